This design comes from an exercise in tuning for small area, a short achievable clock period and few clock cycles on the open sky130 flow, not from production work. In this exercise RTL edits were held to simulation tests only and were not proved equivalent to the original. Runs are listed by start time; runs that overlapped did not see each other's results, and the first one shown may already differ from the original design. The series may have gaps, and a smaller design here may also do less where the tests do not look.

==> flow/config.mk <==
export PLATFORM = sky130hd
export DESIGN_NAME = xsalsa20_ksg
export DESIGN_NICKNAME = xsalsa20_ksg
export VERILOG_FILES = /design/flow/design.v
export SDC_FILE = /design/flow/constraint.sdc
export NUM_CORES = 4
export LEC_CHECK = 0
export CAP_MARGIN = 40
export CORE_MARGIN = 2
export CORE_UTILIZATION = 30
export SETUP_SLACK_MARGIN = 0.3
export SLEW_MARGIN = 20
==> flow/design.v <==
module salsa20_qr (
    input  wire [31:0] a_i,
    input  wire [31:0] b_i,
    input  wire [31:0] c_i,
    input  wire [31:0] d_i,
    output wire [31:0] a_o,
    output wire [31:0] b_o,
    output wire [31:0] c_o,
    output wire [31:0] d_o
);
    wire [31:0] s1 = a_i + d_i;
    wire [31:0] b1 = b_i ^ {s1[24:0], s1[31:25]};    
    wire [31:0] s2 = b1 + a_i;
    wire [31:0] c1 = c_i ^ {s2[22:0], s2[31:23]};    
    wire [31:0] s3 = c1 + b1;
    wire [31:0] d1 = d_i ^ {s3[18:0], s3[31:19]};    
    wire [31:0] s4 = d1 + c1;
    wire [31:0] a1 = a_i ^ {s4[13:0], s4[31:14]};    
    assign a_o = a1;
    assign b_o = b1;
    assign c_o = c1;
    assign d_o = d1;
endmodule
module salsa20_doubleround (
    input  wire [511:0] x_i,
    output wire [511:0] x_o
);
    wire [31:0] x [0:15];
    wire [31:0] y [0:15];    
    wire [31:0] z [0:15];    
    genvar i;
    generate
        for (i = 0; i < 16; i = i + 1) begin : g_words
            assign x[i] = x_i[32*i +: 32];
            assign x_o[32*i +: 32] = z[i];
        end
    endgenerate
    salsa20_qr u_c0 (.a_i(x[0]),  .b_i(x[4]),  .c_i(x[8]),  .d_i(x[12]),
                     .a_o(y[0]),  .b_o(y[4]),  .c_o(y[8]),  .d_o(y[12]));
    salsa20_qr u_c1 (.a_i(x[5]),  .b_i(x[9]),  .c_i(x[13]), .d_i(x[1]),
                     .a_o(y[5]),  .b_o(y[9]),  .c_o(y[13]), .d_o(y[1]));
    salsa20_qr u_c2 (.a_i(x[10]), .b_i(x[14]), .c_i(x[2]),  .d_i(x[6]),
                     .a_o(y[10]), .b_o(y[14]), .c_o(y[2]),  .d_o(y[6]));
    salsa20_qr u_c3 (.a_i(x[15]), .b_i(x[3]),  .c_i(x[7]),  .d_i(x[11]),
                     .a_o(y[15]), .b_o(y[3]),  .c_o(y[7]),  .d_o(y[11]));
    salsa20_qr u_r0 (.a_i(y[0]),  .b_i(y[1]),  .c_i(y[2]),  .d_i(y[3]),
                     .a_o(z[0]),  .b_o(z[1]),  .c_o(z[2]),  .d_o(z[3]));
    salsa20_qr u_r1 (.a_i(y[5]),  .b_i(y[6]),  .c_i(y[7]),  .d_i(y[4]),
                     .a_o(z[5]),  .b_o(z[6]),  .c_o(z[7]),  .d_o(z[4]));
    salsa20_qr u_r2 (.a_i(y[10]), .b_i(y[11]), .c_i(y[8]),  .d_i(y[9]),
                     .a_o(z[10]), .b_o(z[11]), .c_o(z[8]),  .d_o(z[9]));
    salsa20_qr u_r3 (.a_i(y[15]), .b_i(y[12]), .c_i(y[13]), .d_i(y[14]),
                     .a_o(z[15]), .b_o(z[12]), .c_o(z[13]), .d_o(z[14]));
endmodule
module xsalsa20_ksg (
    input  wire         clk,
    input  wire         rst,
    input  wire         cmd_valid,
    output wire         cmd_ready,
    input  wire [255:0] cmd_key,
    input  wire [191:0] cmd_nonce,
    input  wire [63:0]  cmd_ctr,
    input  wire [15:0]  cmd_nblocks,
    output wire         ks_valid,
    input  wire         ks_ready,
    output wire [511:0] ks_data,
    output wire         ks_last
);
    localparam [31:0] SIGMA0 = 32'h61707865;
    localparam [31:0] SIGMA1 = 32'h3320646e;
    localparam [31:0] SIGMA2 = 32'h79622d32;
    localparam [31:0] SIGMA3 = 32'h6b206574;
    localparam [2:0] S_IDLE   = 3'd0;   
    localparam [2:0] S_HROUND = 3'd1;   
    localparam [2:0] S_SUBKEY = 3'd2;   
    localparam [2:0] S_LOAD   = 3'd3;   
    localparam [2:0] S_BROUND = 3'd4;   
    localparam [2:0] S_FEED   = 3'd5;   
    localparam [2:0] S_OUT    = 3'd6;   
    reg [2:0]   state;
    reg [3:0]   round;       
    reg [511:0] x;           
    reg [511:0] j;           
    reg [255:0] subkey;
    reg [63:0]  ntail;       
    reg [63:0]  ctr;         
    reg [15:0]  remaining;   
    reg [511:0] out_data;
    wire [511:0] x_dr;
    salsa20_doubleround u_dr (.x_i(x), .x_o(x_dr));
    function [511:0] load_state;
        input [255:0] k;
        input [127:0] v;
        begin
            load_state = {SIGMA3, k[255:128], SIGMA2, v, SIGMA1, k[127:0], SIGMA0};
        end
    endfunction
    wire [511:0] hs_init  = load_state(cmd_key, cmd_nonce[127:0]);
    wire [511:0] blk_init = load_state(subkey, {ctr, ntail});
    wire [511:0] x_plus_j;
    genvar w;
    generate
        for (w = 0; w < 16; w = w + 1) begin : g_ff
            assign x_plus_j[32*w +: 32] = x[32*w +: 32] + j[32*w +: 32];
        end
    endgenerate
    always @(posedge clk) begin
        if (rst) begin
            state     <= S_IDLE;
            round     <= 4'd0;
            remaining <= 16'd0;
        end else begin
            case (state)
                S_IDLE: begin
                    if (cmd_valid) begin
                        x         <= hs_init;
                        ntail     <= cmd_nonce[191:128];
                        ctr       <= cmd_ctr;
                        remaining <= cmd_nblocks;
                        round     <= 4'd0;
                        state     <= S_HROUND;
                    end
                end
                S_HROUND: begin
                    x     <= x_dr;
                    round <= round + 4'd1;
                    if (round == 4'd9)
                        state <= S_SUBKEY;
                end
                S_SUBKEY: begin
                    subkey <= {x[32*9 +: 32], x[32*8 +: 32], x[32*7 +: 32], x[32*6 +: 32],
                               x[32*15 +: 32], x[32*10 +: 32], x[32*5 +: 32], x[32*0 +: 32]};
                    state  <= S_LOAD;
                end
                S_LOAD: begin
                    x     <= blk_init;
                    j     <= blk_init;
                    round <= 4'd0;
                    state <= S_BROUND;
                end
                S_BROUND: begin
                    x     <= x_dr;
                    round <= round + 4'd1;
                    if (round == 4'd9)
                        state <= S_FEED;
                end
                S_FEED: begin
                    out_data <= x_plus_j;
                    state    <= S_OUT;
                end
                S_OUT: begin
                    if (ks_ready) begin
                        ctr       <= ctr + 64'd1;
                        remaining <= remaining - 16'd1;
                        if (remaining == 16'd1)
                            state <= S_IDLE;
                        else
                            state <= S_LOAD;
                    end
                end
                default: state <= S_IDLE;
            endcase
        end
    end
    assign cmd_ready = (state == S_IDLE);
    assign ks_valid  = (state == S_OUT);
    assign ks_data   = out_data;
    assign ks_last   = (remaining == 16'd1);
endmodule
==> flow/run.sh <==
#!/bin/bash
# synth_recipe.tcl (not shown) runs the flow's synth.tcl, then flattens the netlist and writes it again
# the make line also repeats each setting of config.mk as NAME=value (left out here)
make -C /OpenROAD-flow-scripts/flow DESIGN_CONFIG=/design/flow/config.mk WORK_HOME=/design/flow/orfs CLKGATE_MAP_FILE= SYNTH_SCRIPT=/design/flow/synth_recipe.tcl finish
==> flow/constraint.sdc <==
create_clock -name core_clock -period 35.0 [get_ports {clk}]
set_input_delay 7.0000 -clock core_clock [delete_from_list [all_inputs] [get_ports {clk}]]
set_output_delay 7.0000 -clock core_clock [all_outputs]
set_load 0.01 [all_outputs]
==> impl_metrics.env, run 1 <==
export IMPL_run_status="no timing/DRC/antenna violations"
export IMPL_hp_class="reg2reg"
export IMPL_final_net_count=17801
export IMPL_crit_fanout=3
export IMPL_via_per_inst=5.86
export IMPL_vias=129573
export IMPL_period_minus_slack_ps=33450
export IMPL_dieArea_sq_um=454000
export IMPL_io_pins=1047
export IMPL_grt_setup_unrepaired="false"
export IMPL_first_pass_iters=8
export IMPL_yosysWarnings=2
export IMPL_ys_top_cells_by_area="edfxtp_1 (40%), ha_1 (13%), xnor2_1 (12%)"
export IMPL_cpPeakStageDelay_ps=670
export IMPL_start_util=0.302
export IMPL_worst_pin_slew_ps=1060
export IMPL_cts_path_max_buffers=4
export IMPL_min_delay_start="subkey[202]"
export IMPL_drtIter0Drc=19513
export IMPL_synth_most_common_cell="xnor2_1"
export IMPL_final_area_sq_um=174000
export IMPL_required_ps=35840
export IMPL_dp_slack_ps=1420
export IMPL_synth_largest_area_cell="edfxtp_1"
export IMPL_drive_gt1_frac=0.141
export IMPL_fin_worst_skew_ps=139
export IMPL_crit_slowest_cell="xnor2_2"
export IMPL_track_usage=0.396
export IMPL_synth_cell_types=107
export IMPL_yosysSeqAreaShare=0.404
export IMPL_syn_area_sq_um=134000
export IMPL_cts_buffers=217
export IMPL_setup_ws_ps=1550
export IMPL_ant_nets=0
export IMPL_coreArea_sq_um=446000
export IMPL_cp_end_kind="register"
export IMPL_remaining_drc_errors=0
export IMPL_syn_avg_cell_area_sq_um=10.1
export IMPL_cts_root_buf="clkbuf_16"
export IMPL_area_growth_pct=29.1
export IMPL_clkTransAtPathRegs_ps=60
export IMPL_hold_violations=0
export IMPL_rows=245
export IMPL_synth_edf_count=1792
export IMPL_fin_cells=22128
export IMPL_post_route_period_util=0.956
export IMPL_synthesis_nets=15281
export IMPL_relSlewSlack=0.294
export IMPL_r2r_start="x[0]"
export IMPL_antenna_found_initial=253
export IMPL_fmax_mhz=29.9
export IMPL_grt_pass1_wl_um=1170000
export IMPL_clock_sinks=1815
export IMPL_arrival_ps=34280
export IMPL_die_height_um=674
export IMPL_num_fill_cells=44252
export IMPL_grt_max_degree=112
export IMPL_numPortBuffers=1046
export IMPL_overflow=0
export IMPL_synth_async_sr_flop_share=0
export IMPL_crit_buf_inv=13
export IMPL_ys_ff_latch=1815
export IMPL_yosys_area_top_type_share=0.400
export IMPL_worstSetupPathType="reg2reg"
export IMPL_wire_per_inst_um=42.1
export IMPL_htree_levels=4
export IMPL_synthFlopType="edfxtp_1"
export IMPL_cts_tree="done"
export IMPL_dp_hpwl_um=798000
export IMPL_die_width_um=674
export IMPL_grt_pass1_vias=116623
export IMPL_wl_um=932000
export IMPL_clk_latency_ps=1070
export IMPL_setup_tns_ps=0
export IMPL_cp_top_family="compound AO/OA/AOI/OAI gates"
export IMPL_placed_area_sq_um=165000
export IMPL_dpl_cell_count=21519
export IMPL_holdBufCountCts=0
export IMPL_netlist_instances=13336
export IMPL_final_setup_viol_count=0
export IMPL_drv_cap=0
export IMPL_start_kind="register"
export IMPL_worstSetupStartpoint="x[0]"
export IMPL_crit_path_frequent_cell="a21o_1"
export IMPL_finalWeightedCongestion=1.14
export IMPL_slew_viol_final=0
export IMPL_synth_top_cells_by_count="xnor2_1 (1816), edfxtp_1 (1792), ha_1 (1369)"
path summary, 6_finish.rpt:
path	to	slack (ps)	depth (start not counted)
min reg2reg	j[426]	410	0
min	j[426]	410	0
max	x[16]	1550	159
max reg2reg	x[16]	1550	159
stage by stage:
stage          hold slack, ps  utilization
5_1_grt                   418        0.389
3_3_place_gp              428        0.366
4_1_cts                   402        0.386
3_5_place_dp              432        0.370
6_report                  406        0.389
2_1_floorplan             421            -
placed cells by master (no fill, tap or decap), types with 37 or more instances in the layout:
cell type,n
edfxtp_1,1792
xnor2_1,1587
ha_1,1368
buf_4,1359
nand2_1,1252
clkdlybuf4s50_1,1046
nor2_1,883
a21oi_1,848
inv_1,704
o21ai_0,608
xor2_1,531
a21o_1,393
nor3_1,343
a22oi_1,301
nand3_1,256
o21bai_1,236
xnor2_2,231
clkbuf_16,217
diode_2,167
and3_1,130
a21boi_0,117
o21a_1,111
or3_1,108
a31oi_1,107
nand2b_1,98
and2_1,84
nor2b_1,81
a211oi_1,76
or2_2,51
clkinv_1,46
fa_1,44
buf_8,43
o211ai_1,38
nand4_1,38
clkbuf_1,37
routing by layer:
metal / wire [um] / up-vias / share of wire / track usage
li1: - / 53663 / - / -
met1: 362000 / 64413 / 0.39 / 0.502
met2: 377000 / 9255 / 0.40 / 0.561
met3: 112000 / 2148 / 0.12 / 0.131
met4: 79300 / 94 / 0.085 / 0.287
met5: 981 / - / 0.0011 / 0
final cells by class:
class / count / area, sq um / share of cell area
clock inverters: 140 / 1450 / 0.00835
well taps: 5928 / 7420 / 0.0427
multi-input cells: 10578 / 79100 / 0.455
repair buffers: 2533 / 22700 / 0.131
clock buffers: 256 / 5600 / 0.0322
inverters: 711 / 2670 / 0.0154
flip-flops and latches: 1815 / 54300 / 0.313
diodes: 167 / 418 / 0.00241
state kept, by name, indices dropped and copies added (netlist names):
register and flops:
x 512, ctr 64, j 384, state 3, remaining 16, subkey 256, ntail 64, out_data 512
round 4
repair_timing:
item                       CTS  global route
gates resized for setup      0            90
setup endpoints to repair    0            51
setup buffers                0            17
cell families after synthesis:
logic type | synth area share
AOI/OAI and AO/OA | 0.160
xor gates and xnor gates | 0.159
adders and majority gates | 0.134
buffers and inverters | 0.0263
DFF | 0.404
muxes | 0.00105
and+or+nand+nor | 0.115
Testbench counts, summed over its fixed seeds: cycles 22,963.
Power of run 1 is not shown: default switching activity piles up to over one toggle a cycle in this logic, so the estimate is an artifact.
==> run 2, diff against run 1 <==
==> flow/design.v (replaced) <==
module salsa20_qr (
    input  wire [31:0] a_i,
    input  wire [31:0] b_i,
    input  wire [31:0] c_i,
    input  wire [31:0] d_i,
    output wire [31:0] a_o,
    output wire [31:0] b_o,
    output wire [31:0] c_o,
    output wire [31:0] d_o
);
    wire [31:0] s1 = a_i + d_i;
    wire [31:0] b1 = b_i ^ {s1[24:0], s1[31:25]};    
    wire [31:0] s2 = b1 + a_i;
    wire [31:0] c1 = c_i ^ {s2[22:0], s2[31:23]};    
    wire [31:0] s3 = c1 + b1;
    wire [31:0] d1 = d_i ^ {s3[18:0], s3[31:19]};    
    wire [31:0] s4 = d1 + c1;
    wire [31:0] a1 = a_i ^ {s4[13:0], s4[31:14]};    
    assign a_o = a1;
    assign b_o = b1;
    assign c_o = c1;
    assign d_o = d1;
endmodule
module salsa20_round (
    input  wire [511:0] x_i,
    output wire [511:0] x_o      
);
    wire [31:0] x [0:15];
    wire [31:0] y [0:15];    
    genvar i;
    generate
        for (i = 0; i < 16; i = i + 1) begin : g_words
            assign x[i] = x_i[32*i +: 32];
            assign x_o[32*i +: 32] = y[4*(i%4) + i/4];
        end
    endgenerate
    salsa20_qr u_c0 (.a_i(x[0]),  .b_i(x[4]),  .c_i(x[8]),  .d_i(x[12]),
                     .a_o(y[0]),  .b_o(y[4]),  .c_o(y[8]),  .d_o(y[12]));
    salsa20_qr u_c1 (.a_i(x[5]),  .b_i(x[9]),  .c_i(x[13]), .d_i(x[1]),
                     .a_o(y[5]),  .b_o(y[9]),  .c_o(y[13]), .d_o(y[1]));
    salsa20_qr u_c2 (.a_i(x[10]), .b_i(x[14]), .c_i(x[2]),  .d_i(x[6]),
                     .a_o(y[10]), .b_o(y[14]), .c_o(y[2]),  .d_o(y[6]));
    salsa20_qr u_c3 (.a_i(x[15]), .b_i(x[3]),  .c_i(x[7]),  .d_i(x[11]),
                     .a_o(y[15]), .b_o(y[3]),  .c_o(y[7]),  .d_o(y[11]));
endmodule
module xsalsa20_ksg (
    input  wire         clk,
    input  wire         rst,
    input  wire         cmd_valid,
    output wire         cmd_ready,
    input  wire [255:0] cmd_key,
    input  wire [191:0] cmd_nonce,
    input  wire [63:0]  cmd_ctr,
    input  wire [15:0]  cmd_nblocks,
    output wire         ks_valid,
    input  wire         ks_ready,
    output wire [511:0] ks_data,
    output wire         ks_last
);
    localparam [31:0] SIGMA0 = 32'h61707865;
    localparam [31:0] SIGMA1 = 32'h3320646e;
    localparam [31:0] SIGMA2 = 32'h79622d32;
    localparam [31:0] SIGMA3 = 32'h6b206574;
    localparam [1:0] S_IDLE  = 2'd0;   
    localparam [1:0] S_ROUND = 2'd1;   
    localparam [1:0] S_LOAD  = 2'd2;   
    localparam [1:0] S_OUT   = 2'd3;   
    reg [1:0]   state;
    reg         hs;          
    reg [4:0]   round;       
    reg [511:0] x;           
    reg [255:0] subkey;
    reg [63:0]  ntail;       
    reg [63:0]  ctr;         
    reg [15:0]  remaining;   
    wire [511:0] x_r;
    salsa20_round u_round (.x_i(x), .x_o(x_r));
    function [511:0] load_state;
        input [255:0] k;
        input [127:0] v;
        begin
            load_state = {SIGMA3, k[255:128], SIGMA2, v, SIGMA1, k[127:0], SIGMA0};
        end
    endfunction
    wire [63:0]  ctr_inc  = ctr + 64'd1;
    wire [63:0]  ctr_load = (state == S_OUT) ? ctr_inc : ctr;
    wire [511:0] hs_init  = load_state(cmd_key, cmd_nonce[127:0]);
    wire [511:0] blk_init = load_state(subkey, {ctr_load, ntail});
    wire [511:0] j        = load_state(subkey, {ctr, ntail});
    wire last_round = (round == 5'd19);
    wire last_block = (remaining == 16'd1);
    always @(posedge clk) begin
        if (rst) begin
            state     <= S_IDLE;
            round     <= 5'd0;
            remaining <= 16'd0;
        end else begin
            case (state)
                S_IDLE: begin
                    if (cmd_valid) begin
                        x         <= hs_init;
                        ntail     <= cmd_nonce[191:128];
                        ctr       <= cmd_ctr;
                        remaining <= cmd_nblocks;
                        hs        <= 1'b1;
                        round     <= 5'd0;
                        state     <= S_ROUND;
                    end
                end
                S_ROUND: begin
                    x     <= x_r;
                    round <= last_round ? 5'd0 : round + 5'd1;
                    if (last_round) begin
                        if (hs) begin
                            subkey <= {x_r[32*9 +: 32], x_r[32*8 +: 32], x_r[32*7 +: 32], x_r[32*6 +: 32],
                                       x_r[32*15 +: 32], x_r[32*10 +: 32], x_r[32*5 +: 32], x_r[32*0 +: 32]};
                            state  <= S_LOAD;
                        end else begin
                            state  <= S_OUT;
                        end
                    end
                end
                S_LOAD: begin
                    x     <= blk_init;
                    hs    <= 1'b0;
                    state <= S_ROUND;
                end
                S_OUT: begin
                    if (ks_ready) begin
                        remaining <= remaining - 16'd1;
                        if (last_block) begin
                            state <= S_IDLE;
                        end else begin
                            x     <= blk_init;
                            ctr   <= ctr_inc;
                            state <= S_ROUND;
                        end
                    end
                end
                default: state <= S_IDLE;
            endcase
        end
    end
    genvar w;
    generate
        for (w = 0; w < 16; w = w + 1) begin : g_ff
            assign ks_data[32*w +: 32] = x[32*w +: 32] + j[32*w +: 32];
        end
    endgenerate
    assign cmd_ready = (state == S_IDLE);
    assign ks_valid  = (state == S_OUT);
    assign ks_last   = last_block;
endmodule
==> run 2 against run 1 <==
  * Sequential share of layout area down 5.7 points
  * Non-clock buffer count decreased by 1030
  * Area after synthesis decreased by 37%
  * Clock skew is 90 ps lower
  * Core utilization down 0.65 points
  * Synthesized cell count decreased by 32%
  * Design area down 38%
  * Flip-flop and latch count is 895 lower
  * Cell count is 35% lower
  * Fmax up 140%
  * Clock-buffer cell count is 116 lower
==> impl_metrics.env, run 2 <==
export IMPL_run_status="no timing/DRC/antenna violations"
export IMPL_grt_pass1_wl_um=712000
export IMPL_required_ps=35570
export IMPL_wire_per_inst_um=38.4
export IMPL_relSlewSlack=0.287
export IMPL_worstSetupPathType="reg2reg"
export IMPL_cts_tree="done"
export IMPL_synthXorXnorAreaFrac=0.159
export IMPL_drive_gt1_frac=0.0759
export IMPL_ant_nets=0
export IMPL_synth_largest_area_cell="edfxtp_1"
export IMPL_setup_ws_ps=20980
export IMPL_num_fill_cells=28424
export IMPL_final_net_count=11956
export IMPL_top_register="x"
export IMPL_post_cts_buffers=0
export IMPL_synth_top_cells_by_count="xnor2_1 (1041), edfxtp_1 (897), ha_1 (886)"
export IMPL_arrival_ps=14590
export IMPL_cp_end_kind="register"
export IMPL_numPortBuffers=1046
export IMPL_dp_slack_ps=20980
export IMPL_final_area_sq_um=107000
export IMPL_synth_compound_area_frac=0.227
export IMPL_synth_fa_ha_area_frac=0.138
export IMPL_finalWeightedCongestion=1.09
export IMPL_synth_comb_area_leader="compound AO/OA/AOI/OAI gates"
export IMPL_grt_setup_unrepaired="false"
export IMPL_antenna_found_initial=128
export IMPL_remaining_drc_errors=0
export IMPL_syn_area_sq_um=84300
export IMPL_die_height_um=534
export IMPL_die_width_um=534
export IMPL_htree_levels=3
export IMPL_yosysSeqAreaShare=0.325
export IMPL_layout_common_cells="clkdlybuf4s50_1 (1046), xnor2_1 (970), edfxtp_1 (897)"
export IMPL_area_growth_pct=26.9
export IMPL_min_delay_start="remaining[9]"
export IMPL_worst_pin_slew_ps=1060
export IMPL_coreArea_sq_um=279000
export IMPL_fmax_mhz=71.3
export IMPL_overflow=0
export IMPL_setup_tns_ps=0
export IMPL_largest_reg_flops=512
export IMPL_cts_root_buf="clkbuf_16"
export IMPL_first_pass_iters=8
export IMPL_hold_violations=0
export IMPL_via_per_inst=5.98
export IMPL_synthesis_nets=10581
export IMPL_netlist_instances=9135
export IMPL_worstSetupStartpoint="x[160]"
export IMPL_grt_max_degree=139
export IMPL_start_util=0.302
export IMPL_cts_buffers=117
export IMPL_period_minus_slack_ps=14020
export IMPL_top_regs="x (512), subkey (256)"
export IMPL_r2r_start="x[160]"
export IMPL_clock_sinks=920
export IMPL_vias=85998
export IMPL_synthSimpleGateAreaFrac=0.126
export IMPL_dp_hpwl_um=466000
export IMPL_dieArea_sq_um=285000
export IMPL_crit_path_frequent_cell="a21oi_1"
export IMPL_start_kind="register"
export IMPL_wl_um=553000
export IMPL_muxShareOfSynthArea=0.000638
export IMPL_slew_viol_final=0
export IMPL_synth_cell_types=101
export IMPL_syn_avg_cell_area_sq_um=9.23
export IMPL_hp_class="reg2reg"
export IMPL_grt_pass1_vias=77284
export IMPL_clkTransAtPathRegs_ps=70
export IMPL_yosysWarnings=2
export IMPL_synth_edf_count=897
export IMPL_layout_commonest_cell="clkdlybuf4s50_1"
export IMPL_cpPeakStageDelay_ps=860
export IMPL_io_pins=1047
export IMPL_yosys_area_top_type_share=0.319
export IMPL_synth_most_common_cell="xnor2_1"
export IMPL_clk_latency_ps=810
export IMPL_crit_slowest_cell="a2111oi_1"
export IMPL_holdBufCountCts=0
export IMPL_ys_ff_latch=920
export IMPL_placed_area_sq_um=103000
export IMPL_drv_cap=0
export IMPL_rows=194
export IMPL_post_route_period_util=0.401
export IMPL_cts_path_max_buffers=3
export IMPL_fin_worst_skew_ps=49.1
export IMPL_synthFlopType="edfxtp_1"
export IMPL_cts_resized=0
export IMPL_fin_worst_hold_slack_ps=505
export IMPL_track_usage=0.369
export IMPL_drtIter0Drc=13026
export IMPL_ys_top_cells_by_area="edfxtp_1 (32%), ha_1 (13%), xnor2_1 (11%)"
export IMPL_crit_fanout=5
export IMPL_final_setup_viol_count=0
export IMPL_synth_async_sr_flop_share=0
==> run 2: final cells by class <==
class | count | area (sq um) | area share
multi-input combinational | 7668 | 55500 | 0.519
tap | 3724 | 4660 | 0.0435
timing repair buffer | 1503 | 14200 | 0.133
antenna | 49 | 123 | 0.00115
sequential | 920 | 27400 | 0.256
inverter | 300 | 1130 | 0.0105
clock buffer | 140 | 3040 | 0.0284
clock inverter | 83 | 898 | 0.00840
==> run 2: path summary, 6_finish.rpt <==
path,depth (start not counted),slack (ps),end
hold reg to reg,2,500,remaining[9]
setup reg to reg,47,20980,x[176]
hold / removal,2,500,remaining[9]
setup / recovery,47,20980,x[176]
==> run 2: stage by stage <==
step / cells / utilization
after floorplan: 9135 / -
after global placement: 13980 / 0.364
after detailed placement: 14098 / 0.368
after CTS: 14321 / 0.382
after global routing: 14356 / 0.383
final: 14387 / 0.383
==> run 2: routing by layer <==
layer | vias to the layer above | GRT usage | part of all wire
met4 | 60 | 0.244 | 0.080
met5 | - | 0.000500 | 0.00071
met2 | 6000 | 0.522 | 0.40
met1 | 41991 | 0.478 | 0.39
li1 | 36755 | - | -
met3 | 1192 | 0.120 | 0.13
==> run 2: critical path, delay by kind of cell, from the launching register on <==
kind / cells / cell delay, ps
compound gates: 27 / 7930
fa+ha+maj: 6 / 2190
simple gates: 8 / 1430
xor+xnor: 4 / 1350
flops: 1 / 530
buf+inv: 2 / 340
==> run 2: cells by family (layout without fill, tap and decap cells) <==
logic type	after synthesis	in the layout
other	0	49
and+or+nand+nor	2285	2285
xor gates and xnor gates	1522	1522
AOI/OAI and AO/OA	2942	2942
muxes	5	5
buffers and inverters	547	2026
adders and majority gates	914	914
DFF	920	920
Testbench counts for the RTL of run 2, summed over its fixed seeds: cycles 37,931.
Power of run 2 is left out for the same reason.
==> run 3, diff against run 2 <==
==> flow/flow/run.sh (new file) <==
#!/bin/bash
set -euo pipefail
MARGIN=${REPAIR_MARGIN:-23}
bash standard.sh SETUP_SLACK_MARGIN=$MARGIN finish > standard_flow.log 2>&1
==> flow/standard.sh (new file) <==
#!/bin/bash
# synth_recipe.tcl (not shown) runs the flow's synth.tcl, then flattens the netlist and writes it again
# the make line also repeats each setting of config.mk as NAME=value (left out here)
make -C /OpenROAD-flow-scripts/flow DESIGN_CONFIG=/design/flow/config.mk WORK_HOME=/design/flow/orfs CLKGATE_MAP_FILE= SYNTH_SCRIPT=/design/flow/synth_recipe.tcl "${@:-finish}"
--- a/flow/config.mk
+++ b/flow/config.mk
@@ -9,4 +9,3 @@
 export CORE_MARGIN = 2
 export CORE_UTILIZATION = 30
-export SETUP_SLACK_MARGIN = 0.3
 export SLEW_MARGIN = 20
removed: flow/run.sh
==> run 3 against run 2 <==
  * Global-route usage up 0.093 points
  * Cell count rose by 0.86%
  * Worst hold slack better by 9.3 ps
  * Critical endpoint is now ks_data[445]
  * Clock skew rose by 33 ps
  * Largest cell class unchanged
  * Die area unchanged
==> impl_metrics.env, run 3 <==
export IMPL_yosysWarnings=2
export IMPL_worstSetupPathType="reg2out"
export IMPL_synth_top_cells_by_count="xnor2_1 (1041), edfxtp_1 (897), ha_1 (886)"
export IMPL_yosys_area_top_type_share=0.319
export IMPL_grt_pass1_wl_um=715000
export IMPL_final_net_count=12075
export IMPL_overflow=0
export IMPL_r2r_end="x[177]"
export IMPL_worstSetupStartpoint="x[435]"
export IMPL_crit_fanout=5
export IMPL_required_ps=28000
export IMPL_synthFlopType="edfxtp_1"
export IMPL_layout_commonest_cell="clkdlybuf4s50_1"
export IMPL_num_fill_cells=28108
export IMPL_top_regs="x (512), subkey (256)"
export IMPL_numPortBuffers=1046
export IMPL_wire_per_inst_um=38.2
export IMPL_crit_end="ks_data[445]"
export IMPL_r2r_slack_ps=23220
export IMPL_yosysSeqAreaShare=0.325
export IMPL_final_setup_viol_count=0
export IMPL_multiInputGateArea_sq_um=56900
export IMPL_first_pass_iters=7
export IMPL_start_util=0.302
export IMPL_cts_root_buf="clkbuf_16"
export IMPL_dieArea_sq_um=285000
export IMPL_grt_max_degree=137
export IMPL_synth_most_common_cell="xnor2_1"
export IMPL_cts_path_max_buffers=3
export IMPL_synthesis_nets=10581
export IMPL_io_pins=1047
export IMPL_seq_area_sq_um=27400
export IMPL_vias=87464
export IMPL_worst_pin_slew_ps=1220
export IMPL_setup_tns_ps=0
export IMPL_clock_sinks=920
export IMPL_slew_viol_final=0
export IMPL_drv_cap=0
export IMPL_netlist_instances=9135
export IMPL_drive_gt1_frac=0.104
export IMPL_crit_slowest_cell="xor2_1"
export IMPL_htree_levels=3
export IMPL_die_height_um=534
export IMPL_antenna_found_initial=103
export IMPL_period_minus_slack_ps=12100
export IMPL_ys_top_cells_by_area="edfxtp_1 (32%), ha_1 (13%), xnor2_1 (11%)"
export IMPL_relSlewSlack=0.184
export IMPL_start_kind="register"
export IMPL_fin_worst_skew_ps=82.4
export IMPL_finalWeightedCongestion=1.12
export IMPL_synth_edf_count=897
export IMPL_track_usage=0.370
export IMPL_r2r_start="x[160]"
export IMPL_drtIter0Drc=13642
export IMPL_ant_nets=0
export IMPL_cp_end_kind="output port"
export IMPL_remaining_drc_errors=0
export IMPL_area_growth_pct=29.7
export IMPL_coreArea_sq_um=279000
export IMPL_cts_tree="done"
export IMPL_top_register="x"
export IMPL_crit_chain="ha_1 -> and3_1 -> and2_1 -> nand3_1 -> o41a_1 -> a31oi_4 -> a211oi_1 -> a211oi_2 -> xor2_1 -> clkdlybuf4s50_1"
export IMPL_die_width_um=534
export IMPL_clkTransAtPathRegs_ps=70
export IMPL_rows=194
export IMPL_dp_hpwl_um=464000
export IMPL_via_per_inst=6.03
export IMPL_cts_buffers=118
export IMPL_syn_avg_cell_area_sq_um=9.23
export IMPL_clk_latency_ps=830
export IMPL_hp_class="reg2reg"
export IMPL_run_status="no timing/DRC/antenna violations"
export IMPL_grt_setup_unrepaired="true"
export IMPL_fmax_mhz=82.7
export IMPL_largest_reg_flops=512
export IMPL_ys_ff_latch=920
export IMPL_syn_area_sq_um=84300
export IMPL_synth_cell_types=101
export IMPL_hold_violations=0
export IMPL_cpPeakStageDelay_ps=770
export IMPL_grt_pass1_vias=78756
export IMPL_post_route_period_util=0.346
export IMPL_r2r_cells=47
export IMPL_synth_async_sr_flop_share=0
export IMPL_arrival_ps=5100
export IMPL_synth_largest_area_cell="edfxtp_1"
export IMPL_wl_um=554000
export IMPL_layout_common_cells="clkdlybuf4s50_1 (1031), xnor2_1 (922), edfxtp_1 (897)"
## run 3: cell count changes in the layout (fill, tap and decap cells not counted), moves of 15 or more
cell and delta:
buf_4 +137, xnor2_1 -48, xnor2_2 +40, a211oi_1 -19, o21ai_0 -19, a21oi_1 -17, a211oi_2 +15, a21oi_2 +15
clkdlybuf4s50_1 -15
## run 3: worst max-delay path, delay by kind of cell (launching register included)
family | cells | cell delay, ps
adders and majority gates | 1 | 450
AOI/OAI and AO/OA | 4 | 1230
and+or+nand+nor | 3 | 580
buffers and inverters | 1 | 690
xor gates and xnor gates | 1 | 770
DFF | 1 | 530
## run 3: logic make-up (layout without fill, tap and decap cells)
logic type / Yosys count / after routing / share of synthesized area
buf+inv: 547 / 2144 / 0.0246
other cells: 0 / 55 / 0
compound gates: 2942 / 2942 / 0.227
fa+ha+maj: 914 / 914 / 0.138
xor+xnor: 1522 / 1522 / 0.159
mux: 5 / 5 / 0.000638
simple gates: 2285 / 2285 / 0.126
flops: 920 / 920 / 0.325
## run 3: through the flow
stage	worst slack [ps]	area, sq um	std cells	utilization	hold WS, ps
after floorplan	15270	84400	9135	-	459
after global placement	21680	102000	14003	0.365	497
after detailed placement	21490	103000	14114	0.369	502
after CTS	23000	108000	14390	0.387	513
after global routing	22870	109000	14472	0.391	543
final	22900	109000	14511	0.391	514
## run 3: layout make-up
class                      instances  area share
multi-input combinational       7668       0.520
sequential                       920       0.250
inverter                         300      0.0103
clock inverter                    85     0.00883
clock buffer                     138      0.0281
tap                             3724      0.0426
timing repair buffer            1621       0.138
antenna                           55     0.00126
## run 3: how the worst min path moves through the flow
| stage | end | slack [ps] | start | cells after the start |
|---|---|---|---|---|
| 6_report | remaining[9] | 510 | remaining[9] | 2 |
| 5_1_grt | remaining[9] | 540 | remaining[9] | 2 |
| 4_1_cts | remaining[9] | 510 | remaining[9] | 2 |
| 3_5_place_dp | remaining[9] | 500 | remaining[9] | 2 |
| 3_3_place_gp | round[4] | 500 | round[4] | 1 |
| 2_1_floorplan | round[4] | 460 | round[4] | 1 |
## run 3: routing by layer
layer	track usage	part of all wire
met1	0.483	0.39
met2	0.527	0.41
met3	0.110	0.13
met4	0.241	0.077
met5	0	0.00069
## run 3: repair_timing
action                     CTS  global route
setup endpoints to repair  196           171
hold buffers                 0             0
gates resized for setup    111           135
pin swaps                   21            46
setup buffers               53            50
Power of run 3 is left out for the same reason.
==> run 4, diff against run 3 <==
==> flow/flow/run.sh (replaced) <==
#!/bin/bash
# The standard layout (standard.sh: the standard synthesis and ORFS steps)
# with two changes in how the layout is made; the clock period, the SDC and
# every check are unchanged:
#  * the resizer's timing repair is asked for extra setup slack, so the round
#    logic is sized for speed instead of being left at the minimum sizes that
#    already meet the 35 ns clock;
#  * every input and output port still gets its own buffer, but a plain
#    buf_1 instead of the delay cell buffer_ports picks by default (the
#    repair steps resize it where a port needs more drive).
set -euo pipefail
MARGIN=${REPAIR_MARGIN:-23}
bash standard.sh SETUP_SLACK_MARGIN=$MARGIN \
    "BUFFER_PORTS_ARGS=-buffer_cell sky130_fd_sc_hd__buf_1" \
    finish > standard_flow.log 2>&1
==> run 4 against run 3 <==
  * Fmax is 1.7% higher
  * Clock-buffer cell count down 5
  * Design area down 6.3%
  * Register-to-register slack improved by 80 ps
  * Via count is 1.3% lower
  * Non-clock buffer count down 4
  * Clock skew is 1.9 ps higher
  * First-iteration DRC count shrank 10%
  * Worst hold slack better by 6.0 ps
  * Flip-flop and latch count did not move
==> impl_metrics.env, run 4 <==
export IMPL_grt_setup_unrepaired="true"
export IMPL_top_regs="x (512), subkey (256)"
export IMPL_remaining_drc_errors=0
export IMPL_area_growth_pct=21.5
export IMPL_synthFlopType="edfxtp_1"
export IMPL_antenna_found_initial=86
export IMPL_top_register="x"
export IMPL_fmax_mhz=84.1
export IMPL_setup_tns_ps=0
export IMPL_cpPeakStageDelay_ps=600
export IMPL_cts_buffers=119
export IMPL_final_net_count=12072
export IMPL_synth_edf_count=897
export IMPL_layout_common_cells="buf_1 (1046), xnor2_1 (930), edfxtp_1 (897)"
export IMPL_crit_end="ks_data[287]"
export IMPL_hold_violations=0
export IMPL_ys_top_cells_by_area="edfxtp_1 (32%), ha_1 (13%), xnor2_1 (11%)"
export IMPL_first_pass_iters=6
export IMPL_fin_worst_skew_ps=84.3
export IMPL_track_usage=0.373
export IMPL_dpl_cell_count=14113
export IMPL_worstSetupStartpoint="x[257]"
export IMPL_dp_hpwl_um=469000
export IMPL_synth_top_cells_by_count="xnor2_1 (1041), edfxtp_1 (897), ha_1 (886)"
export IMPL_io_pins=1047
export IMPL_drv_cap=0
export IMPL_layout_commonest_cell="buf_1"
export IMPL_syn_area_sq_um=84300
export IMPL_wire_per_inst_um=38.4
export IMPL_crit_path_frequent_cell="nand2_1"
export IMPL_worst_pin_slew_ps=1060
export IMPL_cts_tree="done"
export IMPL_worstSetupPathType="reg2out"
export IMPL_period_minus_slack_ps=11890
export IMPL_crit_slowest_cell="edfxtp_1"
export IMPL_fin_cells=14494
export IMPL_largest_reg_flops=512
export IMPL_grt_pass1_wl_um=718000
export IMPL_r2r_cells=47
export IMPL_grt_pass1_vias=78244
export IMPL_synth_most_common_cell="xnor2_1"
export IMPL_clock_sinks=920
export IMPL_start_kind="register"
export IMPL_crit_fanout=3
export IMPL_die_height_um=534
export IMPL_wl_um=556000
export IMPL_synth_async_sr_flop_share=0
export IMPL_overflow=0
export IMPL_rows=194
export IMPL_synth_largest_area_cell="edfxtp_1"
export IMPL_finalWeightedCongestion=1.06
export IMPL_drive_gt1_frac=0.100
export IMPL_grt_max_degree=138
export IMPL_yosysSeqAreaShare=0.325
export IMPL_cp_end_kind="output port"
export IMPL_yosysWarnings=2
export IMPL_cts_path_max_buffers=3
export IMPL_hp_class="reg2reg"
export IMPL_synth_cell_types=101
export IMPL_numPortBuffers=1046
export IMPL_crit_chain="ha_1 -> a211oi_1 -> nor2_1 -> o31ai_1 -> nand2_1 -> a41oi_1 -> a311o_1 -> nand2_1 -> or4_1 -> a31o_2 -> a21oi_1 -> xnor2_1 -> buf_1"
export IMPL_coreArea_sq_um=279000
export IMPL_required_ps=28000
export IMPL_slew_viol_final=0
export IMPL_vias=86363
export IMPL_clk_latency_ps=850
export IMPL_synthesis_nets=10581
export IMPL_netlist_instances=9135
export IMPL_final_setup_viol_count=0
export IMPL_r2r_slack_ps=23300
export IMPL_relSlewSlack=0.287
export IMPL_drtIter0Drc=12264
export IMPL_final_area_sq_um=102000
export IMPL_via_per_inst=5.96
export IMPL_die_width_um=534
export IMPL_holdBufCountCts=0
export IMPL_syn_avg_cell_area_sq_um=9.23
export IMPL_ant_nets=0
export IMPL_arrival_ps=4890
export IMPL_post_route_period_util=0.340
export IMPL_start_util=0.302
export IMPL_r2r_end="x[177]"
export IMPL_ys_ff_latch=920
export IMPL_htree_levels=3
export IMPL_r2r_start="x[38]"
export IMPL_dieArea_sq_um=285000
export IMPL_clkTransAtPathRegs_ps=60
export IMPL_run_status="no timing/DRC/antenna violations"
export IMPL_cts_root_buf="clkbuf_16"
export IMPL_yosys_area_top_type_share=0.319
export IMPL_num_fill_cells=28939
export IMPL_placed_area_sq_um=96300
==> run 4: area by class of cell <==
type	instances	area, sq um	share of cell area
diodes	38	95.1	0.000928
clock buffers	133	3050	0.0298
clock inverters	94	1020	0.00994
inverters	300	1130	0.0110
multi-input cells	7668	56600	0.553
flip-flops and latches	920	27400	0.267
well taps	3724	4660	0.0455
repair buffers	1617	8500	0.0829
==> run 4: critical path, delay by kind of cell (launching register included) <==
family | cells | cell delay (ps)
and+or+nand+nor | 4 | 830
DFF | 1 | 600
AOI/OAI and AO/OA | 6 | 1700
xor gates and xnor gates | 1 | 140
buffers and inverters | 1 | 390
adders and majority gates | 1 | 380
==> run 4: per-stage QoR <==
stage	worst slack, ps	util	hold WS (ps)
after floorplan	15270	-	459
after global placement	21170	0.340	494
after detailed placement	21320	0.345	503
after CTS	23000	0.362	512
after global routing	22780	0.366	538
final	23110	0.367	520
==> run 4: kinds of logic (layout without fill, tap and decap cells) <==
| kind of cell | count (synthesis) | after routing | share of synthesized area |
|---|---|---|---|
| AO/OA/AOI/OAI | 2942 | 2942 | 0.227 |
| other | 0 | 38 | 0 |
| multiplexers | 5 | 5 | 0.000638 |
| adder cells (fa/ha/maj) | 914 | 914 | 0.138 |
| XOR/XNOR | 1522 | 1522 | 0.159 |
| buffers and inverters | 547 | 2144 | 0.0246 |
| flip-flops | 920 | 920 | 0.325 |
| AND/OR/NAND/NOR | 2285 | 2285 | 0.126 |
==> run 4: layer usage <==
| metal | track usage | vias to the layer above | wire length, um |
|---|---|---|---|
| met5 | 0 | - | 298 |
| met4 | 0.235 | 48 | 43300 |
| met3 | 0.112 | 1086 | 67300 |
| met2 | 0.535 | 5677 | 225000 |
| met1 | 0.486 | 42566 | 221000 |
| li1 | - | 36986 | - |
==> run 4: timing repair <==
action,in CTS,in global routing
setup buffers,24,82
cloned,0,0
setup endpoints to repair,176,162
resized for setup,81,111
pin swaps,15,42
==> run 4: worst min path at each step <==
stage | from | end | depth (start not counted)
final | remaining[9] | remaining[9] | 2
after global routing | remaining[9] | remaining[9] | 2
after CTS | remaining[9] | remaining[9] | 2
after detailed placement | remaining[9] | remaining[9] | 2
after global placement | remaining[9] | remaining[9] | 2
after floorplan | round[4] | round[4] | 1
Power of run 4 is left out for the same reason.
==> run 5, diff against run 4 <==
--- a/flow/config.mk
+++ b/flow/config.mk
@@ -8,4 +8,4 @@
 export CAP_MARGIN = 40
 export CORE_MARGIN = 2
-export CORE_UTILIZATION = 30
+export CORE_UTILIZATION = 45
 export SLEW_MARGIN = 20
==> run 5 against run 4 <==
  * Still clean on timing, DRC and antenna
  * Clock-buffer cell count up 4
  * Synthesized cell count unchanged
  * Via count grew 2.8%
  * Critical path type unchanged
==> impl_metrics.env, run 5 <==
export IMPL_cts_buffers=116
export IMPL_layout_common_cells="buf_1 (1046), xnor2_1 (949), edfxtp_1 (897)"
export IMPL_remaining_drc_errors=0
export IMPL_grt_setup_unrepaired="true"
export IMPL_synth_cell_types=101
export IMPL_yosysWarnings=2
export IMPL_cp_end_kind="output port"
export IMPL_wl_um=514000
export IMPL_grt_busiest_layer="met2"
export IMPL_ys_top_cells_by_area="edfxtp_1 (32%), ha_1 (13%), xnor2_1 (11%)"
export IMPL_final_setup_viol_count=0
export IMPL_antenna_found_initial=80
export IMPL_first_pass_iters=10
export IMPL_drtIter0Drc=13897
export IMPL_layout_commonest_cell="buf_1"
export IMPL_io_pins=1047
export IMPL_syn_area_sq_um=84300
export IMPL_final_net_count=11996
export IMPL_die_height_um=437
export IMPL_met3_usage=0.191
export IMPL_dp_hpwl_um=424000
export IMPL_cp_top_family="compound AO/OA/AOI/OAI gates"
export IMPL_hold_violations=0
export IMPL_overflow=0
export IMPL_cpPeakStageDelay_ps=610
export IMPL_largest_reg_flops=512
export IMPL_run_status="no timing/DRC/antenna violations"
export IMPL_start_util=0.454
export IMPL_crit_buf_inv=2
export IMPL_htree_levels=3
export IMPL_yosysSeqAreaShare=0.325
export IMPL_die_width_um=437
export IMPL_track_usage=0.515
export IMPL_slew_viol_final=0
export IMPL_holdBufCountCts=0
export IMPL_fin_worst_skew_ps=90.4
export IMPL_via_per_inst=6.74
export IMPL_cts_path_max_buffers=3
export IMPL_clock_sinks=920
export IMPL_ant_nets=0
export IMPL_wire_per_inst_um=39.0
export IMPL_arrival_ps=4970
export IMPL_crit_fanout=8
export IMPL_setup_tns_ps=0
export IMPL_synth_most_common_cell="xnor2_1"
export IMPL_coreArea_sq_um=186000
export IMPL_period_minus_slack_ps=11970
export IMPL_post_route_period_util=0.342
export IMPL_synthFlopType="edfxtp_1"
export IMPL_crit_chain="inv_1 -> ha_1 -> nand2b_1 -> a211oi_2 -> o21bai_1 -> a21boi_1 -> and3b_1 -> o211a_1 -> nand2b_1 -> a31oi_1 -> xor2_1 -> buf_1"
export IMPL_worstSetupPathType="reg2out"
export IMPL_numPortBuffers=1046
export IMPL_cts_root_buf="clkbuf_16"
export IMPL_netlist_instances=9135
export IMPL_top_register="x"
export IMPL_syn_avg_cell_area_sq_um=9.23
export IMPL_grt_util_met1=0.626
export IMPL_top_regs="x (512), subkey (256)"
export IMPL_grt_max_degree=149
export IMPL_drive_gt1_frac=0.0898
export IMPL_crit_path_frequent_cell="nand2b_1"
export IMPL_dieArea_sq_um=191000
export IMPL_finalWeightedCongestion=1.19
export IMPL_rows=158
export IMPL_relSlewSlack=0.250
export IMPL_area_growth_pct=18.5
export IMPL_yosys_area_top_type_share=0.319
export IMPL_required_ps=28000
export IMPL_grt_pass1_wl_um=674000
export IMPL_vias=88738
export IMPL_worst_pin_slew_ps=1120
export IMPL_fmax_mhz=83.6
export IMPL_synthesis_nets=10581
export IMPL_cts_tree="done"
export IMPL_hp_class="reg2reg"
export IMPL_synth_edf_count=897
export IMPL_clkTransAtPathRegs_ps=60
export IMPL_synth_largest_area_cell="edfxtp_1"
export IMPL_grt_use_met2=0.711
export IMPL_grt_pass1_vias=80653
export IMPL_start_kind="register"
export IMPL_synth_top_cells_by_count="xnor2_1 (1041), edfxtp_1 (897), ha_1 (886)"
export IMPL_clk_latency_ps=860
export IMPL_crit_slowest_cell="a21boi_1"
export IMPL_synth_async_sr_flop_share=0
export IMPL_drv_cap=0
export IMPL_ys_ff_latch=920
-- run 5: cell counts after synthesis --
No cell type changed its count.
-- run 5: through the flow --
stage / util / setup WS [ps] / hold WS [ps] / instance area [sq um] / cells
floorplan: - / 15270 / 459 / 84400 / 9135
finish: 0.538 / 23030 / 502 / 99900 / 13169
global placement: 0.502 / 21890 / 477 / 93300 / 12716
detailed placement: 0.507 / 21560 / 487 / 94300 / 12824
CTS: 0.530 / 23000 / 493 / 98500 / 13054
global route: 0.537 / 22830 / 544 / 99800 / 13135
-- run 5: final cells by class --
type                    instances  area [sq um]
flip-flops and latches        920         27400
multi-input cells            7668         56400
clock inverters                77           688
diodes                         43           108
fillers                     17207         85900
inverters                     300          1130
well taps                    2480          3100
clock buffers                 137          3040
repair buffers               1544          8060
-- run 5: path summary, 6_finish.rpt --
path                                   start            to  slack [ps]  depth (start not counted)
worst max-delay path                  x[161]  ks_data[189]       23030                         12
worst min-delay path            remaining[9]  remaining[9]         500                          2
worst max register to register          x[1]         x[16]       23200                         46
worst min register to register  remaining[9]  remaining[9]         500                          2
-- run 5: routing by layer --
layer  wire length, um  vias to the layer above
li1                  -                    36806
met1            182000                    42819
met2            201000                     7291
met3             73200                     1786
met4             57000                       36
met5               442                        -
-- run 5: logic make-up after synthesis --
| kind of cell | share of synthesized area |
|---|---|
| and+or+nand+nor | 0.126 |
| AOI/OAI and AO/OA | 0.227 |
| DFF | 0.325 |
| muxes | 0.000638 |
| adders and majority gates | 0.138 |
| xor gates and xnor gates | 0.159 |
| buffers and inverters | 0.0246 |
-- run 5: worst reg2reg max path: cells and delay by family, from the launching register on --
| kind | cells | cell delay, ps |
|---|---|---|
| AO/OA/AOI/OAI | 27 | 6550 |
| XOR/XNOR | 4 | 1230 |
| adder cells (fa/ha/maj) | 5 | 1620 |
| buffers and inverters | 2 | 340 |
| flip-flops | 1 | 450 |
| AND/OR/NAND/NOR | 8 | 1490 |
-- run 5: repair_timing --
action,in CTS,in global routing
setup buffers,16,55
endpoints found under the setup margin,135,151
pin swaps,8,22
gates resized for setup,55,108
Power of run 5 is left out for the same reason.
==> run 6, diff against run 5 <==
--- a/flow/design.v
+++ b/flow/design.v
@@ -1,2 +1,30 @@
+module salsa20_add32 (
+    input  wire [31:0] a,
+    input  wire [31:0] b,
+    output wire [31:0] s
+);
+    wire [31:0] p0 = a ^ b;
+    wire [31:0] g0 = a & b;
+    wire [31:0] g [0:5];
+    wire [31:0] p [0:5];
+    assign g[0] = g0;
+    assign p[0] = p0;
+    genvar l, i;
+    generate
+        for (l = 0; l < 5; l = l + 1) begin : g_lvl
+            for (i = 0; i < 32; i = i + 1) begin : g_bit
+                if ((i >> l) & 1) begin : g_comb
+                    localparam integer J = ((i >> l) << l) - 1;
+                    assign g[l+1][i] = g[l][i] | (p[l][i] & g[l][J]);
+                    assign p[l+1][i] = p[l][i] & p[l][J];
+                end else begin : g_pass
+                    assign g[l+1][i] = g[l][i];
+                    assign p[l+1][i] = p[l][i];
+                end
+            end
+        end
+    endgenerate
+    assign s = p0 ^ {g[5][30:0], 1'b0};
+endmodule
 module salsa20_qr (
     input  wire [31:0] a_i,
@@ -9,11 +37,12 @@
     output wire [31:0] d_o
 );
-    wire [31:0] s1 = a_i + d_i;
+    wire [31:0] s1, s2, s3, s4;
+    salsa20_add32 u_s1 (.a(a_i), .b(d_i), .s(s1));
     wire [31:0] b1 = b_i ^ {s1[24:0], s1[31:25]};    
-    wire [31:0] s2 = b1 + a_i;
+    salsa20_add32 u_s2 (.a(b1), .b(a_i), .s(s2));
     wire [31:0] c1 = c_i ^ {s2[22:0], s2[31:23]};    
-    wire [31:0] s3 = c1 + b1;
+    salsa20_add32 u_s3 (.a(c1), .b(b1), .s(s3));
     wire [31:0] d1 = d_i ^ {s3[18:0], s3[31:19]};    
-    wire [31:0] s4 = d1 + c1;
+    salsa20_add32 u_s4 (.a(d1), .b(c1), .s(s4));
     wire [31:0] a1 = a_i ^ {s4[13:0], s4[31:14]};    
     assign a_o = a1;
@@ -145,5 +174,5 @@
     generate
         for (w = 0; w < 16; w = w + 1) begin : g_ff
-            assign ks_data[32*w +: 32] = x[32*w +: 32] + j[32*w +: 32];
+            salsa20_add32 u_ff (.a(x[32*w +: 32]), .b(j[32*w +: 32]), .s(ks_data[32*w +: 32]));
         end
     endgenerate
--- a/flow/config.mk
+++ b/flow/config.mk
@@ -8,4 +8,4 @@
 export CAP_MARGIN = 40
 export CORE_MARGIN = 2
-export CORE_UTILIZATION = 45
+export CORE_UTILIZATION = 30
 export SLEW_MARGIN = 20
==> run 6 against run 5 <==
  * Synthesized cell count down 15%
  * Critical path depth increased by 3
  * Core utilization decreased by 17 points
  * Clock-buffer cell count rose by 2
  * Fmax up 0.55%
==> impl_metrics.env, run 6 <==
export IMPL_run_status="no timing/DRC/antenna violations"
export IMPL_cts_buffers=121
export IMPL_layout_common_cells="buf_1 (1044), edfxtp_1 (897), ha_1 (862)"
export IMPL_first_pass_iters=7
export IMPL_r2r_end="x[16]"
export IMPL_yosysWarnings=3
export IMPL_r2r_cells=44
export IMPL_relSlewSlack=0.318
export IMPL_start_util=0.302
export IMPL_setup_tns_ps=0
export IMPL_wire_per_inst_um=39.5
export IMPL_top_regs="x (512), subkey (256)"
export IMPL_largest_reg_flops=512
export IMPL_grt_pass1_wl_um=646000
export IMPL_htree_levels=3
export IMPL_die_width_um=512
export IMPL_ys_ff_latch=920
export IMPL_top_register="x"
export IMPL_dp_hpwl_um=422000
export IMPL_dieArea_sq_um=262000
export IMPL_min_delay_start="remaining[4]"
export IMPL_r2r_slack_ps=23180
export IMPL_clock_sinks=920
export IMPL_arrival_ps=4900
export IMPL_start_kind="register"
export IMPL_synth_most_common_cell="xnor2_1"
export IMPL_fin_worst_skew_ps=67.7
export IMPL_hold_path_end="remaining[4]"
export IMPL_remaining_drc_errors=0
export IMPL_grt_max_degree=160
export IMPL_numPortBuffers=1046
export IMPL_synth_async_sr_flop_share=0
export IMPL_syn_avg_cell_area_sq_um=9.99
export IMPL_layout_commonest_cell="buf_1"
export IMPL_ys_top_cells_by_area="edfxtp_1 (35%), ha_1 (14%), xnor2_1 (11%)"
export IMPL_grt_setup_unrepaired="true"
export IMPL_hp_class="reg2reg"
export IMPL_synthesis_nets=9287
export IMPL_yosysSeqAreaShare=0.354
export IMPL_ant_nets=0
export IMPL_area_growth_pct=21.5
export IMPL_worstSetupPathType="reg2out"
export IMPL_cts_tree="done"
export IMPL_clk_latency_ps=860
export IMPL_crit_fanout=5
export IMPL_synthFlopType="edfxtp_1"
export IMPL_worst_pin_slew_ps=1020
export IMPL_period_minus_slack_ps=11900
export IMPL_synth_largest_area_cell="edfxtp_1"
export IMPL_rows=186
export IMPL_min_path_cells=2
export IMPL_io_pins=1047
export IMPL_drtIter0Drc=10279
export IMPL_netlist_instances=7750
export IMPL_fmax_mhz=84.0
export IMPL_antenna_found_initial=127
export IMPL_vias=74415
export IMPL_post_route_period_util=0.340
export IMPL_die_height_um=512
export IMPL_slew_viol_final=0
export IMPL_clkTransAtPathRegs_ps=60
export IMPL_overflow=0
export IMPL_r2r_start="x[389]"
export IMPL_coreArea_sq_um=257000
export IMPL_cts_root_buf="clkbuf_16"
export IMPL_finalWeightedCongestion=1.11
export IMPL_synth_edf_count=897
export IMPL_yosys_area_top_type_share=0.348
export IMPL_synth_top_cells_by_count="xnor2_1 (948), edfxtp_1 (897), ha_1 (865)"
export IMPL_wl_um=501000
export IMPL_drv_cap=0
export IMPL_hold_violations=0
export IMPL_drive_gt1_frac=0.0993
export IMPL_final_net_count=10658
export IMPL_required_ps=28000
export IMPL_synth_cell_types=113
export IMPL_syn_area_sq_um=77400
export IMPL_track_usage=0.367
export IMPL_via_per_inst=5.87
export IMPL_grt_pass1_vias=69855
export IMPL_cts_path_max_buffers=3
export IMPL_cp_end_kind="output port"
export IMPL_final_setup_viol_count=0
run 6: cell types whose count changed in the layout (fill, tap and decap cells not counted), sizes merged, moves of 61 or more:
| cell | delta |
|---|---|
| fa | +112 |
| o21ai | -153 |
| a211oi | -62 |
| xnor2 | -92 |
| a21o | -144 |
| buf | -73 |
| a21oi | -205 |
| a31oi | -61 |
| nor2 | -145 |
| nand2 | -201 |
| nand3 | -66 |
run 6: timing repair:
| item | CTS | global route |
|---|---|---|
| hold buffers | 0 | 0 |
| setup endpoints to repair | 179 | 167 |
| gates resized for setup | 55 | 72 |
| setup buffers | 17 | 25 |
| endpoints found under the hold margin | 0 | 0 |
| pin swaps | 15 | 17 |
run 6: final cells by class:
type,count,area [sq um]
Sequential cell,920,27400
Inverter,360,1350
Timing Repair Buffer,1473,7570
Multi-Input combinational cell,6245,49300
Clock buffer,139,3100
Tap cell,3384,4230
Clock inverter,85,958
Antenna cell,78,195
Fill cell,26137,163000
run 6: cell families after synthesis:
kind of cell,Yosys count,synth area share
compound gates,2100,0.175
simple gates,1745,0.108
buf+inv,585,0.0287
flops,920,0.354
fa+ha+maj,1005,0.176
xor+xnor,1390,0.158
mux,5,0.000711
run 6: how the worst max path moves through the flow:
stage,from,endpoint,slack [ps],cells after the start
2_1_floorplan,rst,x[0],15270,2
3_3_place_gp,x[164],x[177],21090,45
3_5_place_dp,x[164],x[177],21630,44
4_1_cts,x[166],x[177],22900,46
5_1_grt,x[384],x[16],22890,49
6_report,subkey[224],ks_data[479],23100,15
run 6: per-layer routing:
metal | routed length [um] | share of wire | vias up | GRT usage
li1 | - | - | 31076 | -
met1 | 194000 | 0.39 | 36994 | 0.467
met2 | 211000 | 0.42 | 5201 | 0.543
met3 | 52800 | 0.11 | 1096 | 0.0884
met4 | 42800 | 0.086 | 48 | 0.264
met5 | 316 | 0.00063 | - | 0
run 6: metrics by stage:
| stage | utilization | instance area, sq um | worst slack, ps | hold slack (ps) | cells |
|---|---|---|---|---|---|
| 6_report | 0.367 | 94100 | 23100 | 483 | 12684 |
| 5_1_grt | 0.366 | 94000 | 22890 | 530 | 12633 |
| 4_1_cts | 0.363 | 93100 | 22900 | 485 | 12568 |
| 3_5_place_dp | 0.345 | 88600 | 21630 | 473 | 12327 |
| 3_3_place_gp | 0.341 | 87500 | 21090 | 460 | 12228 |
| 2_1_floorplan | - | 77500 | 15270 | 444 | 7750 |
run 6: worst max-delay path, stage by stage (launching register included):
cell and delay (ps):
edfxtp_1 590, ha_1 290, inv_1 70, fa_1 230, nor2b_1 60, o21ai_0 210, a21boi_0 160, o21a_1 250
a41o_2 360, a41o_1 290, and4_1 260, o221a_2 290, a21oi_1 250, o21bai_1 120, xnor2_1 420, buf_1 210
Testbench counts for the RTL of run 6, summed over its fixed seeds: cycles 37,931.
Power of run 6 is left out for the same reason.
==> run 7, diff against run 6 <==
--- a/flow/config.mk
+++ b/flow/config.mk
@@ -6,5 +6,5 @@
 export NUM_CORES = 4
 export LEC_CHECK = 0
-export CAP_MARGIN = 40
+export CAP_MARGIN = 20
 export CORE_MARGIN = 2
 export CORE_UTILIZATION = 30
==> run 7 against run 6 <==
  * Still clean on timing, DRC and antenna
  * Die area unchanged
  * Wire length is 0.29% lower
  * First-iteration DRC count increased by 2.8%
  * Global-route usage about the same
  * Area after synthesis did not move
  * Register-to-register slack gained 220 ps
  * Synthesized cell count is the same
  * Flip-flop and latch count unchanged
  * Via count down 0.62%
  * Critical path depth is 3 lower
  * Worst hold slack improved by 1.6 ps
  * Largest cell class unchanged
==> impl_metrics.env, run 7 <==
export IMPL_yosys_area_top_type_share=0.348
export IMPL_dp_hpwl_um=419000
export IMPL_r2r_end="x[177]"
export IMPL_final_area_sq_um=92800
export IMPL_yosysSeqAreaShare=0.354
export IMPL_final_setup_viol_count=0
export IMPL_cts_buffers=116
export IMPL_yosysWarnings=3
export IMPL_clk_latency_ps=850
export IMPL_first_pass_iters=6
export IMPL_clkTransAtPathRegs_ps=60
export IMPL_remaining_drc_errors=0
export IMPL_start_util=0.302
export IMPL_synthesis_nets=9287
export IMPL_post_route_period_util=0.339
export IMPL_cp_end_kind="output port"
export IMPL_cts_path_max_buffers=3
export IMPL_cts_tree="done"
export IMPL_start_kind="register"
export IMPL_drive_gt1_frac=0.0887
export IMPL_synth_async_sr_flop_share=0
export IMPL_placed_area_sq_um=87600
export IMPL_crit_fanout=4
export IMPL_required_ps=28000
export IMPL_dpl_cell_count=12229
export IMPL_coreArea_sq_um=257000
export IMPL_io_pins=1047
export IMPL_min_delay_start="remaining[4]"
export IMPL_r2r_slack_ps=23400
export IMPL_drv_cap=0
export IMPL_final_net_count=10549
export IMPL_fin_cells=12564
export IMPL_finalWeightedCongestion=1.11
export IMPL_syn_avg_cell_area_sq_um=9.99
export IMPL_r2r_start="x[37]"
export IMPL_synth_edf_count=897
export IMPL_track_usage=0.367
export IMPL_numPortBuffers=1046
export IMPL_die_height_um=512
export IMPL_setup_ws_ps=23120
export IMPL_multiInputGateArea_sq_um=49400
export IMPL_crit_chain="ha_1 -> a21o_1 -> a221o_1 -> a221o_1 -> a21oi_1 -> o21ai_2 -> a41oi_1 -> o21ai_1 -> a21o_1 -> a21oi_1 -> xnor2_2 -> buf_1"
export IMPL_synth_most_common_cell="xnor2_1"
export IMPL_top_regs="x (512), subkey (256)"
export IMPL_crit_buf_inv=1
export IMPL_slew_viol_final=0
export IMPL_arrival_ps=4880
export IMPL_top_register="x"
export IMPL_antenna_found_initial=121
export IMPL_overflow=0
export IMPL_netlist_instances=7750
export IMPL_synth_cell_types=113
export IMPL_vias=73953
export IMPL_crit_slowest_cell="edfxtp_1"
export IMPL_largest_reg_flops=512
export IMPL_r2r_cells=44
export IMPL_layout_common_cells="buf_1 (1045), edfxtp_1 (897), ha_1 (862)"
export IMPL_ant_nets=0
export IMPL_dp_slack_ps=21260
export IMPL_hold_path_end="remaining[4]"
export IMPL_setup_tns_ps=0
export IMPL_run_status="no timing/DRC/antenna violations"
export IMPL_worst_pin_slew_ps=1360
export IMPL_relSlewSlack=0.0897
export IMPL_cpPeakStageDelay_ps=610
export IMPL_synth_largest_area_cell="edfxtp_1"
export IMPL_die_width_um=512
export IMPL_hp_class="reg2reg"
export IMPL_rows=186
export IMPL_dieArea_sq_um=262000
export IMPL_fmax_mhz=84.2
export IMPL_syn_area_sq_um=77400
export IMPL_synthFlopType="edfxtp_1"
export IMPL_synth_top_cells_by_count="xnor2_1 (948), edfxtp_1 (897), ha_1 (865)"
export IMPL_seq_area_sq_um=27400
export IMPL_period_minus_slack_ps=11880
export IMPL_layout_commonest_cell="buf_1"
export IMPL_htree_levels=3
export IMPL_drtIter0Drc=10566
export IMPL_wl_um=499000
export IMPL_cp_top_family="compound AO/OA/AOI/OAI gates"
export IMPL_worstSetupPathType="reg2out"
export IMPL_clock_sinks=920
export IMPL_cts_root_buf="clkbuf_16"
export IMPL_wire_per_inst_um=39.7
export IMPL_grt_max_degree=160
export IMPL_grt_setup_unrepaired="true"
export IMPL_min_path_cells=2
export IMPL_fin_worst_skew_ps=55.1
export IMPL_ys_top_cells_by_area="edfxtp_1 (35%), ha_1 (14%), xnor2_1 (11%)"
export IMPL_grt_pass1_vias=69345
export IMPL_via_per_inst=5.89
export IMPL_ys_ff_latch=920
export IMPL_area_growth_pct=19.8
export IMPL_grt_pass1_wl_um=645000
export IMPL_num_fill_cells=26247
export IMPL_hold_violations=0
## run 7: cell counts after synthesis
Identical to the previous run, type by type.
## run 7: how the worst max path moves through the flow
stage                       from            to  slack [ps]  depth (start not counted)
after floorplan              rst          x[0]       15270                          2
after global placement    x[164]        x[177]       21090                         45
after detailed placement  x[320]        x[337]       21260                         47
after CTS                 x[320]        x[337]       22990                         49
after global routing      x[192]        x[337]       22860                         49
final                     x[302]  ks_data[319]       23120                         12
## run 7: metal layers
layer | up-vias | share of wire | track usage
met5 | - | 0.00070 | 0
met4 | 50 | 0.083 | 0.262
met2 | 5033 | 0.42 | 0.541
met1 | 37007 | 0.39 | 0.470
li1 | 30859 | - | -
met3 | 1004 | 0.10 | 0.0860
## run 7: worst min-delay path, delay by kind of cell, from the launching register on
| kind | cells | cell delay [ps] |
|---|---|---|
| DFF | 1 | 310 |
| AOI/OAI and AO/OA | 2 | 130 |
## run 7: per-stage QoR
step	hold WS (ps)	utilization
after global routing	526	0.361
after detailed placement	474	0.341
after CTS	487	0.358
after floorplan	444	-
final	485	0.361
after global placement	460	0.341
## run 7: final cells by class
type	instances	area share
multi-input cells	6245	0.533
clock buffers	131	0.0321
repair buffers	1369	0.0689
flip-flops and latches	920	0.295
well taps	3384	0.0456
clock inverters	83	0.00873
diodes	72	0.00194
inverters	360	0.0146
## run 7: what timing repair did
action,4_1_cts,5_1_grt
hold buffers,0,0
pin swaps,15,23
setup buffers,16,33
resized for setup,59,75
gates cloned,0,0
endpoints found under the setup margin,192,169
## run 7: kinds of logic (layout without fill, tap and decap cells)
group	count (synthesis)	count (layout)	synth area share
buffers and inverters	585	1943	0.0287
xor gates and xnor gates	1390	1390	0.158
muxes	5	5	0.000711
and+or+nand+nor	1745	1745	0.108
other	0	72	0
adders and majority gates	1005	1005	0.176
DFF	920	920	0.354
AOI/OAI and AO/OA	2100	2100	0.175
Power of run 7 is left out for the same reason.
==> run 8, diff against run 7 <==
--- a/flow/flow/run.sh
+++ b/flow/flow/run.sh
@@ -10,5 +10,5 @@
 #    repair steps resize it where a port needs more drive).
 set -euo pipefail
-MARGIN=${REPAIR_MARGIN:-23}
+MARGIN=${REPAIR_MARGIN:-22}
 bash standard.sh SETUP_SLACK_MARGIN=$MARGIN \
     "BUFFER_PORTS_ARGS=-buffer_cell sky130_fd_sc_hd__buf_1" \
--- a/flow/config.mk
+++ b/flow/config.mk
@@ -6,5 +6,5 @@
 export NUM_CORES = 4
 export LEC_CHECK = 0
-export CAP_MARGIN = 20
+export CAP_MARGIN = 40
 export CORE_MARGIN = 2
 export CORE_UTILIZATION = 30
==> run 8 against run 7 <==
  * Still clean on timing, DRC and antenna
  * Flip-flop and latch count did not move
  * Synthesized cell count did not move
  * Non-clock buffer count rose by 70
  * First-iteration DRC count fell by 3.1%
==> impl_metrics.env, run 8 <==
export IMPL_required_ps=35710
export IMPL_clock_sinks=920
export IMPL_grt_max_degree=160
export IMPL_cts_buffers=121
export IMPL_fmax_mhz=78.3
export IMPL_ys_ff_latch=920
export IMPL_final_net_count=10624
export IMPL_vias=73880
export IMPL_yosysSeqAreaShare=0.354
export IMPL_rows=186
export IMPL_finalWeightedCongestion=1.11
export IMPL_grt_setup_unrepaired="true"
export IMPL_start_kind="register"
export IMPL_post_route_period_util=0.365
export IMPL_layout_common_cells="buf_1 (1045), edfxtp_1 (897), ha_1 (862)"
export IMPL_die_height_um=512
export IMPL_holdBufCountCts=0
export IMPL_multiInputGateArea_sq_um=48800
export IMPL_cts_root_buf="clkbuf_16"
export IMPL_syn_avg_cell_area_sq_um=9.99
export IMPL_drtIter0Drc=10241
export IMPL_crit_buf_inv=3
export IMPL_period_minus_slack_ps=12770
export IMPL_relSlewSlack=0.299
export IMPL_first_pass_iters=6
export IMPL_ant_nets=0
export IMPL_hp_class="reg2reg"
export IMPL_die_width_um=512
export IMPL_cp_top_family="compound AO/OA/AOI/OAI gates"
export IMPL_netlist_instances=7750
export IMPL_via_per_inst=5.85
export IMPL_dieArea_sq_um=262000
export IMPL_cts_tree="done"
export IMPL_track_usage=0.367
export IMPL_drv_cap=0
export IMPL_synth_async_sr_flop_share=0
export IMPL_antenna_found_initial=116
export IMPL_wire_per_inst_um=39.5
export IMPL_worstSetupPathType="reg2reg"
export IMPL_synthFlopType="edfxtp_1"
export IMPL_slew_viol_final=0
export IMPL_remaining_drc_errors=0
export IMPL_dp_hpwl_um=422000
export IMPL_crit_slowest_cell="edfxtp_1"
export IMPL_worst_pin_slew_ps=1040
export IMPL_num_fill_cells=26175
export IMPL_setup_tns_ps=0
export IMPL_io_pins=1047
export IMPL_coreArea_sq_um=257000
export IMPL_synth_cell_types=113
export IMPL_drive_gt1_frac=0.0873
export IMPL_synth_top_cells_by_count="xnor2_1 (948), edfxtp_1 (897), ha_1 (865)"
export IMPL_crit_path_frequent_cell="a21oi_1"
export IMPL_hold_violations=0
export IMPL_cp_end_kind="register"
export IMPL_fin_worst_skew_ps=73.8
export IMPL_layout_commonest_cell="buf_1"
export IMPL_ys_top_cells_by_area="edfxtp_1 (35%), ha_1 (14%), xnor2_1 (11%)"
export IMPL_grt_pass1_wl_um=645000
export IMPL_overflow=0
export IMPL_cpPeakStageDelay_ps=610
export IMPL_grt_pass1_vias=69654
export IMPL_top_regs="x (512), subkey (256)"
export IMPL_htree_levels=3
export IMPL_top_register="x"
export IMPL_final_setup_viol_count=0
export IMPL_start_util=0.302
export IMPL_synth_largest_area_cell="edfxtp_1"
export IMPL_wl_um=499000
export IMPL_synth_edf_count=897
export IMPL_synthesis_nets=9287
export IMPL_seq_area_sq_um=27400
export IMPL_yosysWarnings=3
export IMPL_synth_most_common_cell="xnor2_1"
export IMPL_run_status="no timing/DRC/antenna violations"
export IMPL_cts_path_max_buffers=3
export IMPL_syn_area_sq_um=77400
export IMPL_clk_latency_ps=870
export IMPL_numPortBuffers=1046
export IMPL_arrival_ps=13480
export IMPL_yosys_area_top_type_share=0.348
export IMPL_clkTransAtPathRegs_ps=60
export IMPL_crit_fanout=7
export IMPL_area_growth_pct=20.4
export IMPL_largest_reg_flops=512
-- run 8: cell counts after synthesis --
Identical to the previous run, type by type.
-- run 8: cells by family (layout without fill, tap and decap cells) --
logic type,count (synthesis),count (layout),share of synthesized area
and+or+nand+nor,1745,1745,0.108
xor gates and xnor gates,1390,1390,0.158
DFF,920,920,0.354
adders and majority gates,1005,1005,0.176
buffers and inverters,585,2023,0.0287
other,0,65,0
muxes,5,5,0.000711
AOI/OAI and AO/OA,2100,2100,0.175
-- run 8: path summary, 6_finish.rpt --
kind | from | endpoint | slack (ps) | cells past startpoint
hold reg to reg | remaining[4] | remaining[4] | 480 | 2
setup reg to reg | x[164] | x[177] | 22230 | 47
hold / removal | remaining[4] | remaining[4] | 480 | 2
setup / recovery | x[164] | x[177] | 22230 | 47
-- run 8: layout make-up --
| cell class | instances | share of cell area |
|---|---|---|
| antenna | 65 | 0.00174 |
| sequential | 920 | 0.294 |
| inverter | 360 | 0.0145 |
| multi-input combinational | 6245 | 0.523 |
| clock inverter | 85 | 0.0103 |
| clock buffer | 139 | 0.0332 |
| tap | 3384 | 0.0454 |
| timing repair buffer | 1439 | 0.0782 |
-- run 8: metrics by stage --
step	cells	utilization	area [sq um]	hold WS, ps	setup slack [ps]
after floorplan	7750	-	77500	444	15270
after global placement	12228	0.341	87500	460	21090
after detailed placement	12327	0.345	88600	473	21630
after CTS	12551	0.361	92700	485	21890
after global routing	12596	0.363	93200	530	21910
final	12637	0.363	93300	482	22230
-- run 8: worst reg2reg max path, delay by kind of cell (launching register included) --
family / cells / cell delay, ps
simple gates: 6 / 1600
flops: 1 / 610
compound gates: 30 / 6850
buf+inv: 3 / 530
xor+xnor: 4 / 1630
fa+ha+maj: 4 / 1410
-- run 8: layer usage --
layer,global-route usage,vias to the layer above,share of wire
li1,-,31011,-
met1,0.467,36857,0.39
met2,0.543,4951,0.42
met3,0.0869,1013,0.10
met4,0.261,48,0.084
met5,0,-,0.00066
-- run 8: what timing repair did --
item                                    4_1_cts  5_1_grt
pin swaps                                     0        4
setup buffers                                 0        8
endpoints found under the setup margin       21       88
resized for setup                             5       21
Power of run 8 is left out for the same reason.
==> run 9, diff against run 8 <==
--- a/flow/flow/run.sh
+++ b/flow/flow/run.sh
@@ -10,5 +10,5 @@
 #    repair steps resize it where a port needs more drive).
 set -euo pipefail
-MARGIN=${REPAIR_MARGIN:-22}
+MARGIN=${REPAIR_MARGIN:-23}
 bash standard.sh SETUP_SLACK_MARGIN=$MARGIN \
     "BUFFER_PORTS_ARGS=-buffer_cell sky130_fd_sc_hd__buf_1" \
--- a/flow/config.mk
+++ b/flow/config.mk
@@ -6,6 +6,7 @@
 export NUM_CORES = 4
 export LEC_CHECK = 0
-export CAP_MARGIN = 40
+export CAP_MARGIN = 20
 export CORE_MARGIN = 2
 export CORE_UTILIZATION = 30
+export GPL_TIMING_DRIVEN = 0
 export SLEW_MARGIN = 20
==> run 9 against run 8 <==
  * Clock-buffer cell count grew 12
  * Critical path depth shrank 33
  * Clock skew shrank 18 ps
  * Flip-flop and latch count is the same
  * Still clean on timing, DRC and antenna
  * Worst hold slack lost 2.3 ps
==> impl_metrics.env, run 9 <==
export IMPL_ys_top_cells_by_area="edfxtp_1 (35%), ha_1 (14%), xnor2_1 (11%)"
export IMPL_first_pass_iters=6
export IMPL_drv_cap=0
export IMPL_ant_nets=0
export IMPL_period_minus_slack_ps=12010
export IMPL_clock_sinks=920
export IMPL_layout_common_cells="buf_1 (1063), edfxtp_1 (897), ha_1 (865)"
export IMPL_setup_tns_ps=0
export IMPL_r2r_start="x[37]"
export IMPL_synth_edf_count=897
export IMPL_antenna_found_initial=109
export IMPL_worstSetupPathType="reg2out"
export IMPL_wl_um=524000
export IMPL_yosysSeqAreaShare=0.354
export IMPL_muxShareOfSynthArea=0.000711
export IMPL_cts_path_max_buffers=3
export IMPL_hp_class="reg2reg"
export IMPL_track_usage=0.385
export IMPL_area_growth_pct=23.2
export IMPL_start_util=0.302
export IMPL_synth_fa_ha_area_frac=0.176
export IMPL_yosysWarnings=3
export IMPL_dp_hpwl_um=450000
export IMPL_io_pins=1047
export IMPL_syn_area_sq_um=77400
export IMPL_slew_viol_final=0
export IMPL_synthesis_nets=9287
export IMPL_ys_ff_latch=920
export IMPL_synth_compound_area_frac=0.175
export IMPL_synthSimpleGateAreaFrac=0.108
export IMPL_r2r_cells=39
export IMPL_remaining_drc_errors=0
export IMPL_drive_gt1_frac=0.0988
export IMPL_netlist_instances=7750
export IMPL_final_setup_viol_count=0
export IMPL_r2r_slack_ps=23090
export IMPL_crit_fanout=3
export IMPL_vias=76159
export IMPL_fmax_mhz=83.3
export IMPL_numPortBuffers=1045
export IMPL_synth_most_common_cell="xnor2_1"
export IMPL_largest_reg_flops=512
export IMPL_required_ps=28000
export IMPL_synth_cell_types=113
export IMPL_die_width_um=512
export IMPL_die_height_um=512
export IMPL_crit_end="ks_data[382]"
export IMPL_postLayoutCoreUtil=0.372
export IMPL_clk_latency_ps=850
export IMPL_syn_avg_cell_area_sq_um=9.99
export IMPL_grt_pass1_vias=70575
export IMPL_htree_levels=3
export IMPL_post_route_period_util=0.343
export IMPL_synth_top_cells_by_count="xnor2_1 (948), edfxtp_1 (897), ha_1 (865)"
export IMPL_clkTransAtPathRegs_ps=60
export IMPL_coreArea_sq_um=257000
export IMPL_synth_largest_area_cell="edfxtp_1"
export IMPL_cts_tree="done"
export IMPL_yosys_area_top_type_share=0.348
export IMPL_cp_end_kind="output port"
export IMPL_grt_pass1_wl_um=668000
export IMPL_synthXorXnorAreaFrac=0.158
export IMPL_run_status="no timing/DRC/antenna violations"
export IMPL_worst_pin_slew_ps=1430
export IMPL_dieArea_sq_um=262000
export IMPL_top_regs="x (512), subkey (256)"
export IMPL_fin_worst_skew_ps=56.2
export IMPL_grt_max_degree=29
export IMPL_synthFlopType="edfxtp_1"
export IMPL_r2r_end="x[186]"
export IMPL_drtIter0Drc=11630
export IMPL_grt_setup_unrepaired="false"
export IMPL_arrival_ps=5010
export IMPL_final_net_count=10718
export IMPL_worstSetupStartpoint="subkey[128]"
export IMPL_relSlewSlack=0.0366
export IMPL_finalWeightedCongestion=1.08
export IMPL_rows=186
export IMPL_overflow=0
export IMPL_via_per_inst=5.99
export IMPL_hold_violations=0
export IMPL_top_register="x"
export IMPL_start_kind="register"
export IMPL_synth_async_sr_flop_share=0
export IMPL_cts_root_buf="clkbuf_16"
export IMPL_holdBufCountCts=0
export IMPL_wire_per_inst_um=41.2
export IMPL_cts_buffers=118
export IMPL_synth_comb_area_leader="adder cells"
export IMPL_layout_commonest_cell="buf_1"
run 9: how the worst min path moves through the flow:
| stage | startpoint | end | depth (start not counted) |
|---|---|---|---|
| global placement | remaining[4] | remaining[4] | 2 |
| global route | remaining[4] | remaining[4] | 2 |
| CTS | remaining[4] | remaining[4] | 2 |
| finish | remaining[4] | remaining[4] | 2 |
| floorplan | remaining[4] | remaining[4] | 2 |
| detailed placement | remaining[4] | remaining[4] | 2 |
run 9: logic make-up (layout without fill, tap and decap cells):
| family | count (synthesis) | in the layout |
|---|---|---|
| compound gates | 2100 | 2100 |
| fa+ha+maj | 1005 | 1005 |
| flops | 920 | 920 |
| buf+inv | 585 | 2115 |
| xor+xnor | 1390 | 1390 |
| other cells | 0 | 45 |
| mux | 5 | 5 |
| simple gates | 1745 | 1745 |
run 9: timing repair:
| action | in CTS | in global routing |
|---|---|---|
| pin swaps | 24 | 34 |
| setup endpoints to repair | 275 | 152 |
| gates resized for setup | 151 | 93 |
| setup buffers | 51 | 42 |
| hold endpoints to repair | 0 | 0 |
run 9: cell type report:
| cell class | instances | area (sq um) |
|---|---|---|
| fill | 26059 | 161000 |
| inverter | 360 | 1360 |
| antenna | 45 | 113 |
| multi-input combinational | 6245 | 50500 |
| tap | 3384 | 4230 |
| clock buffer | 151 | 3130 |
| buffer | 225 | 946 |
| sequential | 920 | 27400 |
| timing repair buffer | 1311 | 7120 |
| clock inverter | 68 | 656 |
run 9: critical path, stage by stage (launching register included):
cell and delay [ps]:
edfxtp_1 510, ha_1 200, inv_1 50, fa_1 480, nor2b_1 180, o31a_1 230, o2111ai_1 190, a211oi_2 450
a22oi_1 220, a21oi_1 230, o21ai_0 200, o21ai_2 300, a21o_1 200, xor2_1 510, buf_1 210
run 9: metal layers:
metal | up-vias | global-route usage | share of wire
li1 | 31179 | - | -
met1 | 37921 | 0.493 | 0.38
met2 | 5769 | 0.557 | 0.41
met3 | 1260 | 0.0960 | 0.11
met4 | 30 | 0.291 | 0.091
met5 | - | 0 | 0.00038
run 9: stage by stage:
stage	cell area [sq um]	cells	hold WS (ps)	setup slack (ps)
floorplan	77500	7750	444	15270
global placement	85600	12179	470	7150
detailed placement	89200	12352	464	20130
CTS	94400	12622	474	23000
global route	95300	12669	518	22990
finish	95400	12709	480	22990
Power of run 9 is left out for the same reason.
==> run 10, diff against run 9 <==
--- a/flow/flow/run.sh
+++ b/flow/flow/run.sh
@@ -10,5 +10,5 @@
 #    repair steps resize it where a port needs more drive).
 set -euo pipefail
-MARGIN=${REPAIR_MARGIN:-23}
+MARGIN=${REPAIR_MARGIN:-23.4}
 bash standard.sh SETUP_SLACK_MARGIN=$MARGIN \
     "BUFFER_PORTS_ARGS=-buffer_cell sky130_fd_sc_hd__buf_1" \
--- a/flow/config.mk
+++ b/flow/config.mk
@@ -9,4 +9,3 @@
 export CORE_MARGIN = 2
 export CORE_UTILIZATION = 30
-export GPL_TIMING_DRIVEN = 0
 export SLEW_MARGIN = 20
==> run 10 against run 9 <==
  * Highest routed layer unchanged
  * Fmax increased by 3.3%
  * Clock skew down 2.9 ps
  * Register-to-register slack gained 570 ps
  * Global-route usage shrank 1.7 points
  * Flip-flop and latch count unchanged
  * Worst hold slack improved by 4.8 ps
  * Cell count is 0.56% lower
  * Wire length shrank 4.4%
==> impl_metrics.env, run 10 <==
export IMPL_synth_edf_count=897
export IMPL_muxShareOfSynthArea=0.000711
export IMPL_syn_avg_cell_area_sq_um=9.99
export IMPL_top_register="x"
export IMPL_synth_async_sr_flop_share=0
export IMPL_slew_viol_final=0
export IMPL_final_net_count=10626
export IMPL_cts_root_buf="clkbuf_16"
export IMPL_synth_largest_area_cell="edfxtp_1"
export IMPL_synth_most_common_cell="xnor2_1"
export IMPL_drive_gt1_frac=0.106
export IMPL_worstSetupStartpoint="x[416]"
export IMPL_grt_setup_unrepaired="true"
export IMPL_syn_area_sq_um=77400
export IMPL_crit_path_frequent_cell="nor2_1"
export IMPL_htree_levels=3
export IMPL_ant_nets=0
export IMPL_synthXorXnorAreaFrac=0.158
export IMPL_r2r_slack_ps=23660
export IMPL_wire_per_inst_um=39.6
export IMPL_hold_violations=0
export IMPL_relSlewSlack=0.0912
export IMPL_fin_worst_skew_ps=53.2
export IMPL_synth_top_cells_by_count="xnor2_1 (948), edfxtp_1 (897), ha_1 (865)"
export IMPL_synthFlopType="edfxtp_1"
export IMPL_track_usage=0.368
export IMPL_crit_fanout=4
export IMPL_setup_ws_ps=23380
export IMPL_required_ps=28000
export IMPL_overflow=0
export IMPL_r2r_start="x[38]"
export IMPL_dieArea_sq_um=262000
export IMPL_die_width_um=512
export IMPL_yosysSeqAreaShare=0.354
export IMPL_holdBufCountCts=0
export IMPL_dp_hpwl_um=419000
export IMPL_netlist_instances=7750
export IMPL_drtIter0Drc=10316
export IMPL_grt_pass1_vias=69786
export IMPL_largest_reg_flops=512
export IMPL_cts_tree="done"
export IMPL_io_pins=1047
export IMPL_coreArea_sq_um=257000
export IMPL_rows=186
export IMPL_remaining_drc_errors=0
export IMPL_vias=74264
export IMPL_area_growth_pct=21.3
export IMPL_dp_slack_ps=21260
export IMPL_setup_tns_ps=0
export IMPL_ys_ff_latch=920
export IMPL_yosys_area_top_type_share=0.348
export IMPL_yosysWarnings=3
export IMPL_via_per_inst=5.88
export IMPL_first_pass_iters=8
export IMPL_fmax_mhz=86.0
export IMPL_synthesis_nets=9287
export IMPL_numPortBuffers=1046
export IMPL_synth_compound_area_frac=0.175
export IMPL_grt_max_degree=160
export IMPL_grt_pass1_wl_um=647000
export IMPL_crit_chain="ha_1 -> inv_1 -> fa_1 -> nor2b_2 -> o211ai_1 -> and3_1 -> o41ai_4 -> buf_4 -> and2_1 -> o21a_1 -> nor2_1 -> nor2b_1 -> nor2_1 -> xnor2_1 -> buf_1"
export IMPL_synth_comb_area_leader="adder cells"
export IMPL_die_height_um=512
export IMPL_placed_area_sq_um=87600
export IMPL_cpPeakStageDelay_ps=960
export IMPL_start_util=0.302
export IMPL_final_area_sq_um=93900
export IMPL_worstSetupPathType="reg2out"
export IMPL_clock_sinks=920
export IMPL_top_regs="x (512), subkey (256)"
export IMPL_cts_path_max_buffers=3
export IMPL_finalWeightedCongestion=1.11
export IMPL_r2r_cells=45
export IMPL_r2r_end="x[177]"
export IMPL_hp_class="reg2reg"
export IMPL_highest_layer="met5"
export IMPL_cp_end_kind="output port"
export IMPL_antenna_found_initial=125
export IMPL_final_setup_viol_count=0
export IMPL_wl_met1_um=195000
export IMPL_layout_commonest_cell="buf_1"
export IMPL_synth_cell_types=113
export IMPL_post_route_period_util=0.332
export IMPL_crit_end="ks_data[431]"
export IMPL_arrival_ps=4620
export IMPL_period_minus_slack_ps=11620
export IMPL_num_fill_cells=26179
export IMPL_clk_latency_ps=830
export IMPL_run_status="no timing/DRC/antenna violations"
export IMPL_cts_buffers=116
export IMPL_ys_top_cells_by_area="edfxtp_1 (35%), ha_1 (14%), xnor2_1 (11%)"
export IMPL_wl_met3_um=52300
export IMPL_synthSimpleGateAreaFrac=0.108
export IMPL_wl_um=501000
export IMPL_synth_fa_ha_area_frac=0.176
export IMPL_wl_met2_um=209000
export IMPL_start_kind="register"
export IMPL_layout_common_cells="buf_1 (1039), edfxtp_1 (897), ha_1 (859)"
export IMPL_worst_pin_slew_ps=1350
export IMPL_clkTransAtPathRegs_ps=70
export IMPL_crit_slowest_cell="xnor2_1"
export IMPL_drv_cap=0
[run 10: cell counts after synthesis]
Identical to the previous run, type by type.
[run 10: cell families after synthesis]
| family | after synthesis |
|---|---|
| xor gates and xnor gates | 1390 |
| buffers and inverters | 585 |
| adders and majority gates | 1005 |
| AOI/OAI and AO/OA | 2100 |
| and+or+nand+nor | 1745 |
| muxes | 5 |
| DFF | 920 |
[run 10: critical path, delay by kind of cell (launching register included)]
kind	cells	cell delay, ps
compound gates	3	500
simple gates	6	820
fa+ha+maj	2	610
buf+inv	3	490
flops	1	400
xor+xnor	1	960
[run 10: routing by layer]
layer  GRT usage  up-vias
li1            -    31025
met1       0.471    36990
met2       0.539     5101
met3      0.0853     1104
met4       0.269       44
met5           0        -
[run 10: how the worst min path moves through the flow]
stage | startpoint | to | cells after the start
after floorplan | remaining[4] | remaining[4] | 2
after global placement | remaining[4] | remaining[4] | 2
after detailed placement | remaining[4] | remaining[4] | 2
after CTS | remaining[4] | remaining[4] | 2
after global routing | remaining[4] | remaining[4] | 2
final | remaining[4] | remaining[4] | 2
[run 10: what timing repair did]
item                                    in CTS  in global routing
setup buffers                               56                 70
endpoints found under the setup margin     287                190
gates resized for setup                    127                132
pin swaps                                   39                 63
[run 10: final cells by class]
class / instances / area (sq um) / share of cell area
Inverter: 360 / 1360 / 0.0145
Clock inverter: 83 / 810 / 0.00862
Sequential cell: 920 / 27400 / 0.292
Antenna cell: 69 / 173 / 0.00184
Multi-Input combinational cell: 6245 / 49900 / 0.532
Timing Repair Buffer: 1446 / 7030 / 0.0749
Clock buffer: 131 / 2980 / 0.0317
Tap cell: 3384 / 4230 / 0.0451
[run 10: metrics by stage]
step | util | instances | hold slack, ps
floorplan | - | 7750 | 444
global placement | 0.341 | 12228 | 460
detailed placement | 0.341 | 12229 | 474
CTS | 0.361 | 12499 | 487
global route | 0.365 | 12590 | 526
finish | 0.366 | 12638 | 485
Power of run 10 is left out for the same reason.
==> run 11, diff against run 10 <==
==> flow/run.sh (new file) <==
#!/bin/bash
# synth_recipe.tcl (not shown) runs the flow's synth.tcl, then flattens the netlist and writes it again
# the make line also repeats each setting of config.mk as NAME=value (left out here)
make -C /OpenROAD-flow-scripts/flow DESIGN_CONFIG=/design/flow/config.mk WORK_HOME=/design/flow/orfs CLKGATE_MAP_FILE= SYNTH_SCRIPT=/design/flow/synth_recipe.tcl finish
--- a/flow/config.mk
+++ b/flow/config.mk
@@ -9,3 +9,4 @@
 export CORE_MARGIN = 2
 export CORE_UTILIZATION = 30
+export SETUP_SLACK_MARGIN = 0.3
 export SLEW_MARGIN = 20
removed: flow/flow/run.sh
removed: flow/standard.sh
==> run 11 against run 10 <==
  * Register-to-register slack lost 2300 ps
  * Largest cell class unchanged
  * Cell count shrank 0.93%
  * The layout now fails its checks (capacitance limit, slew limit)
  * Sequential share of layout area shrank 1.4 points
  * Critical endpoint is now ks_data[446]
  * Flip-flop and latch count is the same
  * Clock skew shrank 19 ps
  * Via count shrank 1.3%
  * Fmax shrank 17%
  * Design area grew 4.9%
  * Global-route usage grew 0.080 points
  * Wire length grew 0.19%
  * Clock-buffer cell count grew 4
  * Core utilization grew 1.8 points
==> impl_metrics.env, run 11 <==
export IMPL_run_status="finished with violations"
export IMPL_violations="capacitance limit, slew limit"
export IMPL_syn_area_sq_um=77400
export IMPL_grt_max_degree=161
export IMPL_final_area_sq_um=98500
export IMPL_grt_pass1_wl_um=648000
export IMPL_grt_util_met1=0.472
export IMPL_setup_tns_ps=0
export IMPL_top_regs="x (512), subkey (256)"
export IMPL_dieArea_sq_um=262000
export IMPL_hp_class="reg2reg"
export IMPL_synth_compound_area_frac=0.175
export IMPL_top_register="x"
export IMPL_numPortBuffers=1046
export IMPL_start_util=0.302
export IMPL_area_growth_pct=27.2
export IMPL_die_height_um=512
export IMPL_hold_violations=0
export IMPL_via_per_inst=5.85
export IMPL_min_path_cells=2
export IMPL_synth_largest_area_cell="edfxtp_1"
export IMPL_setup_ws_ps=20980
export IMPL_min_delay_start="remaining[4]"
export IMPL_coreArea_sq_um=257000
export IMPL_final_net_count=10530
export IMPL_r2r_end="x[177]"
export IMPL_clock_sinks=920
export IMPL_drtIter0Drc=9964
export IMPL_slew_viol_final=1
export IMPL_yosys_area_top_type_share=0.348
export IMPL_period_minus_slack_ps=14020
export IMPL_ys_top_cells_by_area="edfxtp_1 (35%), ha_1 (14%), xnor2_1 (11%)"
export IMPL_crit_fanout=4
export IMPL_largest_reg_flops=512
export IMPL_post_cts_buffers=0
export IMPL_die_width_um=512
export IMPL_placed_area_sq_um=94400
export IMPL_worst_pin_slew_ps=1490
export IMPL_relSlewSlack=-0.000392
export IMPL_ant_nets=0
export IMPL_layout_commonest_cell="clkdlybuf4s50_1"
export IMPL_grt_busiest_layer="met2"
export IMPL_finalWeightedCongestion=1.08
export IMPL_synth_edf_count=897
export IMPL_drive_gt1_frac=0.0754
export IMPL_cts_buffers=117
export IMPL_yosysWarnings=3
export IMPL_seq_area_sq_um=27400
export IMPL_overflow=0
export IMPL_drv_cap=1
export IMPL_holdBufCountCts=0
export IMPL_r2r_cells=45
export IMPL_wl_um=502000
export IMPL_synthFlopType="edfxtp_1"
export IMPL_ys_ff_latch=920
export IMPL_synth_top_cells_by_count="xnor2_1 (948), edfxtp_1 (897), ha_1 (865)"
export IMPL_fin_worst_hold_slack_ps=484
export IMPL_cts_root_buf="clkbuf_16"
export IMPL_r2r_slack_ps=21350
export IMPL_syn_avg_cell_area_sq_um=9.99
export IMPL_grt_use_met2=0.539
export IMPL_num_fill_cells=25417
export IMPL_rows=186
export IMPL_synth_comb_area_leader="adder cells"
export IMPL_netlist_instances=7750
export IMPL_arrival_ps=7020
export IMPL_yosysSeqAreaShare=0.354
export IMPL_synthXorXnorAreaFrac=0.158
export IMPL_wire_per_inst_um=40.1
export IMPL_dp_hpwl_um=420000
export IMPL_cts_path_max_buffers=3
export IMPL_first_pass_iters=5
export IMPL_fin_worst_skew_ps=34.6
export IMPL_multiInputGateArea_sq_um=48700
export IMPL_clkTransAtPathRegs_ps=60
export IMPL_synthesis_nets=9287
export IMPL_antenna_found_initial=103
export IMPL_synth_async_sr_flop_share=0
export IMPL_r2r_start="x[36]"
export IMPL_required_ps=28000
export IMPL_dp_slack_ps=21770
export IMPL_htree_levels=3
export IMPL_synth_most_common_cell="xnor2_1"
export IMPL_start_kind="register"
export IMPL_met3_usage=0.0908
export IMPL_cts_tree="done"
export IMPL_grt_pass1_vias=69496
export IMPL_vias=73303
export IMPL_clk_latency_ps=820
export IMPL_cp_end_kind="output port"
export IMPL_grt_setup_unrepaired="false"
export IMPL_synth_cell_types=113
export IMPL_worstSetupStartpoint="subkey[192]"
export IMPL_fmax_mhz=71.3
export IMPL_synthSimpleGateAreaFrac=0.108
export IMPL_track_usage=0.368
export IMPL_worstSetupPathType="reg2out"
export IMPL_synth_fa_ha_area_frac=0.176
export IMPL_io_pins=1047
export IMPL_layout_common_cells="clkdlybuf4s50_1 (1046), edfxtp_1 (897), ha_1 (862)"
export IMPL_cts_resized=0
export IMPL_muxShareOfSynthArea=0.000711
export IMPL_final_setup_viol_count=0
export IMPL_post_route_period_util=0.401
export IMPL_remaining_drc_errors=0
export IMPL_hold_path_end="remaining[4]"
## run 11: cell count changes in the layout (fill, tap and decap cells not counted), sizes merged
cell,before,now
clkinvlp,13,4
bufinv,12,14
buf,1442,303
diode,69,46
clkdlybuf4s50,0,1046
clkinv,53,58
## run 11: worst max-delay path by stage
| stage | cells after the start | end | slack (ps) |
|---|---|---|---|
| floorplan | 2 | x[0] | 7190 |
| global placement | 45 | x[177] | 20860 |
| detailed placement | 45 | x[177] | 21770 |
| CTS | 15 | ks_data[447] | 21210 |
| global route | 14 | ks_data[446] | 21040 |
| finish | 14 | ks_data[446] | 20980 |
## run 11: cell type report
cell class,instances,area share
Antenna cell,46,0.00117
Clock buffer,135,0.0309
Clock inverter,81,0.00850
Inverter,360,0.0137
Multi-Input combinational cell,6245,0.494
Sequential cell,920,0.278
Tap cell,3384,0.0430
Timing Repair Buffer,1349,0.130
## run 11: kinds of logic (layout without fill, tap and decap cells)
logic type | after synthesis | in the layout
mux | 5 | 5
simple gates | 1745 | 1745
other cells | 0 | 46
compound gates | 2100 | 2100
fa+ha+maj | 1005 | 1005
buf+inv | 585 | 1925
xor+xnor | 1390 | 1390
flops | 920 | 920
## run 11: metrics by stage
stage | util | instances
3_3_place_gp | 0.367 | 12252
5_1_grt | 0.383 | 12484
2_1_floorplan | - | 7750
6_report | 0.384 | 12520
3_5_place_dp | 0.368 | 12257
4_1_cts | 0.383 | 12473
## run 11: per-layer routing
layer | wire length [um] | part of all wire | vias up
met5 | 287 | 0.00057 | -
met3 | 51400 | 0.10 | 1053
met4 | 41900 | 0.084 | 42
met1 | 199000 | 0.40 | 36564
met2 | 209000 | 0.42 | 4858
li1 | - | - | 30786
## run 11: worst max-delay path: stages (launching register included)
cell and delay (ps):
edfxtp_1 660, ha_1 220, inv_1 50, fa_1 450, nor2b_1 180, o211ai_1 140, and3_1 220, o41ai_1 860
a31oi_1 510, o21ai_0 730, a41oi_1 220, nor3_1 430, a21oi_1 190, xnor2_1 630, clkdlybuf4s50_1 690
Power of run 11 is left out for the same reason.
==> run 12, diff against run 11 <==
--- a/flow/config.mk
+++ b/flow/config.mk
@@ -6,5 +6,5 @@
 export NUM_CORES = 4
 export LEC_CHECK = 0
-export CAP_MARGIN = 20
+export CAP_MARGIN = 40
 export CORE_MARGIN = 2
 export CORE_UTILIZATION = 30
==> run 12 against run 11 <==
  * The run now finishes clean
  * Clock skew rose by 1.3 ps
  * Design area up 1.2%
  * Via count up 0.50%
  * Register-to-register slack better by 20 ps
  * Global-route usage about the same
  * Die area unchanged
  * Non-clock buffer count increased by 108
  * Synthesized cell count did not move
==> impl_metrics.env, run 12 <==
export IMPL_cpPeakStageDelay_ps=730
export IMPL_htree_levels=3
export IMPL_track_usage=0.368
export IMPL_ys_top_cells_by_area="edfxtp_1 (35%), ha_1 (14%), xnor2_1 (11%)"
export IMPL_antenna_found_initial=95
export IMPL_crit_slowest_cell="xnor2_2"
export IMPL_dieArea_sq_um=262000
export IMPL_first_pass_iters=8
export IMPL_yosys_area_top_type_share=0.348
export IMPL_rows=186
export IMPL_grt_pass1_vias=69611
export IMPL_holdBufCountCts=0
export IMPL_drv_cap=0
export IMPL_synthesis_nets=9287
export IMPL_grt_pass1_wl_um=648000
export IMPL_clkTransAtPathRegs_ps=60
export IMPL_post_cts_buffers=0
export IMPL_synth_async_sr_flop_share=0
export IMPL_synth_cell_types=113
export IMPL_slew_viol_final=0
export IMPL_ant_nets=0
export IMPL_vias=73671
export IMPL_cts_resized=0
export IMPL_clock_sinks=920
export IMPL_yosysWarnings=3
export IMPL_ys_ff_latch=920
export IMPL_num_fill_cells=25179
export IMPL_syn_area_sq_um=77400
export IMPL_dp_hpwl_um=421000
export IMPL_grt_setup_unrepaired="false"
export IMPL_synthFlopType="edfxtp_1"
export IMPL_relSlewSlack=0.239
export IMPL_crit_path_frequent_cell="a21oi_1"
export IMPL_cts_buffers=116
export IMPL_hold_violations=0
export IMPL_die_width_um=512
export IMPL_fmax_mhz=73.4
export IMPL_netlist_instances=7750
export IMPL_cts_root_buf="clkbuf_16"
export IMPL_area_growth_pct=28.8
export IMPL_coreArea_sq_um=257000
export IMPL_layout_commonest_cell="clkdlybuf4s50_1"
export IMPL_synth_largest_area_cell="edfxtp_1"
export IMPL_remaining_drc_errors=0
export IMPL_layout_common_cells="clkdlybuf4s50_1 (1046), edfxtp_1 (897), xnor2_1 (865)"
export IMPL_start_kind="register"
export IMPL_fin_worst_skew_ps=35.9
export IMPL_yosysSeqAreaShare=0.354
export IMPL_top_register="x"
export IMPL_syn_avg_cell_area_sq_um=9.99
export IMPL_required_ps=35680
export IMPL_final_setup_viol_count=0
export IMPL_worstSetupPathType="reg2reg"
export IMPL_grt_max_degree=161
export IMPL_wire_per_inst_um=39.6
export IMPL_synth_top_cells_by_count="xnor2_1 (948), edfxtp_1 (897), ha_1 (865)"
export IMPL_run_status="no timing/DRC/antenna violations"
export IMPL_overflow=0
export IMPL_wl_um=500000
export IMPL_cp_end_kind="register"
export IMPL_seq_area_sq_um=27400
export IMPL_io_pins=1047
export IMPL_finalWeightedCongestion=1.08
export IMPL_worst_pin_slew_ps=1140
export IMPL_start_util=0.302
export IMPL_clk_latency_ps=820
export IMPL_drtIter0Drc=10467
export IMPL_multiInputGateArea_sq_um=48600
export IMPL_hp_class="reg2reg"
export IMPL_arrival_ps=14310
export IMPL_synth_most_common_cell="xnor2_1"
export IMPL_final_net_count=10637
export IMPL_crit_fanout=5
export IMPL_cts_path_max_buffers=3
export IMPL_crit_buf_inv=2
export IMPL_r2r_slack_ps=21370
export IMPL_post_route_period_util=0.389
export IMPL_largest_reg_flops=512
export IMPL_synth_edf_count=897
export IMPL_via_per_inst=5.84
export IMPL_cp_top_family="compound AO/OA/AOI/OAI gates"
export IMPL_cts_tree="done"
export IMPL_top_regs="x (512), subkey (256)"
export IMPL_period_minus_slack_ps=13630
export IMPL_setup_tns_ps=0
export IMPL_drive_gt1_frac=0.0858
export IMPL_die_height_um=512
export IMPL_numPortBuffers=1046
-- run 12: path summary, 6_finish.rpt --
kind	startpoint	cells after the start	end
max	x[36]	45	x[177]
min	remaining[4]	2	remaining[4]
max reg2reg	x[36]	45	x[177]
min reg2reg	remaining[4]	2	remaining[4]
-- run 12: cell type report --
class,count,area share
diodes,38,0.000954
clock buffers,134,0.0304
clock inverters,81,0.0109
inverters,360,0.0136
multi-input cells,6245,0.488
flip-flops and latches,920,0.275
well taps,3384,0.0425
repair buffers,1457,0.139
-- run 12: per-layer routing --
layer	wire (um)	share of wire	GRT usage
met4	42400	0.085	0.266
met1	199000	0.40	0.474
met2	208000	0.42	0.536
met5	261	0.00052	0
met3	50600	0.10	0.0883
-- run 12: metrics by stage --
| stage | hold slack (ps) | utilization | instance area, sq um | setup WS (ps) | cells |
|---|---|---|---|---|---|
| CTS | 482 | 0.387 | 99500 | 21710 | 12570 |
| finish | 501 | 0.388 | 99700 | 21370 | 12619 |
| global placement | 465 | 0.367 | 94300 | 20860 | 12252 |
| floorplan | 444 | - | 77400 | 7190 | 7750 |
| global route | 524 | 0.388 | 99600 | 21100 | 12588 |
| detailed placement | 474 | 0.371 | 95300 | 21770 | 12355 |
-- run 12: logic make-up (layout without fill, tap and decap cells) --
group / after synthesis / in the layout / synth area share
compound gates: 2100 / 2100 / 0.175
simple gates: 1745 / 1745 / 0.108
xor+xnor: 1390 / 1390 / 0.158
fa+ha+maj: 1005 / 1005 / 0.176
flops: 920 / 920 / 0.354
buf+inv: 585 / 2032 / 0.0287
mux: 5 / 5 / 0.000711
other cells: 0 / 38 / 0
-- run 12: tightest hold or removal path: cells and delay by family (launching register included) --
family | cells | cell delay (ps)
flops | 1 | 300
compound gates | 2 | 150
Power of run 12 is left out for the same reason.
==> run 13, diff against run 12 <==
==> flow/flow/run.sh (new file) <==
#!/bin/bash
# The standard layout (standard.sh: the standard synthesis and ORFS steps)
# with two changes in how the layout is made; the clock period, the SDC and
# every check are unchanged:
#  * the resizer's timing repair is asked for extra setup slack, so the round
#    logic is sized for speed instead of being left at the minimum sizes that
#    already meet the 35 ns clock;
#  * every input and output port still gets its own buffer, but a plain
#    buf_1 instead of the delay cell buffer_ports picks by default (the
#    repair steps resize it where a port needs more drive).
set -euo pipefail
MARGIN=${REPAIR_MARGIN:-23.6}
bash standard.sh SETUP_SLACK_MARGIN=$MARGIN \
    "BUFFER_PORTS_ARGS=-buffer_cell sky130_fd_sc_hd__buf_1" \
    finish > standard_flow.log 2>&1
==> flow/standard.sh (new file) <==
#!/bin/bash
# synth_recipe.tcl (not shown) runs the flow's synth.tcl, then flattens the netlist and writes it again
# the make line also repeats each setting of config.mk as NAME=value (left out here)
make -C /OpenROAD-flow-scripts/flow DESIGN_CONFIG=/design/flow/config.mk WORK_HOME=/design/flow/orfs CLKGATE_MAP_FILE= SYNTH_SCRIPT=/design/flow/synth_recipe.tcl "${@:-finish}"
--- a/flow/config.mk
+++ b/flow/config.mk
@@ -6,7 +6,6 @@
 export NUM_CORES = 4
 export LEC_CHECK = 0
-export CAP_MARGIN = 40
+export CAP_MARGIN = 20
 export CORE_MARGIN = 2
 export CORE_UTILIZATION = 30
-export SETUP_SLACK_MARGIN = 0.3
 export SLEW_MARGIN = 20
removed: flow/run.sh
==> run 13 against run 12 <==
  * Cell count up 0.46%
  * Non-clock buffer count up 42
  * Design area decreased by 4.9%
  * Core utilization down 1.9 points
  * Clock skew rose by 18 ps
  * Synthesized cell count did not move
  * Global-route usage increased by 0.060 points
  * Flip-flop and latch count did not move
  * Worst setup slack improved by 2200 ps
  * Clock-buffer cell count decreased by 3
  * Fmax up 19%
  * First-iteration DRC count is 1.5% higher
==> impl_metrics.env, run 13 <==
export IMPL_run_status="no timing/DRC/antenna violations"
export IMPL_ys_ff_latch=920
export IMPL_overflow=0
export IMPL_holdBufCountCts=0
export IMPL_grt_setup_unrepaired="true"
export IMPL_synth_async_sr_flop_share=0
export IMPL_syn_avg_cell_area_sq_um=9.99
export IMPL_numPortBuffers=1046
export IMPL_setup_tns_ps=0
export IMPL_largest_reg_flops=512
export IMPL_wire_per_inst_um=39.7
export IMPL_worst_pin_slew_ps=1330
export IMPL_fin_cells=12677
export IMPL_yosysWarnings=3
export IMPL_synth_comb_area_leader="adder cells"
export IMPL_rows=186
export IMPL_syn_area_sq_um=77400
export IMPL_postLayoutCoreUtil=0.369
export IMPL_fin_worst_hold_slack_ps=485
export IMPL_cts_root_buf="clkbuf_16"
export IMPL_post_route_period_util=0.327
export IMPL_required_ps=28000
export IMPL_netlist_instances=7750
export IMPL_synth_most_common_cell="xnor2_1"
export IMPL_die_width_um=512
export IMPL_dp_hpwl_um=419000
export IMPL_cpPeakStageDelay_ps=970
export IMPL_worstSetupPathType="reg2out"
export IMPL_grt_pass1_vias=70158
export IMPL_layout_commonest_cell="buf_1"
export IMPL_yosysSeqAreaShare=0.354
export IMPL_io_pins=1047
export IMPL_track_usage=0.369
export IMPL_first_pass_iters=7
export IMPL_muxShareOfSynthArea=0.000711
export IMPL_coreArea_sq_um=257000
export IMPL_fin_worst_skew_ps=54.3
export IMPL_vias=74779
export IMPL_remaining_drc_errors=0
export IMPL_hp_class="reg2reg"
export IMPL_ant_nets=0
export IMPL_clock_sinks=920
export IMPL_cts_path_max_buffers=3
export IMPL_final_net_count=10679
export IMPL_clk_latency_ps=840
export IMPL_top_regs="x (512), subkey (256)"
export IMPL_synth_top_cells_by_count="xnor2_1 (948), edfxtp_1 (897), ha_1 (865)"
export IMPL_cp_end_kind="output port"
export IMPL_final_setup_viol_count=0
export IMPL_crit_chain="ha_2 -> inv_1 -> fa_2 -> nor2b_2 -> o211ai_1 -> and3_4 -> o41ai_4 -> buf_4 -> nand2_1 -> o21a_1 -> o21bai_1 -> xor2_1 -> buf_1"
export IMPL_ys_top_cells_by_area="edfxtp_1 (35%), ha_1 (14%), xnor2_1 (11%)"
export IMPL_fmax_mhz=87.4
export IMPL_dieArea_sq_um=262000
export IMPL_dpl_cell_count=12229
export IMPL_area_growth_pct=22.4
export IMPL_grt_pass1_wl_um=649000
export IMPL_drtIter0Drc=10622
export IMPL_crit_slowest_cell="xor2_1"
export IMPL_synthXorXnorAreaFrac=0.158
export IMPL_synth_edf_count=897
export IMPL_arrival_ps=4450
export IMPL_period_minus_slack_ps=11450
export IMPL_synthFlopType="edfxtp_1"
export IMPL_synth_fa_ha_area_frac=0.176
export IMPL_antenna_found_initial=124
export IMPL_synth_largest_area_cell="edfxtp_1"
export IMPL_clkTransAtPathRegs_ps=60
export IMPL_die_height_um=512
export IMPL_synthSimpleGateAreaFrac=0.108
export IMPL_layout_common_cells="buf_1 (1028), edfxtp_1 (897), ha_1 (855)"
export IMPL_hold_violations=0
export IMPL_synthesis_nets=9287
export IMPL_synth_cell_types=113
export IMPL_grt_max_degree=160
export IMPL_htree_levels=3
export IMPL_finalWeightedCongestion=1.11
export IMPL_relSlewSlack=0.107
export IMPL_crit_fanout=3
export IMPL_cts_tree="done"
export IMPL_drv_cap=0
export IMPL_yosys_area_top_type_share=0.348
export IMPL_via_per_inst=5.90
export IMPL_synth_compound_area_frac=0.175
export IMPL_start_kind="register"
export IMPL_start_util=0.302
export IMPL_drive_gt1_frac=0.119
export IMPL_cts_buffers=116
export IMPL_wl_um=503000
export IMPL_slew_viol_final=0
export IMPL_top_register="x"
## run 13: cell counts after synthesis
No cell type changed its count.
## run 13: worst paths after layout
| check | depth (start not counted) | slack, ps | end | start |
|---|---|---|---|---|
| max | 13 | 23550 | ks_data[434] | subkey[192] |
| min reg2reg | 2 | 480 | remaining[4] | remaining[4] |
| max reg2reg | 50 | 23860 | x[16] | x[384] |
| min | 2 | 480 | remaining[4] | remaining[4] |
## run 13: area by class of cell
| class | count | area, sq um |
|---|---|---|
| Fill cell | 26129 | 162000 |
| Multi-Input combinational cell | 6245 | 50400 |
| Sequential cell | 920 | 27400 |
| Timing Repair Buffer | 1499 | 7460 |
| Tap cell | 3384 | 4230 |
| Clock buffer | 131 | 2980 |
| Inverter | 360 | 1360 |
| Clock inverter | 83 | 810 |
| Antenna cell | 55 | 138 |
## run 13: per-layer routing
| metal | GRT usage | vias to the layer above | part of all wire |
|---|---|---|---|
| met5 | 0 | - | 0.00062 |
| met4 | 0.266 | 50 | 0.086 |
| met3 | 0.0846 | 1123 | 0.10 |
| met2 | 0.543 | 5184 | 0.42 |
| met1 | 0.473 | 37340 | 0.39 |
| li1 | - | 31082 | - |
## run 13: critical path, delay by kind of cell (launching register included)
family                   cells  cell delay [ps]
AO/OA/AOI/OAI                4              780
XOR/XNOR                     1              970
adder cells (fa/ha/maj)      2              540
buffers and inverters        3              500
flip-flops                   1              390
AND/OR/NAND/NOR              3              410
## run 13: cell families after synthesis
group / count (synthesis)
fa+ha+maj: 1005
mux: 5
flops: 920
buf+inv: 585
xor+xnor: 1390
simple gates: 1745
compound gates: 2100
## run 13: repair_timing
action,CTS,global route
pin swaps,74,97
resized for setup,202,170
setup buffers,115,64
endpoints found under the setup margin,344,220
## run 13: stage by stage
step / setup WS (ps) / area [sq um]
after global routing: 23490 / 94700
after CTS: 23580 / 93300
after floorplan: 15270 / 77500
after detailed placement: 21260 / 87600
after global placement: 21090 / 87500
final: 23550 / 94800
Power of run 13 is left out for the same reason.

-- port drivers added, routing unchanged --
The results above use ideal ports. As a check the final layouts listed here were re-extracted and re-timed, cells and wires unchanged.
Step 1 assumes that a clkbuf_16 drives the clock port and a buf_2 every other input.
Step 2 also shifts input and output timing later by t, the mid clock arrival at the registers, as if the neighbouring blocks saw the same clock.
a / b / c = no drivers / after step 1 / after step 2; a / b = the first two.
| run | shift t [ns] | slack for setup (ns) | worst register clock-pin slew, ns | worst slew at a driven data input, ns | pins driven straight from the clock port |
|---|---|---|---|---|---|
| run 1 | 1.123 | 1.555 / 1.555 / 1.555 | 0.08 / 0.08 | 0.56 | 1 |
| run 2 | 0.888 | 20.981 / 20.981 / 20.981 | 0.07 / 0.07 | 0.30 | 1 |
| run 3 | 0.891 | 22.905 / 22.800 / 23.093 | 0.07 / 0.07 | 0.14 | 1 |
| run 4 | 0.900 | 23.110 / 23.020 / 22.968 | 0.07 / 0.07 | 0.16 | 1 |
| run 5 | 0.915 | 23.032 / 22.933 / 23.204 | 0.08 / 0.08 | 0.16 | 1 |
| run 6 | 0.927 | 23.097 / 23.001 / 23.184 | 0.07 / 0.07 | 0.18 | 1 |
| run 7 | 0.909 | 23.124 / 23.032 / 23.373 | 0.07 / 0.07 | 0.20 | 1 |
| run 8 | 0.925 | 22.233 / 22.233 / 22.233 | 0.07 / 0.07 | 0.19 | 1 |
| run 9 | 0.926 | 22.994 / 22.894 / 23.087 | 0.08 / 0.08 | 0.21 | 1 |
| run 10 | 0.900 | 23.377 / 23.284 / 23.382 | 0.07 / 0.07 | 0.20 | 1 |
| run 11 | 0.899 | 20.982 / 20.888 / 21.346 | 0.07 / 0.07 | 0.19 | 1 |
| run 12 | 0.895 | 21.370 / 21.370 / 21.370 | 0.07 / 0.07 | 0.20 | 1 |
| run 13 | 0.912 | 23.554 / 23.459 / 23.411 | 0.07 / 0.07 | 0.19 | 1 |
For run 13, which loses most, drivers alone change the setup slack by -0.095 ns; drivers and shift together by -0.143 ns.
